What follows belongs to an exercise in optimizing a design on an open flow for small area; a production flow would make more cautious choices. At most, simulation tests tie the RTL to the original design; equivalence was not proved. The runs stand in the order in which they began. Some may have run side by side, so a run need not build on the results above it, and the first need not be the original design. The series may have gaps, and a smaller design here may also do less where the tests do not look. No functional check of the RTL was part of runs 1 and 3. Power and IR drop assume default switching activity.

[config.mk]
export PLATFORM = sky130hd
export DESIGN_NAME = od22_core
export DESIGN_NICKNAME = od22_core
export VERILOG_FILES = /design/flow/design.v
export SDC_FILE = /design/flow/constraint.sdc
export NUM_CORES = 4
export LEC_CHECK = 0
export CAP_MARGIN = 20
export CORE_MARGIN = 2
export CORE_UTILIZATION = 40
export SLEW_MARGIN = 20
[constraint.sdc]
create_clock -name core_clock -period 10.0 [get_ports {clk}]
set_input_delay 2.0000 -clock core_clock [delete_from_list [all_inputs] [get_ports {clk}]]
set_output_delay 2.0000 -clock core_clock [all_outputs]
set_load 0.01 [all_outputs]
[design.v]
module od22_resolver #(
    parameter [10:0] XCMD_OFFSET = 11'd1000,
    parameter [10:0] XCMD_MAX    = 11'd1511
) (
    input  wire [7:0]  addr_lo,
    input  wire [7:0]  addr_hi,
    input  wire [7:0]  mode_b,
    input  wire [7:0]  fb_b,
    output wire        daddr_valid,
    output wire [8:0]  daddr,
    output wire [10:0] xaddr,
    output wire [7:0]  fb_addr
);
    wire        extended = mode_b[0];
    wire [10:0] hi_part  = extended ? {addr_hi[2:0], 8'd0} : {2'd0, addr_hi[2:0], 6'd0};
    wire [10:0] composed = {3'd0, addr_lo} + hi_part;
    assign daddr_valid = (addr_lo <= 8'd63) && !addr_hi[7] && (composed <= 11'd511);
    assign daddr       = daddr_valid ? composed[8:0] : 9'd0;
    wire [11:0] sum = {1'b0, composed} + {1'b0, XCMD_OFFSET};
    assign xaddr = (daddr_valid && sum <= {1'b0, XCMD_MAX}) ? sum[10:0] : XCMD_OFFSET - 11'd1;
    assign fb_addr = (fb_b > 8'd128) ? 8'd0 : fb_b;
endmodule
module od22_device (
    input  wire       clk,
    input  wire       rst,
    input  wire [7:0] hold_cfg,    
    input  wire       reassert,
    input  wire       tick,        
    input  wire       act,         
    input  wire       gate,        
    output reg        coil_g,
    output reg        coil_r
);
    localparam [1:0] POS_UNKNOWN = 2'd0, POS_GREEN = 2'd1, POS_RED = 2'd2;
    reg [1:0] pos;
    reg [7:0] hold;
    reg [7:0] rem;
    wire [1:0] req_pos  = gate ? POS_RED : POS_GREEN;
    wire       act_take = act && ((pos != req_pos) || reassert);
    always @(posedge clk) begin
        if (rst) begin
            pos    <= POS_UNKNOWN;
            hold   <= hold_cfg;
            rem    <= 8'd0;
            coil_g <= 1'b0;
            coil_r <= 1'b0;
        end else if (act_take) begin
            pos    <= req_pos;
            rem    <= hold;
            coil_g <= (hold != 8'd0) && !gate;
            coil_r <= (hold != 8'd0) &&  gate;
        end else if (tick && rem != 8'd0) begin
            rem <= rem - 8'd1;
            if (rem == 8'd1) begin
                coil_g <= 1'b0;
                coil_r <= 1'b0;
            end
        end
    end
endmodule
module od22_channel (
    input  wire       clk,
    input  wire       rst,
    input  wire       tick,       
    input  wire       sample,     
    input  wire [7:0] cfg_retx,
    input  wire       commit,     
    output wire       stable_n,   
    output wire       armed_n,    
    output wire       pend_n,     
    output wire       pend_q
);
    reg [7:0] win;
    reg [3:0] fill;
    reg       stable;
    reg       rep;
    reg       pend;
    reg [8:0] retx;
    wire [7:0] win_s    = {win[6:0], sample};
    wire [3:0] fill_s   = (fill == 4'd8) ? 4'd8 : fill + 4'd1;
    wire       stable_s = (fill_s == 4'd8) && ((win_s == 8'h00) || (win_s == 8'hFF));
    wire       arm      = stable_s && !stable && (sample != rep);
    wire       pend_s   = arm ? sample : pend;
    wire [8:0] retx_s   = arm ? ({1'b0, cfg_retx} + 9'd1) : retx;
    assign stable_n = tick ? stable_s : stable;
    assign pend_n   = tick ? pend_s   : pend;
    assign armed_n  = tick ? (retx_s != 9'd0) : (retx != 9'd0);
    assign pend_q   = pend;
    always @(posedge clk) begin
        if (rst) begin
            win    <= 8'h00;
            fill   <= 4'd0;
            stable <= 1'b0;
            rep    <= 1'b0;
            pend   <= 1'b0;
            retx   <= 9'd0;
        end else if (tick) begin
            win    <= win_s;
            fill   <= fill_s;
            stable <= stable_s;
            pend   <= pend_s;
            if (commit) begin
                rep  <= pend_s;
                retx <= (retx_s == 9'd0) ? 9'd0 : retx_s - 9'd1;
            end else begin
                retx <= retx_s;
            end
        end
    end
endmodule
module od22_core (
    input  wire        clk,
    input  wire        rst,
    input  wire [87:0] cfgmem,        
    input  wire        tick,
    input  wire [7:0]  raw,
    input  wire        bus_active,
    input  wire        cmd_valid,
    input  wire [1:0]  cmd_dev,
    input  wire        cmd_gate,       
    input  wire        cmd_activate,
    input  wire        tx_done,
    output wire [3:0]  coil_g,
    output wire [3:0]  coil_r,
    output wire        daddr_valid,
    output wire [8:0]  daddr,
    output wire [10:0] xaddr,
    output wire [7:0]  fb_addr,
    output wire        tx_valid,
    output wire [7:0]  tx_addr,
    output wire        tx_half,
    output wire [3:0]  tx_data,
    output wire        ready,
    output wire        connected
);
    wire [7:0] cfg_split_b;
    wire [7:0] cfg_retx_b;
    wire [7:0] cfg_reassert_b;
    reg        cfg_split;
    reg [7:0]  cfg_retx;
    reg        cfg_reassert;
    wire       res_daddr_valid;
    wire [8:0] res_daddr;
    wire [10:0] res_xaddr;
    wire [7:0] res_fb_addr;
    od22_resolver u_resolver (
        .addr_lo     (cfgmem[7:0]),
        .addr_hi     (cfgmem[15:8]),
        .mode_b      (cfgmem[23:16]),
        .fb_b        (cfgmem[63:56]),
        .daddr_valid (res_daddr_valid),
        .daddr       (res_daddr),
        .xaddr       (res_xaddr),
        .fb_addr     (res_fb_addr)
    );
    reg        r_daddr_valid;
    reg [8:0]  r_daddr;
    reg [10:0] r_xaddr;
    reg [7:0]  r_fb_addr;
    always @(posedge clk) begin
        if (rst) begin
            r_daddr_valid <= res_daddr_valid;
            r_daddr       <= res_daddr;
            r_xaddr       <= res_xaddr;
            r_fb_addr     <= res_fb_addr;
            cfg_split     <= cfgmem[64];
            cfg_retx      <= cfgmem[79:72];
            cfg_reassert  <= cfgmem[80];
        end
    end
    assign daddr_valid = r_daddr_valid;
    assign daddr       = r_daddr;
    assign xaddr       = r_xaddr;
    assign fb_addr     = r_fb_addr;
    localparam [1:0] PH_DISC = 2'd0, PH_ANN = 2'd1, PH_CONN = 2'd2;
    reg [1:0] phase;
    assign ready     = (phase != PH_ANN);
    assign connected = (phase == PH_CONN);
    wire tick_acc = tick & ready;
    wire cmd_acc  = cmd_valid & ready;
    genvar d;
    generate
        for (d = 0; d < 4; d = d + 1) begin : g_dev
            od22_device u_dev (
                .clk        (clk),
                .rst        (rst),
                .hold_cfg   (cfgmem[8*(3+d) +: 8]),
                .reassert   (cfg_reassert),
                .tick       (tick_acc),
                .act        (cmd_acc & cmd_activate & (cmd_dev == d)),
                .gate       (cmd_gate),
                .coil_g     (coil_g[d]),
                .coil_r     (coil_r[d])
            );
        end
    endgenerate
    wire [7:0] stable_n;    
    wire [7:0] armed_n;     
    wire [7:0] pend_n;      
    wire [7:0] pend_q;      
    wire [7:0] commit;      
    genvar c;
    generate
        for (c = 0; c < 8; c = c + 1) begin : g_ch
            od22_channel u_ch (
                .clk      (clk),
                .rst      (rst),
                .tick     (tick_acc),
                .sample   (raw[c]),
                .cfg_retx (cfg_retx),
                .commit   (commit[c]),
                .stable_n (stable_n[c]),
                .armed_n  (armed_n[c]),
                .pend_n   (pend_n[c]),
                .pend_q   (pend_q[c])
            );
        end
    endgenerate
    reg [1:0] ann_idx;
    reg       tx_busy;
    reg       r_tx_valid;
    reg [7:0] r_tx_addr;
    reg       r_tx_half;
    reg [3:0] r_tx_data;
    wire fb_enabled = (r_fb_addr != 8'd0) && (!cfg_split || r_fb_addr <= 8'd127);
    wire do_announce = (phase == PH_ANN) && !tx_busy;
    wire busy_after_done = (tx_busy | do_announce) & ~tx_done;
    wire [3:0] grp_ok;
    genvar g;
    generate
        for (g = 0; g < 4; g = g + 1) begin : g_grp
            assign grp_ok[g] = stable_n[2*g] & stable_n[2*g+1] &
                               (armed_n[2*g] | armed_n[2*g+1]);
        end
    endgenerate
    reg [1:0] scan_grp;
    always @(*) begin
        if (grp_ok[0])      scan_grp = 2'd0;
        else if (grp_ok[1]) scan_grp = 2'd1;
        else if (grp_ok[2]) scan_grp = 2'd2;
        else                scan_grp = 2'd3;
    end
    wire try_active = tick_acc && fb_enabled && bus_active;
    wire do_scan    = try_active && (phase == PH_CONN) && !busy_after_done && (grp_ok != 4'd0);
    wire do_join    = try_active && (phase == PH_DISC) && (&stable_n);
    generate
        for (g = 0; g < 4; g = g + 1) begin : g_commit
            assign commit[2*g]   = do_scan && (scan_grp == g);
            assign commit[2*g+1] = do_scan && (scan_grp == g);
        end
    endgenerate
    function [12:0] telegram;
        input [1:0] grp;
        input [7:0] p;
        input [7:0] base;
        input       split;
        reg   [7:0] a;
        reg         h;
        reg   [3:0] dat;
        begin
            if (!split) begin
                a   = base;
                h   = grp[1];
                dat = grp[1] ? p[7:4] : p[3:0];
            end else begin
                a = base + {7'd0, grp[1]};
                h = grp[0];
                case (grp)
                    2'd0: dat = {2'b00, p[1:0]};
                    2'd1: dat = {p[3:2], 2'b00};
                    2'd2: dat = {2'b00, p[5:4]};
                    default: dat = {p[7:6], 2'b00};
                endcase
            end
            telegram = {a, h, dat};
        end
    endfunction
    wire [12:0] tg_ann  = telegram(ann_idx,  pend_q, r_fb_addr, cfg_split);
    wire [12:0] tg_scan = telegram(scan_grp, pend_n, r_fb_addr, cfg_split);
    always @(posedge clk) begin
        if (rst) begin
            phase      <= PH_DISC;
            ann_idx    <= 2'd0;
            tx_busy    <= 1'b0;
            r_tx_valid <= 1'b0;
        end else begin
            r_tx_valid <= 1'b0;
            tx_busy    <= busy_after_done;
            if (do_announce) begin
                r_tx_valid <= 1'b1;
                {r_tx_addr, r_tx_half, r_tx_data} <= tg_ann;
                if (ann_idx == 2'd3)
                    phase <= PH_CONN;
                else
                    ann_idx <= ann_idx + 2'd1;
            end
            if (tick_acc && fb_enabled) begin
                if (!bus_active) begin
                    phase <= PH_DISC;
                end else if (do_join) begin
                    phase   <= PH_ANN;
                    ann_idx <= 2'd0;
                end else if (do_scan) begin
                    tx_busy    <= 1'b1;
                    r_tx_valid <= 1'b1;
                    {r_tx_addr, r_tx_half, r_tx_data} <= tg_scan;
                end
            end
        end
    end
    assign tx_valid = r_tx_valid;
    assign tx_addr  = r_tx_addr;
    assign tx_half  = r_tx_half;
    assign tx_data  = r_tx_data;
endmodule
[run.sh]
#!/bin/bash
# synth_recipe.tcl (not shown) runs the flow's synth.tcl, then flattens the netlist and writes it again
# the make line also repeats each setting of config.mk as NAME=value (left out here)
make -C /OpenROAD-flow-scripts/flow DESIGN_CONFIG=/design/flow/config.mk WORK_HOME=/design/flow/orfs CLKGATE_MAP_FILE= SYNTH_SCRIPT=/design/flow/synth_recipe.tcl finish
==> results.ini, run 1 <==
[sta]
drv_slew = 0
fin_crit_ps = 7080
tightestPinTransition_ps = 1140
hold_viol = 0
tns_ps = 0
holdWs_ps = 469
setup_ws_ps = 2920
fin_worst_skew_ps = 19.6
rsz0062_at_grt = false
max_freq_mhz = 141
setup_violations = 0
slew_headroom_pct = 21.9
period_share_pct = 70.8

[critical_path]
cpMaxStageDelayCell = a221oi_1
cp.required_ps = 10390
worstSetupStartpointType = input pin
critPathMaxFanout = 16
cp.arrival_ps = 7470
r2r_end = r_tx_addr[6]
cp_cell_sequence = clkdlybuf4s50_1, nand4_1, or2_1, a221oi_1, and2_0, buf_4, mux2i_1, ha_1, nand2_1, or3_1, o221a_2, nor2_1, nand2_1, inv_1, ha_1, ha_1, nand4_1, a21oi_1, a21oi_1, a211oi_1
slowest_delay_ps = 830
r2r_slack_ps = 4320
rr_startpoint = g_ch[1].u_ch.fill[0]
r2r_cells = 20
cp-end-kind = register
crit_type = in2reg
timing.critical_path.mode_cell = ha_1

[placed_design]
gp_congestion = 0.863
dp_hpwl_um = 36100
port_buffers = 133
dpl_worst_slack_ps = 2370

[clock_network]
cts_root_buf = clkbuf_16
cts_buffer_depth = 3
ctsResizeCount = 0
numCtsBuffers = 40
htreeDepth = 2
path_clk_slew_ps = 60
clk_latency_ps = 570
cts_setup_buffers = 0
clock-sinks = 322
cts_hold_buf = 0
cts_tree = done

[yosys]
synth_area_leaders = dfxtp_1 (26%), edfxtp_1 (14%), a21oi_1 (6.3%)
synth_edf_count = 84
synth_nets = 2434
synth_ff_type = dfxtp_1
synth-seq-cells = 322
yosys.area_share.simple_pct = 25.7
synth_cells = 2279
yosysMostFrequentCell = nand2_1
yosysTopAreaCell = dfxtp_1
synth_area_sq_um = 18400
synth_compound_area_share_pct = 20.7
synth_fa_ha_area_share_pct = 3.37
synth_comb_area_leader = simple AND/OR/NAND/NOR gates
synth_cell_types = 87
synth-xor-area-share_pct = 3.76
yosysSeqAreaShare_pct = 39.6
syn_avg_cell_area_sq_um = 8.08
async_flop_share_pct = 0
synth_warnings = 3
synthMuxAreaShare_pct = 2.51
synth_top_area_share_pct = 25.9
ys_top_cells_by_count = nand2_1 (303), nor2_1 (263), dfxtp_1 (238)

[hold_path]
hold_start = g_ch[6].u_ch.stable
min_to = g_ch[6].u_ch.stable
whs_path_depth = 2
hp-class = reg2reg

[floorplan]
rows = 78
start_util_pct = 40.6
die-area_sq_um = 47800
die-width_um = 219
core_sq_um = 45400
io_pins = 159
die_h_um = 219

[power]
p_leak_nw = 7.55
power-per-cell-area_nw_per_um2 = 168
p_comb_share_pct = 17.9
seqPwrFrac_pct = 41.8
ir_worst_vdd_uv = 148
internal_power_mw = 2.59
p_clk_share_pct = 40.4
p_sw_mw = 1.04
netSwitchingFraction_pct = 28.7

[global_route]
first_global_vias = 16100
grt_usage_pct = 21.9
grt_overflow = 0
antenna_found_initial = 1
grt_pass1_wl_um = 85000
grt_max_degree = 152

[detailed_routing]
route.detailed.drc = 0
viasPerCell = 5.78
firstDrtPassIters = 5
wl_per_cell_um = 17.8
drtIter0Drc = 1468
route.vias.total = 17200
postRouteAntennaNets = 0
routed_wl_um = 52900

[cells_and_area]
antenna_cells = 0
layout-drive-gt1-share_pct = 6.15
fillers = 4455
syn_to_final_growth_pct = 17.2
final_nets = 2498

[run]
maxCapViolCount = 0

[status]
status = no timing/DRC/antenna violations

## cells in the final DEF (no fill, tap or decap), types with 9 or more instances in the layout
cell type        netlist  layout
a211o_1               10      10
a211oi_1              33      33
a21oi_1              232     232
a221oi_1              10      10
a22oi_1               13      13
a311oi_1              12      12
a31oi_1               30      30
and2_1                26      25
and3_1                21      21
and3b_1               15      15
buf_4                 11      34
clkbuf_16              0      42
clkdlybuf4s50_1        0     132
dfxtp_1              238     238
edfxtp_1              84      84
ha_1                  48      48
inv_1                 56      56
mux2_2                10      10
mux2i_1               35      35
nand2_1              303     302
nand2b_1              12      12
nand3_1               52      52
nand3b_1               9       9
nand4_1               39      39
nor2_1               263     263
nor2b_1               16      16
nor3_1                82      80
nor4_1                58      58
o211ai_1              23      23
o21ai_0              103     102
o22ai_1               11      11
o31ai_1               19      19
or2_2                 10      10
or3_1                 19      19
or4_1                 18      18
xnor2_1               53      53
xor2_1                26      25
## state kept, by name (all words and copies together), names as in the netlist, 9 cells and up
register	flops
g_ch.u_ch.retx	72
g_dev.u_dev.rem	32
g_ch.u_ch.win	56
g_dev.u_dev.hold	32
r_daddr	9
g_ch.u_ch.fill	32
r_xaddr	11
## layer usage
metal  GRT usage, %  routed length (um)
met4           8.07                1580
met2           35.5               24200
met5              0                   0
met1           28.9               23500
met3           3.98                3660
## cell type report
| cell class | instances | area, sq um | share of cell area, % |
|---|---|---|---|
| Sequential cell | 322 | 7290 | 33.8 |
| Clock buffer | 56 | 1180 | 5.49 |
| Clock inverter | 17 | 153 | 0.708 |
| Inverter | 56 | 210 | 0.975 |
| Multi-Input combinational cell | 1755 | 10400 | 48.1 |
| Timing Repair Buffer | 168 | 1610 | 7.47 |
| Tap cell | 600 | 751 | 3.48 |
## worst max-delay path: cells and delay by family
| family | cells | cell delay [ps] |
|---|---|---|
| buffers and inverters | 3 | 990 |
| adder cells (fa/ha/maj) | 3 | 720 |
| AO/OA/AOI/OAI | 5 | 1670 |
| AND/OR/NAND/NOR | 8 | 1760 |
| multiplexers | 1 | 310 |
## through the flow
stage	total power [mW]	instance area, sq um	utilization (%)	cells
floorplan	1.98	18400	-	2279
global placement	2.17	20200	44.6	2901
detailed placement	2.18	20200	44.6	2901
CTS	3.67	21600	47.5	2974
global route	3.81	21600	47.5	2974
finish	3.63	21600	47.5	2974
## worst max path at each step
stage	startpoint	endpoint	slack [ps]
floorplan	raw[1]	r_tx_addr[6]	3720
global placement	raw[1]	r_tx_addr[6]	2450
detailed placement	raw[1]	r_tx_addr[6]	2370
CTS	raw[1]	r_tx_addr[6]	2930
global route	raw[1]	r_tx_addr[6]	2470
finish	raw[1]	r_tx_addr[6]	2920
## power by group through the flow
| stage | sequential (mW) | combinational [mW] | clock, mW |
|---|---|---|---|
| final | 1.51 | 0.649 | 1.46 |
| after global routing | 1.53 | 0.731 | 1.55 |
| after CTS | 1.51 | 0.649 | 1.50 |
| after detailed placement | 1.54 | 0.642 | 0 |
| after global placement | 1.54 | 0.632 | 0 |
| after floorplan | 1.52 | 0.458 | 0 |
## logic make-up after synthesis
family,Yosys count
buf+inv,202
flops,322
xor+xnor,79
compound gates,601
mux,45
fa+ha+maj,49
simple gates,981
==> run 2, diff against run 1 <==
==> design.v (replaced) <==
module od22_resolver (
    input  wire [7:0]  addr_lo,
    input  wire [7:0]  addr_hi,
    input  wire [7:0]  mode_b,
    input  wire [7:0]  fb_b,
    output wire        daddr_valid,
    output wire [8:0]  daddr,
    output wire [7:0]  fb_addr
);
    wire extended = mode_b[0];
    assign daddr_valid = (addr_lo[7:6] == 2'b00) && !addr_hi[7] &&
                         (!extended || addr_hi[2:1] == 2'b00);
    wire [8:0] composed = extended ? {addr_hi[0], 2'b00, addr_lo[5:0]}
                                   : {addr_hi[2:0], addr_lo[5:0]};
    assign daddr = daddr_valid ? composed : 9'd0;
    assign fb_addr = (fb_b > 8'd128) ? 8'd0 : fb_b;
endmodule
module od22_device (
    input  wire       clk,
    input  wire       rst,
    input  wire [7:0] hold_cfg,    
    input  wire       reassert,
    input  wire       tick,        
    input  wire       act,         
    input  wire       gate,        
    output wire       coil_g,
    output wire       coil_r
);
    reg       known;    
    reg       red;      
    reg [7:0] hold;
    reg [7:0] rem;
    wire on       = (rem != 8'd0);
    wire act_take = act && (!known || (red != gate) || reassert);
    assign coil_g = on & !red;
    assign coil_r = on &  red;
    always @(posedge clk) begin
        if (rst)
            hold <= hold_cfg;
        if (!rst && act_take)
            red <= gate;
    end
    always @(posedge clk) begin
        if (rst) begin
            known <= 1'b0;
            rem   <= 8'd0;
        end else if (act_take) begin
            known <= 1'b1;
            rem   <= hold;
        end else if (tick && on) begin
            rem <= rem - 8'd1;
        end
    end
endmodule
module od22_channel (
    input  wire       clk,
    input  wire       rst,
    input  wire       tick,       
    input  wire       sample,     
    input  wire [7:0] cfg_retx,
    input  wire       commit,     
    output wire       stable_s,   
    output wire       armed_s,    
    output wire       pend_q
);
    reg       last;
    reg [3:0] run;
    reg       rep;
    reg       pend;
    reg       armed;
    reg [7:0] rcnt;               
    wire eq  = (sample == last);
    assign stable_s = eq & (run[3] | (run[2:0] == 3'd7));
    wire arm = stable_s & !run[3] & (sample != rep);
    wire pend_s = arm ? sample : pend;
    assign armed_s = arm | armed;
    assign pend_q  = pend;
    wire [7:0] rsel = arm ? cfg_retx : rcnt;
    always @(posedge clk) begin
        if (tick)
            last <= sample;
        if (tick && (arm || commit))
            rcnt <= rsel - {7'd0, commit};
    end
    always @(posedge clk) begin
        if (rst) begin
            run   <= 4'd0;
            rep   <= 1'b0;
            pend  <= 1'b0;
            armed <= 1'b0;
        end else if (tick) begin
            if (!eq || run == 4'd0)
                run <= 4'd1;
            else if (!run[3])
                run <= run + 4'd1;
            pend <= pend_s;
            if (commit) begin
                rep   <= pend_s;
                armed <= (arm || armed) && (rsel != 8'd0);
            end else if (arm) begin
                armed <= 1'b1;
            end
        end
    end
endmodule
module od22_core (
    input  wire        clk,
    input  wire        rst,
    input  wire [87:0] cfgmem,        
    input  wire        tick,
    input  wire [7:0]  raw,
    input  wire        bus_active,
    input  wire        cmd_valid,
    input  wire [1:0]  cmd_dev,
    input  wire        cmd_gate,       
    input  wire        cmd_activate,
    input  wire        tx_done,
    output wire [3:0]  coil_g,
    output wire [3:0]  coil_r,
    output wire        daddr_valid,
    output wire [8:0]  daddr,
    output wire [10:0] xaddr,
    output wire [7:0]  fb_addr,
    output wire        tx_valid,
    output wire [7:0]  tx_addr,
    output wire        tx_half,
    output wire [3:0]  tx_data,
    output wire        ready,
    output wire        connected
);
    wire       res_daddr_valid;
    wire [8:0] res_daddr;
    wire [7:0] res_fb_addr;
    od22_resolver u_resolver (
        .addr_lo     (cfgmem[7:0]),
        .addr_hi     (cfgmem[15:8]),
        .mode_b      (cfgmem[23:16]),
        .fb_b        (cfgmem[63:56]),
        .daddr_valid (res_daddr_valid),
        .daddr       (res_daddr),
        .fb_addr     (res_fb_addr)
    );
    reg        r_daddr_valid;
    reg [8:0]  r_daddr;
    reg [7:0]  r_fb_addr;
    reg        cfg_split;
    reg [7:0]  cfg_retx;
    reg        cfg_reassert;
    always @(posedge clk) begin
        if (rst) begin
            r_daddr_valid <= res_daddr_valid;
            r_daddr       <= res_daddr;
            r_fb_addr     <= res_fb_addr;
            cfg_split     <= cfgmem[64];
            cfg_retx      <= cfgmem[79:72];
            cfg_reassert  <= cfgmem[80];
        end
    end
    assign daddr_valid = r_daddr_valid;
    assign daddr       = r_daddr;
    assign xaddr       = {2'd0, r_daddr} + 11'd999 + {10'd0, r_daddr_valid};
    assign fb_addr     = r_fb_addr;
    wire fb_enabled = (r_fb_addr != 8'd0) && !(cfg_split && r_fb_addr[7]);
    reg ph_ann;     
    reg ph_conn;    
    assign ready     = !ph_ann;
    assign connected = ph_conn;
    wire tick_acc = tick & !ph_ann;
    wire cmd_acc  = cmd_valid & !ph_ann;
    genvar d;
    generate
        for (d = 0; d < 4; d = d + 1) begin : g_dev
            od22_device u_dev (
                .clk        (clk),
                .rst        (rst),
                .hold_cfg   (cfgmem[8*(3+d) +: 8]),
                .reassert   (cfg_reassert),
                .tick       (tick_acc),
                .act        (cmd_acc & cmd_activate & (cmd_dev == d)),
                .gate       (cmd_gate),
                .coil_g     (coil_g[d]),
                .coil_r     (coil_r[d])
            );
        end
    endgenerate
    wire [7:0] stable_s;    
    wire [7:0] armed_s;     
    wire [7:0] pend_q;      
    wire [7:0] commit;      
    genvar c;
    generate
        for (c = 0; c < 8; c = c + 1) begin : g_ch
            od22_channel u_ch (
                .clk      (clk),
                .rst      (rst),
                .tick     (tick_acc),
                .sample   (raw[c]),
                .cfg_retx (cfg_retx),
                .commit   (commit[c]),
                .stable_s (stable_s[c]),
                .armed_s  (armed_s[c]),
                .pend_q   (pend_q[c])
            );
        end
    endgenerate
    reg [1:0] grp;         
    reg       tx_busy;
    reg       r_tx_valid;
    wire do_announce = ph_ann && !tx_busy;
    wire busy_after_done = (tx_busy | do_announce) & ~tx_done;
    wire [3:0] grp_ok;
    genvar g;
    generate
        for (g = 0; g < 4; g = g + 1) begin : g_grp
            assign grp_ok[g] = stable_s[2*g] & stable_s[2*g+1] &
                               (armed_s[2*g] | armed_s[2*g+1]);
        end
    endgenerate
    wire [1:0] scan_grp = grp_ok[0] ? 2'd0 : grp_ok[1] ? 2'd1 : grp_ok[2] ? 2'd2 : 2'd3;
    wire try_active = tick_acc && fb_enabled && bus_active;
    wire tx_busy_nd = tx_busy & ~tx_done;    
    wire do_scan    = try_active && ph_conn && !tx_busy_nd && (grp_ok != 4'd0);
    wire do_join    = try_active && !ph_conn && (&stable_s);
    generate
        for (g = 0; g < 4; g = g + 1) begin : g_commit
            assign commit[2*g]   = do_scan && (scan_grp == g);
            assign commit[2*g+1] = do_scan && (scan_grp == g);
        end
    endgenerate
    always @(posedge clk) begin
        if (rst) begin
            ph_ann     <= 1'b0;
            ph_conn    <= 1'b0;
            tx_busy    <= 1'b0;
            r_tx_valid <= 1'b0;
        end else begin
            r_tx_valid <= do_announce | do_scan;
            tx_busy    <= busy_after_done | do_scan;
            if (do_announce && grp == 2'd2) begin
                ph_ann  <= 1'b0;
                ph_conn <= 1'b1;
            end
            if (tick_acc && fb_enabled) begin
                if (!bus_active) begin
                    ph_conn <= 1'b0;
                end else if (do_join) begin
                    ph_ann  <= 1'b1;
                end
            end
        end
    end
    always @(posedge clk) begin
        if (do_announce)
            grp <= grp + 2'd1;
        else if (do_join)
            grp <= 2'd3;
        else if (do_scan)
            grp <= scan_grp;
    end
    assign tx_addr  = r_fb_addr + {7'd0, cfg_split & grp[1]};
    assign tx_half  = cfg_split ? grp[0] : grp[1];
    assign tx_data  = !cfg_split ? (grp[1] ? pend_q[7:4] : pend_q[3:0]) :
                      grp[0] ? {(grp[1] ? pend_q[7:6] : pend_q[3:2]), 2'b00}
                             : {2'b00, (grp[1] ? pend_q[5:4] : pend_q[1:0])};
    assign tx_valid = r_tx_valid;
endmodule
--- a/config.mk
+++ b/config.mk
@@ -6,4 +6,5 @@
 export NUM_CORES = 4
 export LEC_CHECK = 0
+export ABC_AREA = 1
 export CAP_MARGIN = 20
 export CORE_MARGIN = 2
==> run 2 against run 1 <==
Compared with the run above: still clean; clock-buffer cell count shrank 12; final cell count down 32%; global-route usage down 5.0 points; critical path depth is 3 lower; clock skew fell by 3.7 ps; combinational power fell by 14%; largest cell class is now registers.
==> results.ini, run 2 <==
[clock_network]
clock-sinks = 234  ; -27%
cts_root_buf = clkbuf_16
numCtsBuffers = 28  ; -30%
clk_latency_ps = 550  ; -20 ps
ctsResizeCount = 0  ; unchanged
cts_buffer_depth = 3  ; unchanged
cts_setup_buffers = 0  ; unchanged
path_clk_slew_ps = 60  ; about the same
cts_hold_buf = 0  ; unchanged
cts_tree = done
htreeDepth = 1  ; -1

[yosys]
synth_ff_type = edfxtp_1
yosysMostFrequentCell = nand2_1
synth_area_leaders = edfxtp_1 (32%), dfxtp_1 (15%), nand2_1 (8.9%)
synth_nets = 1636  ; -33%
syn_avg_cell_area_sq_um = 8.69  ; +7.6%
synth_area_sq_um = 12800  ; -30%
synth-seq-cells = 234  ; -27%
synth_cells = 1477  ; -35%
ys_top_cells_by_count = nand2_1 (305), inv_1 (193), edfxtp_1 (138), nor2_1 (138), o21ai_0 (97)
synth_warnings = 3  ; unchanged
synth_cell_types = 48  ; -45%
synth_top_area_share_pct = 32.3  ; +6.4 points
synth_edf_count = 138  ; +64%
yosysTopAreaCell = edfxtp_1
yosysSeqAreaShare_pct = 47.3  ; +7.7 points
async_flop_share_pct = 0  ; unchanged

[sta]
fin_crit_ps = 5030  ; -2040 ps
rsz0062_at_grt = false
tightestPinTransition_ps = 976  ; -163 ps
slew_headroom_pct = 34.9  ; +13 points
setup_violations = 0  ; unchanged
period_share_pct = 50.3  ; -20 points
max_freq_mhz = 199  ; +41%
fin_worst_skew_ps = 15.9  ; -3.67 ps
tns_ps = 0  ; unchanged
drv_slew = 0  ; unchanged
hold_viol = 0  ; unchanged

[power]
p_clk_share_pct = 36.2  ; -4.2 points
ir_worst_vdd_uv = 148  ; about the same
p_leak_nw = 6.24  ; -17%
netSwitchingFraction_pct = 28.8  ; +0.13 points
internal_power_mw = 1.91  ; -26%
power-per-cell-area_nw_per_um2 = 176  ; +4.8%
p_sw_uw = 773  ; -26%
seqPwrFrac_pct = 43.1  ; +1.3 points
p_comb_share_pct = 20.8  ; +2.9 points

[detailed_routing]
wl_per_cell_um = 13.8  ; -22%
drtIter0Drc = 441  ; -70%
postRouteAntennaNets = 0  ; unchanged
firstDrtPassIters = 5  ; unchanged
route.vias.total = 9874  ; -43%
route.detailed.drc = 0  ; unchanged
viasPerCell = 4.87  ; -16%
routed_wl_um = 28000  ; -47%

[global_route]
antenna_found_initial = 1  ; unchanged
grt_usage_pct = 16.8  ; -5.0 points
first_global_vias = 9485  ; -41%
grt_pass1_wl_um = 46700  ; -45%
grt_overflow = 0  ; unchanged
grt_max_degree = 68  ; -55%

[critical_path]
worst-path-buf-inv = 4  ; +1
cp.arrival_ps = 5320  ; -2150 ps
crit_family = simple AND/OR/NAND/NOR gates
cp-end-kind = register
timing.critical_path.mode_cell = nand2_1
critPathMaxFanout = 20  ; +4
slowest_delay_ps = 750  ; -80 ps
cp_cell_sequence = clkdlybuf4s50_1, inv_2, nand2_2, nand3_2, nor2_2, nor2_1, nand2_1, nand2_1, nand2_1, nand4_2, inv_1, ha_1, ha_1, inv_1, nor2_1, nand3_1, xor2_1
cpMaxStageDelayCell = nor2_2
crit_type = in2reg
cp.required_ps = 10290  ; -100 ps
worstSetupStartpointType = input pin

[cells_and_area]
final_nets = 1760  ; -30%
layout-drive-gt1-share_pct = 9.49  ; +3.3 points
post-route-util_pct = 48.3  ; +0.79 points
fillers = 3010  ; -32%
final_common_cell = nand2_1
largest_register = g_ch.u_ch.rcnt
final_cell_mix = nand2_1 (305), inv_1 (193), nor2_1 (138), edfxtp_1 (138), clkdlybuf4s50_1 (132)
largest_reg_flops = 64  ; -11%
syn_to_final_growth_pct = 18.8

[placed_design]
dp_hpwl_um = 19600  ; -46%
port_buffers = 133  ; unchanged
gp_congestion = 0.817  ; -5.4%

[floorplan]
start_util_pct = 40.7  ; +0.11 points
die_h_um = 183  ; -16%
core_sq_um = 31600  ; -30%
die-area_sq_um = 33500  ; -30%
die-width_um = 183  ; -16%
io_pins = 159  ; unchanged
rows = 65  ; -17%

[status]
status = no timing/DRC/antenna violations

[hold_path]
hp-class = reg2reg

[run]
maxCapViolCount = 0  ; unchanged

==> run 2: cell types whose count changed in the layout (fill, tap and decap cells not counted), sizes merged, moves of 55 or more <==
cell   previous run  this run
nor2            263       153
inv              57       214
a21oi           234        51
dfxtp           238        96
nor4             60         5
nor3             83        16
==> run 2: worst register-to-register path: stages, from the launching register on <==
cell and delay [ps]:
dfxtp_1 370, ha_1 160, ha_1 130, inv_1 30
nand2_1 70, nand3_2 80, nor2_2 750, nor2_1 160
nand2_1 140, nand2_1 110, nand2_1 120, nand4_2 210
inv_1 170, ha_1 200, ha_1 160, inv_1 60
nor2_1 170, nand3_1 110, xor2_1 150
==> run 2: final cells by class <==
class	count	area (sq um)	area share, %
antenna	1	2.50	0.0164
tap	402	503	3.30
clock inverter	8	38.8	0.254
clock buffer	44	842	5.52
sequential	234	6070	39.8
timing repair buffer	135	1340	8.81
multi-input combinational	988	5650	37.0
inverter	214	803	5.27
==> run 2: kinds of logic after synthesis <==
logic type                 after synthesis  synth area share [%]
AOI/OAI and AO/OA                      261                  12.4
xor gates and xnor gates                79                  5.39
adders and majority gates               53                  5.17
buffers and inverters                  255                  8.73
DFF                                    234                  47.3
and+or+nand+nor                        595                  21.1
==> run 2: metal layers <==
metal | GRT usage [%] | routed length [um] | up-vias
met4 | 4.13 | 648 | 0
met5 | 0 | 0 | -
met1 | 23.5 | 13700 | 4481
met3 | 2.64 | 1080 | 49
li1 | - | - | 5179
met2 | 27.5 | 12500 | 165
==> run 2: per-stage QoR <==
stage / instance area [sq um] / hold WS [ps] / instances / worst slack, ps / total power, mW
6_report: 15200 / 466 / 2026 / 4970 / 2.69
5_1_grt: 15200 / 494 / 2025 / 4640 / 2.84
4_1_cts: 15200 / 469 / 2025 / 4930 / 2.71
3_5_place_dp: 14400 / 459 / 1973 / 4360 / 1.73
3_3_place_gp: 14400 / 450 / 1973 / 4460 / 1.72
2_1_floorplan: 12800 / 436 / 1477 / 6070 / 1.56
==> run 2: power by group through the flow <==
stage          Sequential (mW)  Combinational [mW]  Clock (mW)
2_1_floorplan             1.16               0.401           0
3_3_place_gp              1.17               0.548           0
3_5_place_dp              1.18               0.557           0
4_1_cts                   1.16               0.561       0.995
5_1_grt                   1.17               0.642        1.03
6_report                  1.16               0.557       0.972
==> run 2: worst paths after layout <==
kind / start / to / slack (ps) / cells after the start
min: g_dev[1].u_dev.rem[1] / g_dev[1].u_dev.rem[1] / 470 / 2
max reg2reg: g_ch[2].u_ch.run[0] / g_ch[7].u_ch.rcnt[6] / 6390 / 18
max: raw[2] / g_ch[7].u_ch.rcnt[6] / 4970 / 17
min reg2reg: g_dev[1].u_dev.rem[1] / g_dev[1].u_dev.rem[1] / 470 / 2
==> run 3, diff against run 2 <==
--- a/design.v
+++ b/design.v
@@ -33,22 +33,21 @@
     wire on       = (rem != 8'd0);
     wire act_take = act && (!known || (red != gate) || reassert);
-    assign coil_g = on & !red;
-    assign coil_r = on &  red;
+    assign coil_g = on & known & !red;
+    assign coil_r = on & known &  red;
     always @(posedge clk) begin
         if (rst)
             hold <= hold_cfg;
-        if (!rst && act_take)
+        if (act_take) begin
             red <= gate;
-    end
-    always @(posedge clk) begin
-        if (rst) begin
-            known <= 1'b0;
-            rem   <= 8'd0;
-        end else if (act_take) begin
-            known <= 1'b1;
-            rem   <= hold;
+            rem <= hold;
         end else if (tick && on) begin
             rem <= rem - 8'd1;
         end
+    end
+    always @(posedge clk) begin
+        if (rst)
+            known <= 1'b0;
+        else if (act_take)
+            known <= 1'b1;
     end
 endmodule
@@ -59,4 +58,5 @@
     input  wire       sample,     
     input  wire [7:0] cfg_retx,
+    input  wire       cfg_retx_nz,  
     input  wire       commit,     
     output wire       stable_s,   
@@ -90,5 +90,5 @@
             armed <= 1'b0;
         end else if (tick) begin
-            if (!eq || run == 4'd0)
+            if (!eq)
                 run <= 4'd1;
             else if (!run[3])
@@ -97,5 +97,5 @@
             if (commit) begin
                 rep   <= pend_s;
-                armed <= (arm || armed) && (rsel != 8'd0);
+                armed <= arm ? cfg_retx_nz : (armed && rcnt != 8'd0);
             end else if (arm) begin
                 armed <= 1'b1;
@@ -197,4 +197,5 @@
                 .sample   (raw[c]),
                 .cfg_retx (cfg_retx),
+                .cfg_retx_nz (cfg_retx != 8'd0),
                 .commit   (commit[c]),
                 .stable_s (stable_s[c]),
--- a/config.mk
+++ b/config.mk
@@ -10,3 +10,5 @@
 export CORE_MARGIN = 2
 export CORE_UTILIZATION = 40
+export CTS_BUF_LIST = sky130_fd_sc_hd__clkbuf_4
+export CTS_CLUSTER_SIZE = 30
 export SLEW_MARGIN = 20
==> run 3 against run 2 <==
Compared with the run above: global-route usage increased by 0.79 points; die area down 0.57%; sequential cell count unchanged; critical endpoint is now xaddr[8]; worst hold slack better by 15 ps; still clean; clock-buffer cell count increased by 61; sequential share of layout area is 2.1 points higher; clock power fell by 5.5%; largest cell class unchanged; synthesized area is 0.58% lower; sequential power hardly changed; register-to-register slack gained 630 ps; highest routed layer unchanged.
==> results.ini, run 3 <==
[sta]
max_freq_mhz = 211  ; +6.4%
tns_ps = 0  ; unchanged
fin_crit_ps = 4730  ; -304 ps
period_share_pct = 47.3  ; -3.0 points
drv_slew = 0  ; unchanged
fin_worst_skew_ps = 54.7  ; +38.8 ps
setup_violations = 0  ; unchanged
rsz0062_at_grt = false
slew_headroom_pct = 37.4  ; +2.5 points
hold_viol = 0  ; unchanged
tightestPinTransition_ps = 938  ; -38.0 ps

[power]
p_leak_nw = 6.27  ; +0.52%
power-per-cell-area_nw_per_um2 = 148  ; -16%
ir_worst_vdd_uv = 57.2  ; -61%

[global_route]
grt_max_degree = 56  ; -18%
grt_pass1_wl_um = 47300  ; +1.2%
grt_usage_pct = 17.6  ; +0.79 points
grt_overflow = 0  ; unchanged
grt_util_met3_pct = 3.77  ; +1.1 points
use_met1_pct = 21.9  ; -1.6 points
gr-max-usage-layer = met2
antenna_found_initial = 3  ; +2
grt.met2_usage_pct = 29.7  ; +2.3 points
first_global_vias = 9916  ; +4.5%

[detailed_routing]
viasPerCell = 4.84  ; -0.64%
postRouteAntennaNets = 0  ; unchanged
route.vias.total = 10100  ; +2.0%
route.detailed.drc = 0  ; unchanged
firstDrtPassIters = 5  ; unchanged
wl_per_cell_um = 14.0  ; +1.2%
drtIter0Drc = 562  ; +27%
routed_wl_um = 29000  ; +3.8%

[clock_network]
cts_root_buf = clkbuf_4
cts_setup_buffers = 0  ; unchanged
clk_latency_ps = 690  ; +140 ps
clock-sinks = 234  ; unchanged
path_clk_slew_ps = 60  ; about the same
htreeDepth = 3  ; +2
cts_buffer_depth = 3  ; unchanged
cts_hold_buf = 0  ; unchanged
cts_tree = done
ctsResizeCount = 0  ; unchanged
numCtsBuffers = 68  ; +140%

[critical_path]
crit_type = reg2out
cp.arrival_ps = 2730  ; -2590 ps
cp.required_ps = 8000  ; -2290 ps
worstSetupStartpointType = register
cp-end-kind = primary output
critPathMaxFanout = 2  ; -90%

[yosys]
synth_area_sq_um = 12800  ; -0.58%
synth_warnings = 3  ; unchanged
syn_avg_cell_area_sq_um = 8.81  ; +1.3%
synth_cells = 1449  ; -1.9%
yosysTopAreaCell = edfxtp_1
yosysSeqAreaShare_pct = 50.0  ; +2.8 points
synth_area_leaders = edfxtp_1 (40%), dfxtp_1 (10%), nand2_1 (9.2%)
synth-seq-cells = 234  ; unchanged
synth_nets = 1600  ; -2.2%
synth_edf_count = 170  ; +23%
synth_top_area_share_pct = 40.0  ; +7.7 points
async_flop_share_pct = 0  ; unchanged
synth_cell_types = 52  ; +8.3%
yosysMostFrequentCell = nand2_1
synth_ff_type = edfxtp_1
ys_top_cells_by_count = nand2_1 (313), inv_1 (200), edfxtp_1 (170)

[floorplan]
die-width_um = 183  ; -0.29%
die_h_um = 183  ; -0.29%
rows = 65  ; unchanged
die-area_sq_um = 33300  ; -0.57%
io_pins = 159  ; unchanged
start_util_pct = 40.5  ; -0.13 points
core_sq_um = 31500  ; -0.26%

[cells_and_area]
final_cell_mix = nand2_1 (313), inv_1 (200), edfxtp_1 (170)
largest_reg_flops = 64  ; unchanged
largest_register = g_ch.u_ch.rcnt
layout-drive-gt1-share_pct = 11.9  ; +2.4 points
syn_to_final_growth_pct = 19.6
post-route-util_pct = 48.5  ; +0.17 points
final_nets = 1771  ; +0.63%
final_common_cell = nand2_1

[placed_design]
port_buffers = 133  ; unchanged
dp_hpwl_um = 21000  ; +6.9%
gp_congestion = 0.852  ; +4.3%

[run]
maxCapViolCount = 0  ; unchanged

[hold_path]
hp-class = reg2reg

[status]
status = no timing/DRC/antenna violations

## run 3: cell types whose count changed after synthesis, moves of 7 or more
cell	previous run	this run
a211oi_1	24	3
dfxtp_1	96	64
o21ai_2	26	12
o21ai_1	12	23
nor3_1	15	26
a31oi_1	29	5
nand3_1	39	52
edfxtp_1	138	170
inv_2	21	14
inv_1	193	200
nand2_1	305	313
ha_1	53	45
## run 3: where the power goes
group / total, mW / switching [mW] / leakage [nW] / internal, mW
combinational: 0.201 / 0.104 / 3.67 / 0.0971
clock: 0.919 / 0.415 / 0.535 / 0.504
sequential: 1.13 / 0.0388 / 2.07 / 1.09
total: 2.25 / 0.558 / 6.27 / 1.69
## run 3: logic make-up after synthesis
logic type               count (synthesis)  synth area share, %
AO/OA/AOI/OAI                          214                 9.56
buffers and inverters                  250                 8.25
adder cells (fa/ha/maj)                 45                 4.41
AND/OR/NAND/NOR                        626                 22.2
flip-flops                             234                 50.0
XOR/XNOR                                80                 5.49
## run 3: worst paths after layout
check	start	endpoint	slack, ps	depth (start not counted)
setup reg to reg	g_ch[5].u_ch.run[0]	g_ch[5].u_ch.rcnt[6]	7020	15
setup / recovery	r_daddr[0]	xaddr[8]	5270	9
hold / removal	g_ch[1].u_ch.rep	g_ch[1].u_ch.rep	480	2
hold reg to reg	g_ch[1].u_ch.rep	g_ch[1].u_ch.rep	480	2
## run 3: metrics by stage
step                      worst slack (ps)  cells  hold slack, ps  total power [mW]  area [sq um]
after floorplan                       6140   1449             434              1.25         12800
after global routing                  4980   2078             503              2.37         15300
after global placement                5000   1952             463              1.35         14400
after CTS                             5190   2075             478              2.29         15300
after detailed placement              5010   1952             467              1.36         14400
final                                 5270   2079             481              2.25         15300
## run 3: final cells by class
type,instances,area (sq um)
fill,3002,16200
sequential,234,6390
multi-input combinational,965,5320
timing repair buffer,136,1350
inverter,215,807
clock buffer,105,788
tap,402,503
clock inverter,18,93.8
antenna,4,10.0
## run 3: layer usage
layer	share of wire (%)	routed length (um)	vias up
met1	45	12900	4631
met4	2.7	796	0
met3	4.1	1190	54
li1	-	-	5189
met2	49	14100	193
met5	0	0	-
## run 3: critical path, cell delays in order, from the launching register on
cell and delay (ps):
edfxtp_1 380, inv_1 70, ha_1 160, ha_1 190, nand2_1 90, a21oi_1 230
nand2_1 90, or2_2 290, nand2_1 60, clkdlybuf4s50_1 520
==> run 4, diff against run 3 <==
--- a/design.v
+++ b/design.v
@@ -57,9 +57,7 @@
     input  wire       tick,       
     input  wire       sample,     
-    input  wire [7:0] cfg_retx,
-    input  wire       cfg_retx_nz,  
     input  wire       commit,     
     output wire       stable_s,   
-    output wire       armed_s,    
+    output wire       arm,        
     output wire       pend_q
 );
@@ -68,25 +66,18 @@
     reg       rep;
     reg       pend;
-    reg       armed;
-    reg [7:0] rcnt;               
     wire eq  = (sample == last);
     assign stable_s = eq & (run[3] | (run[2:0] == 3'd7));
-    wire arm = stable_s & !run[3] & (sample != rep);
+    assign arm      = stable_s & !run[3] & (sample != rep);
     wire pend_s = arm ? sample : pend;
-    assign armed_s = arm | armed;
     assign pend_q  = pend;
-    wire [7:0] rsel = arm ? cfg_retx : rcnt;
     always @(posedge clk) begin
         if (tick)
             last <= sample;
-        if (tick && (arm || commit))
-            rcnt <= rsel - {7'd0, commit};
     end
     always @(posedge clk) begin
         if (rst) begin
-            run   <= 4'd0;
-            rep   <= 1'b0;
-            pend  <= 1'b0;
-            armed <= 1'b0;
+            run  <= 4'd0;
+            rep  <= 1'b0;
+            pend <= 1'b0;
         end else if (tick) begin
             if (!eq)
@@ -95,10 +86,35 @@
                 run <= run + 4'd1;
             pend <= pend_s;
-            if (commit) begin
-                rep   <= pend_s;
+            if (commit)
+                rep <= pend_s;
+        end
+    end
+endmodule
+module od22_group (
+    input  wire       clk,
+    input  wire       rst,
+    input  wire       tick,
+    input  wire [7:0] cfg_retx,
+    input  wire       cfg_retx_nz,  
+    input  wire       arm,          
+    input  wire       commit,       
+    output wire       armed_s       
+);
+    reg       armed;
+    reg [7:0] rcnt;               
+    assign armed_s = arm | armed;
+    wire [7:0] rsel = arm ? cfg_retx : rcnt;
+    always @(posedge clk) begin
+        if (tick && (arm || commit))
+            rcnt <= rsel - {7'd0, commit};
+    end
+    always @(posedge clk) begin
+        if (rst)
+            armed <= 1'b0;
+        else if (tick) begin
+            if (commit)
                 armed <= arm ? cfg_retx_nz : (armed && rcnt != 8'd0);
-            end else if (arm) begin
+            else if (arm)
                 armed <= 1'b1;
-            end
         end
     end
@@ -185,7 +201,9 @@
     endgenerate
     wire [7:0] stable_s;    
-    wire [7:0] armed_s;     
+    wire [7:0] arm;         
+    wire [3:0] armed_s;     
     wire [7:0] pend_q;      
-    wire [7:0] commit;      
+    wire [3:0] commit;      
+    wire       cfg_retx_nz = (cfg_retx != 8'd0);
     genvar c;
     generate
@@ -196,10 +214,20 @@
                 .tick     (tick_acc),
                 .sample   (raw[c]),
-                .cfg_retx (cfg_retx),
-                .cfg_retx_nz (cfg_retx != 8'd0),
-                .commit   (commit[c]),
+                .commit   (commit[c/2]),
                 .stable_s (stable_s[c]),
-                .armed_s  (armed_s[c]),
+                .arm      (arm[c]),
                 .pend_q   (pend_q[c])
+            );
+        end
+        for (c = 0; c < 4; c = c + 1) begin : g_gr
+            od22_group u_gr (
+                .clk         (clk),
+                .rst         (rst),
+                .tick        (tick_acc),
+                .cfg_retx    (cfg_retx),
+                .cfg_retx_nz (cfg_retx_nz),
+                .arm         (arm[2*c] | arm[2*c+1]),
+                .commit      (commit[c]),
+                .armed_s     (armed_s[c])
             );
         end
@@ -214,6 +242,5 @@
     generate
         for (g = 0; g < 4; g = g + 1) begin : g_grp
-            assign grp_ok[g] = stable_s[2*g] & stable_s[2*g+1] &
-                               (armed_s[2*g] | armed_s[2*g+1]);
+            assign grp_ok[g] = stable_s[2*g] & stable_s[2*g+1] & armed_s[g];
         end
     endgenerate
@@ -225,6 +252,5 @@
     generate
         for (g = 0; g < 4; g = g + 1) begin : g_commit
-            assign commit[2*g]   = do_scan && (scan_grp == g);
-            assign commit[2*g+1] = do_scan && (scan_grp == g);
+            assign commit[g] = do_scan && (scan_grp == g);
         end
     endgenerate
--- a/config.mk
+++ b/config.mk
@@ -10,5 +10,6 @@
 export CORE_MARGIN = 2
 export CORE_UTILIZATION = 40
-export CTS_BUF_LIST = sky130_fd_sc_hd__clkbuf_4
-export CTS_CLUSTER_SIZE = 30
+export CTS_BUF_LIST = sky130_fd_sc_hd__clkbuf_16
+export CTS_CLUSTER_DIAMETER = 60
+export CTS_CLUSTER_SIZE = 40
 export SLEW_MARGIN = 20
==> run 4 against run 3 <==
Compared with the run above: sequential share of layout area increased by 0.79 points; critical path type unchanged; sequential cell count shrank 36; highest routed layer is now met5; clock skew down 39 ps; die area down 19%; clock power down 25%; combinational power grew 4%; via count is 22% lower.
==> results.ini, run 4 <==
[status]
status = no timing/DRC/antenna violations

[cells_and_area]
layout-drive-gt1-share_pct = 8.71  ; -3.2 points
multi_input_area_sq_um = 4250  ; -20%
syn_to_final_growth_pct = 21.2
antenna_cells = 0  ; -4
final_nets = 1404  ; -21%
final_cell_mix = nand2_1 (223), inv_1 (141), edfxtp_1 (138)
fillers = 2371  ; -21%
seq_area_sq_um = 5350  ; -16%
final_common_cell = nand2_1

[detailed_routing]
drtIter0Drc = 434  ; -23%
viasPerCell = 4.89  ; +0.94%
route.detailed.drc = 0  ; unchanged
routed_wl_um = 22800  ; -21%
firstDrtPassIters = 5  ; unchanged
wl_per_cell_um = 14.2  ; +1.8%
route.vias.total = 7840  ; -22%
postRouteAntennaNets = 0  ; unchanged

[floorplan]
die-area_sq_um = 27200  ; -19%
io_pins = 159  ; unchanged
die-width_um = 165  ; -9.8%
core_sq_um = 25300  ; -20%
die_h_um = 165  ; -9.8%
start_util_pct = 40.9  ; +0.40 points
rows = 58  ; -11%

[sta]
setup_ws_ps = 5300  ; +33.6 ps
fin_crit_ps = 4700  ; -33.6 ps
max_freq_mhz = 213  ; +0.72%
setup_violations = 0  ; unchanged
tns_ps = 0  ; unchanged
slew_headroom_pct = 44.1  ; +6.8 points
rsz0062_at_grt = false
fin_worst_skew_ps = 15.4  ; -39.3 ps
period_share_pct = 47.0  ; -0.34 points
drv_slew = 0  ; unchanged
hold_viol = 0  ; unchanged
tightestPinTransition_ps = 837  ; -101 ps

[hold_path]
hp-class = reg2reg

[power]
ir_worst_vdd_uv = 101  ; +76%
p_comb_share_pct = 11.2  ; +2.3 points
netSwitchingFraction_pct = 26.5  ; +1.7 points
p_sw_uw = 495  ; -11%
internal_power_mw = 1.37  ; -19%
p_leak_nw = 4.86  ; -23%
power-per-cell-area_nw_per_um2 = 149  ; +0.92%
p_clk_share_pct = 36.9  ; -3.9 points
power_mw = 1.87  ; -17%
seqPwrFrac_pct = 51.9  ; +1.6 points

[critical_path]
cp.arrival_ps = 2700  ; -30 ps
crit_type = reg2out
critPathMaxFanout = 6  ; +4
worstSetupStartpointType = register
cp-end-kind = primary output
cp.required_ps = 8000  ; about the same

[clock_network]
path_clk_slew_ps = 80  ; +20 ps
cts_setup_buffers = 0  ; unchanged
ctsResizeCount = 0  ; unchanged
cts_buffer_depth = 2  ; -1
cts_hold_buf = 0  ; unchanged
numCtsBuffers = 17  ; -75%
cts_root_buf = clkbuf_16
htreeDepth = 4  ; +1
clock-sinks = 198  ; -15%
clk_latency_ps = 440  ; -250 ps
cts_tree = done

[global_route]
grt_overflow = 0  ; unchanged
first_global_vias = 7419  ; -25%
grt_max_degree = 52  ; -7.1%
grt_pass1_wl_um = 36400  ; -23%
antenna_found_initial = 2  ; -1
grt_usage_pct = 17.0  ; -0.60 points

[placed_design]
dp_hpwl_um = 16500  ; -21%
gp_congestion = 0.792  ; -7.0%
dpl_worst_slack_ps = 5270  ; +260 ps
port_buffers = 133  ; unchanged

[yosys]
synth_ff_type = edfxtp_1
yosysTopAreaCell = edfxtp_1
synth_area_leaders = edfxtp_1 (40%), dfxtp_1 (12%), nand2_1 (8.1%)
synth_edf_count = 138  ; -19%
synth_area_sq_um = 10300  ; -19%
synth_top_area_share_pct = 40.1  ; +0.069 points
syn_avg_cell_area_sq_um = 9.14  ; +3.8%
yosysMostFrequentCell = nand2_1
synth_warnings = 4  ; +1
synth-seq-cells = 198  ; -15%
synth_nets = 1274  ; -20%
synth_cell_types = 44  ; -15%
ys_top_cells_by_count = nand2_1 (223), inv_1 (141), edfxtp_1 (138)
synth_cells = 1131  ; -22%
async_flop_share_pct = 0  ; unchanged
yosysSeqAreaShare_pct = 51.7  ; +1.6 points

[run]
maxCapViolCount = 0  ; unchanged

## run 4: final cells by class
type	count	share of cell area, %
clock buffers	17	3.39
clock inverters	15	1.35
inverters	151	4.52
multi-input cells	755	33.9
flip-flops and latches	198	42.6
well taps	330	3.29
repair buffers	138	10.9
## run 4: cells by family after synthesis
group	Yosys count	share of synthesized area, %
simple gates	484	21.5
flops	198	51.7
buf+inv	178	7.20
compound gates	167	9.41
xor+xnor	67	5.67
fa+ha+maj	37	4.48
## run 4: stage by stage
stage / hold WS, ps / util, % / area (sq um) / cells
detailed placement: 466 / 47.3 / 11900 / 1572
CTS: 477 / 49.6 / 12500 / 1604
global route: 519 / 49.6 / 12500 / 1604
floorplan: 441 / - / 10300 / 1131
global placement: 455 / 47.3 / 11900 / 1572
finish: 475 / 49.6 / 12500 / 1604
## run 4: critical path: stages (launching register included)
cell	delay [ps]
edfxtp_1	540
nand2_1	90
inv_1	80
ha_1	180
nand3_1	130
nor3_1	270
nand3_1	140
xnor2_1	220
clkdlybuf4s50_1	600
## run 4: power by group through the flow
stage	combinational, mW	clock (mW)	sequential (mW)
final	0.209	0.690	0.969
after global routing	0.236	0.740	0.976
after CTS	0.212	0.708	0.970
after detailed placement	0.210	0	0.988
after global placement	0.207	0	0.987
after floorplan	0.113	0	0.981
## run 4: worst paths after layout
kind,slack (ps),depth (start not counted),endpoint,from
hold / removal,480,2,g_ch[4].u_ch.rep,g_ch[4].u_ch.rep
setup / recovery,5300,8,tx_addr[7],cfg_split
hold reg to reg,480,2,g_ch[4].u_ch.rep,g_ch[4].u_ch.rep
setup reg to reg,7230,17,g_gr[1].u_gr.rcnt[6],g_ch[0].u_ch.run[0]
## run 4: layer usage
layer  routed length (um)  track usage, %  up-vias
met4                  193            3.72        4
met3                 1250            3.99       21
li1                     -               -     4018
met1                10700            22.9     3644
met5                   27               0        -
met2                10700            28.1      153
==> run 5, diff against run 4 <==
==> flow/run.sh (new file) <==
#!/bin/bash
set -euo pipefail
W=$(pwd)
F=$W/flow
export OWN_ABC_SCRIPT=$F/area.abc
PORTBUF="BUFFER_PORTS_ARGS=-buffer_cell sky130_fd_sc_hd__buf_1"
CTS_ARGS_FILE=$F/cts.txt
EXTRA=()
if [[ -f $CTS_ARGS_FILE ]]; then
  while IFS= read -r l; do [[ -n $l ]] && EXTRA+=("$l"); done < "$CTS_ARGS_FILE"
fi

# Reference: the standard synthesis, in a folder of its own
make -C "$FLOW_HOME" DESIGN_CONFIG="$W/config.mk" WORK_HOME="$W/ref" CLKGATE_MAP_FILE= \
  SYNTH_SCRIPT="$W/synth_recipe.tcl" synth > "$W/ref_synth.log" 2>&1

# Own synthesis
bash "$W/standard.sh" SYNTH_SCRIPT="$F/synth_area.tcl" synth > "$W/own_synth.log" 2>&1

SYN=(SYNTH_SCRIPT="$F/synth_area.tcl")
regs() {
  python3 - "$1" <<'PY'
import re, sys
s = open(sys.argv[1]).read()
cells = re.findall(r'^\s*(sky130_fd_sc_hd__\w+)\s+(\S+)\s*\(', s, re.M)
ff = sorted((re.sub(r'_\d+$', '', t), n) for t, n in cells
            if re.search(r'__(e?df|sdf|sedf|dl)', t))
print('\n'.join(f'{t} {n}' for t, n in ff))
PY
}
RES=$W/orfs/results/sky130hd/od22_core/base
regs "$W/ref/results/sky130hd/od22_core/base/1_2_yosys.v" > "$W/regs_ref.txt"
regs "$RES/1_2_yosys.v" > "$W/regs_own.txt"
if ! cmp -s "$W/regs_ref.txt" "$W/regs_own.txt"; then
  echo "registers differ from the standard synthesis: using the standard netlist" | tee "$W/regs_fallback.log"
  rm -rf "$W/orfs"
  SYN=()
  bash "$W/standard.sh" synth > "$W/std_synth.log" 2>&1
fi

# The rest of the standard layout
bash "$W/standard.sh" "${SYN[@]}" "$PORTBUF" "${EXTRA[@]}" finish > "$W/layout.log" 2>&1
==> flow/area.abc (new file) <==
strash
balance
rewrite
refactor
balance
rewrite
rewrite -z
balance
refactor -z
rewrite -z
balance
dch -f
amap
==> flow/synth_area.tcl (new file) <==
proc synth {args} { yosys synth -nofsm -noshare {*}$args }
# Same synthesis as synth_recipe.tcl, with an area-oriented ABC script for the
# combinational logic (flip-flops are mapped before ABC and are unchanged).
proc abc {args} {
  set i [lsearch -exact $args -script]
  if { $i >= 0 } {
    set args [lreplace $args $i [expr {$i + 1}] -script $::env(OWN_ABC_SCRIPT)]
  }
  yosys abc {*}$args
}
source $::env(SCRIPTS_DIR)/synth.tcl
# left out here: clear keep_hierarchy, flatten, clean up, hide names made inside functions, write 1_2_yosys.v
==> standard.sh (new file) <==
#!/bin/bash
# synth_recipe.tcl (not shown) runs the flow's synth.tcl, then flattens the netlist and writes it again
# the make line also repeats each setting of config.mk as NAME=value (left out here)
make -C /OpenROAD-flow-scripts/flow DESIGN_CONFIG=/design/flow/config.mk WORK_HOME=/design/flow/orfs CLKGATE_MAP_FILE= SYNTH_SCRIPT=/design/flow/synth_recipe.tcl "${@:-finish}"
--- a/config.mk
+++ b/config.mk
@@ -10,6 +10,3 @@
 export CORE_MARGIN = 2
 export CORE_UTILIZATION = 40
-export CTS_BUF_LIST = sky130_fd_sc_hd__clkbuf_16
-export CTS_CLUSTER_DIAMETER = 60
-export CTS_CLUSTER_SIZE = 40
 export SLEW_MARGIN = 20
removed: run.sh
==> run 5 against run 4 <==
Compared with the run above: clock power decreased by 2%; synthesized area fell by 9.4%; sequential share of layout area up 6.8 points; power shrank 5.1%; clock-buffer cell count rose by 3; cell area shrank 14%; global-route usage decreased by 0.27 points; largest power group unchanged; non-clock buffer count is 1 lower; sequential cell count did not move; clock skew fell by 4.2 ps.
==> results.ini, run 5 <==
[yosys]
yosysTopAreaCell = edfxtp_1
synthMuxAreaShare_pct = 0  ; unchanged
synth_comb_area_leader = compound AO/OA/AOI/OAI gates
yosysMostFrequentCell = nor2_1
synth_edf_count = 138  ; unchanged
async_flop_share_pct = 0  ; unchanged
synth_cell_types = 39  ; -11%
synth_cells = 924  ; -18%
synth_warnings = 4  ; unchanged
synth_compound_area_share_pct = 17.5  ; +8.1 points
synth-xor-area-share_pct = 0.0935  ; -5.6 points
synth_area_sq_um = 9370  ; -9.4%
yosysSeqAreaShare_pct = 57.1  ; +5.4 points
ys_top_cells_by_count = nor2_1 (150), edfxtp_1 (138), clkinv_1 (111)
synth_fa_ha_area_share_pct = 4.94  ; +0.47 points
synth-seq-cells = 198  ; unchanged
synth_area_leaders = edfxtp_1 (44%), dfxtp_1 (13%), nor2_1 (6.0%)
yosys.area_share.simple_pct = 15.3  ; -6.3 points
synth_top_area_share_pct = 44.2  ; +4.2 points
syn_avg_cell_area_sq_um = 10.1  ; +11%
synth_nets = 1067  ; -16%
synth_ff_type = edfxtp_1

[critical_path]
cp-startpoint = raw[2]
crit_type = in2reg
critPathMaxFanout = 11  ; +5
rr_startpoint = g_ch[2].u_ch.run[0]
cp_num_cells = 20  ; +12
cp.arrival_ps = 6340  ; +3640 ps
crit_family = simple AND/OR/NAND/NOR gates
timing.critical_path.mode_cell = clkinv_1
cp_cell_sequence = buf_1, nor2_1, a21oi_1, clkinv_1, o21ai_0, a2111oi_0, nor2_1, clkinv_1, o21ai_0, clkinv_1, nor2_1, a21oi_1, nand3_1, clkinv_1, ha_1, and3_1, and3_1, and3_1, nand2_1, o21ai_0
worstSetupStartpointType = input pin
slowest_delay_ps = 600  ; about the same
cp.required_ps = 10190  ; +2190 ps
cpMaxStageDelayCell = nor2_1
r2r_slack_ps = 5230  ; -2000 ps
r2r_cells = 18  ; +1
worst-path-buf-inv = 5  ; +3
cp-end-kind = register

[clock_network]
cts_hold_buf = 0  ; unchanged
clk_latency_ps = 440  ; about the same
clock-sinks = 198  ; unchanged
cts_buffer_depth = 2  ; unchanged
cts_tree = done
numCtsBuffers = 17  ; unchanged
cts_root_buf = clkbuf_16
ctsResizeCount = 0  ; unchanged
cts_setup_buffers = 0  ; unchanged
htreeDepth = 4  ; unchanged
path_clk_slew_ps = 80  ; about the same

[power]
power-per-cell-area_nw_per_um2 = 164  ; +10%
ir_worst_vdd_uv = 102  ; +1.0%
p_leak_nw = 3.57  ; -26%

[sta]
fin_worst_skew_ps = 11.2  ; -4.22 ps
setup_violations = 0  ; unchanged
drv_slew = 0  ; unchanged
period_share_pct = 61.5  ; +15 points
fin_crit_ps = 6150  ; +1450 ps
hold_viol = 0  ; unchanged
tightestPinTransition_ps = 1070  ; +237 ps
tns_ps = 0  ; unchanged
rsz0062_at_grt = false
slew_headroom_pct = 27.6  ; -17 points
max_freq_mhz = 163  ; -24%
holdWs_ps = 465  ; -9.64 ps

[hold_path]
whs_path_depth = 2  ; unchanged
hp-class = reg2reg
hold_start = g_ch[4].u_ch.pend

[global_route]
grt_usage_pct = 16.7  ; -0.27 points
grt_overflow = 0  ; unchanged
grt_max_degree = 63  ; +21%
first_global_vias = 6704  ; -9.6%
antenna_found_initial = 1  ; -1
grt_pass1_wl_um = 32800  ; -10%

[cells_and_area]
final_cell_mix = nor2_1 (150), edfxtp_1 (138), buf_1 (132)
syn_to_final_growth_pct = 15.4
final_common_cell = nor2_1
final_nets = 1215  ; -13%
final_area_sq_um = 10800  ; -14%
layout.cells.non_filler = 1399  ; -13%
layout-drive-gt1-share_pct = 3.32  ; -5.4 points
fillers = 2213  ; -6.7%

[floorplan]
rows = 55  ; -5.2%
core_sq_um = 22800  ; -9.5%
start_util_pct = 41.0  ; +0.054 points
die-area_sq_um = 24700  ; -9.2%
io_pins = 159  ; unchanged
die-width_um = 157  ; -4.7%
die_h_um = 157  ; -4.7%

[detailed_routing]
firstDrtPassIters = 6  ; +1
wl_per_cell_um = 14.4  ; +1.2%
viasPerCell = 5.14  ; +5.2%
route.detailed.drc = 0  ; unchanged
postRouteAntennaNets = 0  ; unchanged
routed_wl_um = 20100  ; -12%
route.vias.total = 7193  ; -8.3%
drtIter0Drc = 449  ; +3.5%

[placed_design]
place_inst = 1366  ; -13%
postPlaceCellArea_sq_um = 10200  ; -14%
gp_congestion = 0.813  ; +2.6%
port_buffers = 133  ; unchanged
dp_hpwl_um = 14400  ; -13%

[status]
status = no timing/DRC/antenna violations

[run]
maxCapViolCount = 0  ; unchanged

-- run 5: cell count changes after synthesis, moves of 13 or more --
cell / previous run / this run
nand2_1: 223 / 54
inv_1: 141 / 0
clkinv_1: 0 / 111
xor2_1: 47 / 1
o22ai_1: 0 / 44
nor2_1: 119 / 150
nand3_1: 40 / 14
o22a_1: 0 / 23
xnor2_1: 20 / 0
nand2_2: 18 / 0
o21ai_2: 14 / 0
and3_1: 1 / 14
o21ai_1: 13 / 0
-- run 5: worst min-delay path, stage by stage, from the launching register on --
cell	delay [ps]
dfxtp_1	300
clkinv_1	60
a211oi_1	60
-- run 5: cells by family (layout without fill, tap and decap cells) --
logic type | count (synthesis) | count (layout)
flops | 198 | 198
simple gates | 315 | 315
fa+ha+maj | 37 | 37
xor+xnor | 1 | 1
compound gates | 254 | 254
buf+inv | 119 | 280
other cells | 0 | 1
-- run 5: metrics by stage --
step | utilization [%] | worst slack [ps] | total power [mW]
after floorplan | - | 4570 | 1.05
after global placement | 44.8 | 3500 | 1.11
after detailed placement | 44.8 | 3480 | 1.12
after CTS | 47.3 | 3930 | 1.79
after global routing | 47.3 | 3240 | 1.85
final | 47.3 | 3850 | 1.77
-- run 5: metal layers --
layer,GRT usage (%),wire length (um),up-vias
li1,-,-,3733
met1,22.2,9560,3316
met2,27.8,9480,126
met3,3.94,832,18
met4,4.11,247,0
met5,0,0,-
-- run 5: area by class of cell --
cell class	count	area, sq um	area share [%]
antenna	1	2.50	0.0232
clock buffer	20	457	4.23
clock inverter	12	118	1.09
inverter	111	417	3.86
multi-input combinational	607	3550	32.8
sequential	198	5350	49.5
tap	313	392	3.62
timing repair buffer	137	531	4.91
-- run 5: final timing paths --
kind / to
max: g_gr[2].u_gr.rcnt[7]
min: g_ch[4].u_ch.pend
max reg2reg: g_gr[2].u_gr.rcnt[7]
min reg2reg: g_ch[4].u_ch.pend
-- run 5: report_power, final --
part	internal, mW	switching, mW	leakage [nW]
combinational	0.0532	0.0842	1.59
clock	0.362	0.313	0.279
sequential	0.926	0.0339	1.70
total	1.34	0.431	3.57
==> run 6, diff against run 5 <==
--- a/config.mk
+++ b/config.mk
@@ -9,4 +9,4 @@
 export CAP_MARGIN = 20
 export CORE_MARGIN = 2
-export CORE_UTILIZATION = 40
+export CORE_UTILIZATION = 70
 export SLEW_MARGIN = 20
==> run 6 against run 5 <==
Compared with the run above: sequential share of layout area increased by 0.80 points; non-clock buffer count unchanged; cell area decreased by 1.6%; via count increased by 4.1%; first-iteration DRC count increased by 26%; power decreased by 0.48%; routed wire length decreased by 3.2%; clock skew decreased by 1.5 ps; highest routed layer unchanged.
==> results.ini, run 6 <==
[status]
status = no timing/DRC/antenna violations

[sta]
rsz0062_at_grt = false
slew_headroom_pct = 34.3  ; +6.7 points
setup_violations = 0  ; unchanged
period_share_pct = 61.4  ; -0.081 points
drv_slew = 0  ; unchanged
tns_ps = 0  ; unchanged
tightestPinTransition_ps = 975  ; -99.0 ps
max_freq_mhz = 163  ; +0.13%
fin_worst_skew_ps = 9.71  ; -1.47 ps
hold_viol = 0  ; unchanged
fin_crit_ps = 6140  ; -8.06 ps

[clock_network]
clk_latency_ps = 430  ; about the same
htreeDepth = 4  ; unchanged
path_clk_slew_ps = 70  ; about the same
ctsResizeCount = 0  ; unchanged
cts_buffer_depth = 2  ; unchanged
cts_hold_buf = 0  ; unchanged
numCtsBuffers = 17  ; unchanged
cts_root_buf = clkbuf_16
cts_setup_buffers = 0  ; unchanged
clock-sinks = 198  ; unchanged
cts_tree = done

[yosys]
synth_nets = 1067  ; unchanged
synth_edf_count = 138  ; unchanged
yosysMostFrequentCell = nor2_1
synth_top_area_share_pct = 44.2  ; unchanged
synth_cell_types = 39  ; unchanged
synth_area_leaders = edfxtp_1 (44%), dfxtp_1 (13%), nor2_1 (6.0%)
synth_ff_type = edfxtp_1
synth_cells = 924  ; unchanged
yosysTopAreaCell = edfxtp_1
synth-seq-cells = 198  ; unchanged
async_flop_share_pct = 0  ; unchanged
synth_warnings = 4  ; unchanged
syn_avg_cell_area_sq_um = 10.1  ; unchanged
ys_top_cells_by_count = nor2_1 (150), edfxtp_1 (138), clkinv_1 (111)
yosysSeqAreaShare_pct = 57.1  ; unchanged
synth_area_sq_um = 9370  ; unchanged

[cells_and_area]
syn_to_final_growth_pct = 13.5
antenna_cells = 0  ; -1
final_cell_mix = nor2_1 (150), edfxtp_1 (138), buf_1 (132)
final_nets = 1215  ; unchanged
layout-drive-gt1-share_pct = 3.13  ; -0.18 points
layout.cells.non_filler = 1261  ; -9.9%
final_common_cell = nor2_1

[global_route]
grt_usage_pct = 27.3  ; +11 points
grt_pass1_wl_um = 31000  ; -5.2%
grt_max_degree = 71  ; +13%
grt_overflow = 0  ; unchanged
antenna_found_initial = 0  ; -1
first_global_vias = 6864  ; +2.4%

[run]
maxCapViolCount = 0  ; unchanged

[floorplan]
die_h_um = 120  ; -24%
die-area_sq_um = 14300  ; -42%
start_util_pct = 71.3  ; +30 points
io_pins = 159  ; unchanged
core_sq_um = 13100  ; -42%
rows = 42  ; -24%
die-width_um = 120  ; -24%

[detailed_routing]
route.vias.total = 7485  ; +4.1%
postRouteAntennaNets = 0  ; unchanged
firstDrtPassIters = 7  ; +1
viasPerCell = 5.94  ; +15%
drtIter0Drc = 565  ; +26%
route.detailed.drc = 0  ; unchanged
routed_wl_um = 19500  ; -3.2%
wl_per_cell_um = 15.4  ; +7.4%

[critical_path]
worst-path-buf-inv = 5  ; unchanged
worstSetupStartpointType = input pin
cp.arrival_ps = 6320  ; -20 ps
cp.required_ps = 10180  ; about the same
timing.critical_path.mode_cell = clkinv_1
critPathMaxFanout = 12  ; +1
crit_type = in2reg
slowest_delay_ps = 650  ; +50 ps
cp-end-kind = register
cp_cell_sequence = buf_1, nor2_1, a21oi_1, clkinv_1, o21ai_0, a2111oi_0, nor2_1, clkinv_1, o21ai_0, clkinv_1, nor2_1, a21oi_1, nand3_1, clkinv_1, ha_1, and3_1, and3_1, and3_1, nand2_1, o21ai_0
crit_family = simple AND/OR/NAND/NOR gates
cpMaxStageDelayCell = nor2_1

[power]
power-per-cell-area_nw_per_um2 = 166  ; +1.1%
power_mw = 1.76  ; -0.48%
p_leak_nw = 3.57  ; -0.11%
ir_worst_vdd_uv = 128  ; +26%

[placed_design]
dp_hpwl_um = 13400  ; -6.6%
place_inst = 1229  ; -10%
gp_congestion = 0.838  ; +3.0%
port_buffers = 133  ; unchanged

[hold_path]
hp-class = reg2reg

run 6: cell count changes in the layout (fill, tap and decap cells not counted):
cell / previous run / this run
buf_2: 1 / 0
buf_4: 3 / 4
bufinv_16: 1 / 2
clkbuf_1: 1 / 2
clkbuf_8: 2 / 1
clkinv_1: 111 / 112
clkinv_2: 1 / 3
clkinvlp_4: 2 / 3
diode_2: 1 / 0
inv_4: 1 / 0
inv_6: 5 / 1
run 6: layout make-up:
| cell class | instances | area (sq um) |
|---|---|---|
| flip-flops and latches | 198 | 5350 |
| multi-input cells | 607 | 3550 |
| repair buffers | 137 | 533 |
| clock inverters | 12 | 128 |
| well taps | 176 | 220 |
| clock buffers | 20 | 447 |
| fillers | 865 | 2500 |
| inverters | 111 | 417 |
run 6: logic make-up (layout without fill, tap and decap cells):
family,Yosys count,in the layout,share of synthesized area (%)
AOI/OAI and AO/OA,254,254,17.5
xor gates and xnor gates,1,1,0.0935
adders and majority gates,37,37,4.94
buffers and inverters,119,280,5.09
DFF,198,198,57.1
and+or+nand+nor,315,315,15.3
run 6: final timing paths:
kind	from	to	slack (ps)	cells after the start
hold reg to reg	g_ch[4].u_ch.pend	g_ch[4].u_ch.pend	490	2
setup reg to reg	g_ch[0].u_ch.run[0]	g_gr[3].u_gr.rcnt[7]	5210	18
setup / recovery	raw[0]	g_gr[3].u_gr.rcnt[7]	3860	20
hold / removal	g_ch[4].u_ch.pend	g_ch[4].u_ch.pend	490	2
run 6: metrics by stage:
stage | cell area (sq um) | worst slack [ps] | util, % | hold slack, ps
after floorplan | 9370 | 4570 | - | 436
after global placement | 10100 | 3540 | 76.5 | 462
after detailed placement | 10100 | 3460 | 76.6 | 466
after CTS | 10600 | 3920 | 81.0 | 476
after global routing | 10600 | 3390 | 81.0 | 509
final | 10600 | 3860 | 81.0 | 485
run 6: power breakdown:
| group | switching, mW | internal, mW |
|---|---|---|
| Clock | 0.289 | 0.374 |
| Sequential | 0.0341 | 0.926 |
| Combinational | 0.0865 | 0.0535 |
| Total | 0.410 | 1.35 |
run 6: layer usage:
layer / vias to the layer above / global-route usage [%] / routed length, um
met3: 45 / 6.13 / 1190
li1: 3737 / - / -
met2: 254 / 46.0 / 9640
met4: 0 / 10.5 / 449
met5: - / 0 / 0
met1: 3449 / 34.5 / 8200
run 6: worst reg2reg max path, stage by stage, from the launching register on:
cell and delay [ps]:
dfxtp_1 340, ha_1 210, ha_1 180, o21ai_0 240, a2111oi_0 160, nor2_1 650
clkinv_1 460, o21ai_0 470, clkinv_1 230, nor2_1 190, a21oi_1 160, nand3_1 210
clkinv_1 190, ha_1 240, and3_1 160, and3_1 160, and3_1 160, nand2_1 50
o21ai_0 80

==> what the ideal ports hide <==
The flow's constraints put no driver on any port. The routed layouts listed below were extracted and timed again, unchanged, in two steps.
Step 1, drivers: a clkbuf_16 drives clk and a buf_2 each remaining input, both assumed.
Step 2, shift: input delay + t, output delay - t, t = (earliest + latest rising clock arrival at the registers) / 2. This alone moves slack from input paths to output paths.
Three values: ideal, step 1, step 2; two values: the first two.
run | t (ns) | setup slack, ns | worst hold slack (ns) | pins driven straight from the clock port
run 1 | 0.617 | 2.922 / 2.937 / 2.320 | 0.469 / 0.469 / 0.469 | 1
run 2 | 0.585 | 4.965 / 4.990 / 4.405 | 0.466 / 0.466 / 0.466 | 1
run 3 | 0.705 | 5.270 / 5.227 / 5.012 | 0.481 / 0.481 / 0.481 | 1
run 4 | 0.478 | 5.303 / 5.257 / 5.274 | 0.475 / 0.475 / 0.475 | 1
run 5 | 0.477 | 3.851 / 3.835 / 3.357 | 0.465 / 0.465 / 0.465 | 1
run 6 | 0.470 | 3.859 / 3.844 / 3.374 | 0.485 / 0.485 / 0.485 | 1
After both steps every run listed still meets setup and hold. For run 1, which loses most, drivers alone change the setup slack by +0.015 ns; drivers and shift together by -0.602 ns.
